What follows belongs to an exercise in optimizing a design on an open flow for small area, a short achievable clock period and few clock cycles per item; a production flow would make more cautious choices. RTL that was checked went through simulation tests only; none was proved equivalent to the original. Runs are listed by start time; runs that overlapped did not see each other's results, and the first one shown may already differ from the original design. Not every run is shown, and edits may drop behaviour that the tests do not exercise. Only the layout flow was run in run 2; the RTL was not checked for function there. Power and IR drop assume default switching activity.

===== design.v =====
module bls_eval (
    input  wire         clk,
    input  wire         rst,       
    input  wire         start,     
    input  wire [1:0]   cmd,       
    input  wire [511:0] prog,      
    input  wire [6:0]   plen,      
    input  wire [31:0]  asgin,     
    input  wire [5:0]   nvin,      
    output wire         ready,
    output reg          done,
    output reg          out,
    output reg  [255:0] ttout,
    output reg  [7:0]   efault,
    output reg  [7:0]   einfo
);
    localparam integer LMAX        = 64;
    localparam integer SD          = LMAX;
    localparam integer TT_MAX_VARS = 8;
    localparam [7:0] F_NONE       = 8'h00;
    localparam [7:0] F_BAD_CMD    = 8'h10;
    localparam [7:0] F_TOO_LONG   = 8'h11;
    localparam [7:0] F_BAD_TOKEN  = 8'h12;
    localparam [7:0] F_UNDERFLOW  = 8'h13;
    localparam [7:0] F_OVERFLOW   = 8'h14;
    localparam [7:0] F_FINAL      = 8'h15;
    localparam [7:0] F_NO_VARS    = 8'h16;
    localparam [7:0] F_TT_LARGE   = 8'h17;
    localparam [1:0] CMD_TT = 2'd2;
    localparam [1:0] S_IDLE = 2'd0;
    localparam [1:0] S_RUN  = 2'd1;
    reg  [1:0]   state;
    reg  [6:0]   tp;         
    reg  [6:0]   sp;         
    reg  [SD-1:0] stk;       
    reg  [7:0]   row;        
    reg  [255:0] rows;       
    assign ready = (state == S_IDLE);
    wire is_tt = (cmd == CMD_TT);
    wire [7:0] tok  = prog[8*tp[5:0] +: 8];
    wire [2:0] kind = tok[7:5];
    wire [4:0] idx  = tok[4:0];
    wire [2:0] row_bit = nvin[2:0] - 3'd1 - idx[2:0];
    wire       var_bit = is_tt ? ((idx < {1'b0, nvin[4:0]}) ? row[row_bit] : 1'b0)
                               : asgin[idx];
    wire top_r = stk[sp - 7'd1];    
    wire top_l = stk[sp - 7'd2];    
    wire [7:0] last_row = (8'd1 << nvin[3:0]) - 8'd1;
    always @(posedge clk) begin
        if (rst) begin
            state  <= S_IDLE;
            done   <= 1'b0;
            out    <= 1'b0;
            ttout  <= 256'd0;
            efault <= F_NONE;
            einfo  <= 8'd0;
            tp     <= 7'd0;
            sp     <= 7'd0;
            row    <= 8'd0;
        end else begin
            done <= 1'b0;
            case (state)
                S_IDLE: begin
                    if (start) begin
                        tp   <= 7'd0;
                        sp   <= 7'd0;
                        row  <= 8'd0;
                        rows <= 256'd0;
                        if (cmd == 2'd3) begin
                            efault <= F_BAD_CMD;
                            einfo  <= {6'd0, cmd};
                            done   <= 1'b1;
                        end else if (is_tt && nvin == 6'd0) begin
                            efault <= F_NO_VARS;
                            einfo  <= 8'd0;
                            done   <= 1'b1;
                        end else if (is_tt && nvin > TT_MAX_VARS) begin
                            efault <= F_TT_LARGE;
                            einfo  <= {2'd0, nvin};
                            done   <= 1'b1;
                        end else if (plen > LMAX) begin
                            efault <= F_TOO_LONG;
                            einfo  <= {1'b0, plen};
                            done   <= 1'b1;
                        end else begin
                            state <= S_RUN;
                        end
                    end
                end
                S_RUN: begin
                    if (tp != plen) begin
                        tp <= tp + 7'd1;
                        if (kind == 3'b000) begin
                            if (sp == SD) begin
                                efault <= F_OVERFLOW;
                                einfo  <= {1'b0, tp};
                                done   <= 1'b1;
                                state  <= S_IDLE;
                            end else begin
                                stk[sp[5:0]] <= var_bit;
                                sp <= sp + 7'd1;
                            end
                        end else if (idx != 5'd0 || kind > 3'b100) begin
                            efault <= F_BAD_TOKEN;
                            einfo  <= {1'b0, tp};
                            done   <= 1'b1;
                            state  <= S_IDLE;
                        end else if (kind == 3'b100) begin
                            if (sp < 7'd1) begin
                                efault <= F_UNDERFLOW;
                                einfo  <= {1'b0, tp};
                                done   <= 1'b1;
                                state  <= S_IDLE;
                            end else begin
                                stk[sp[5:0] - 6'd1] <= ~top_r;
                            end
                        end else begin
                            if (sp < 7'd2) begin
                                efault <= F_UNDERFLOW;
                                einfo  <= {1'b0, tp};
                                done   <= 1'b1;
                                state  <= S_IDLE;
                            end else begin
                                case (kind)
                                    3'b001:  stk[sp[5:0] - 6'd2] <= top_l & top_r;
                                    3'b010:  stk[sp[5:0] - 6'd2] <= top_l | top_r;
                                    default: stk[sp[5:0] - 6'd2] <= top_l ^ top_r;
                                endcase
                                sp <= sp - 7'd1;
                            end
                        end
                    end else begin
                        if (sp != 7'd1) begin
                            efault <= F_FINAL;
                            einfo  <= {1'b0, sp};
                            done   <= 1'b1;
                            state  <= S_IDLE;
                        end else if (!is_tt) begin
                            out    <= stk[0];
                            efault <= F_NONE;
                            einfo  <= 8'd0;
                            done   <= 1'b1;
                            state  <= S_IDLE;
                        end else if (row == last_row) begin
                            ttout  <= rows | ({255'd0, stk[0]} << row);
                            efault <= F_NONE;
                            einfo  <= 8'd0;
                            done   <= 1'b1;
                            state  <= S_IDLE;
                        end else begin
                            rows[row] <= stk[0];
                            row <= row + 8'd1;
                            tp  <= 7'd0;
                            sp  <= 7'd0;
                        end
                    end
                end
                default: state <= S_IDLE;
            endcase
        end
    end
endmodule

===== run.sh =====
#!/bin/bash
# synth_recipe.tcl (not shown) runs the flow's synth.tcl, then flattens the netlist and writes it again
# the make line also repeats each setting of config.mk as NAME=value (left out here)
make -C /OpenROAD-flow-scripts/flow DESIGN_CONFIG=/design/flow/config.mk WORK_HOME=/design/flow/orfs CLKGATE_MAP_FILE= SYNTH_SCRIPT=/design/flow/synth_recipe.tcl finish

===== config.mk =====
export PLATFORM = sky130hd
export DESIGN_NAME = bls_eval
export DESIGN_NICKNAME = bls_eval
export VERILOG_FILES = /design/flow/design.v
export SDC_FILE = /design/flow/constraint.sdc
export NUM_CORES = 4
export LEC_CHECK = 0
export CAP_MARGIN = 20
export CORE_MARGIN = 2
export CORE_UTILIZATION = 40
export SLEW_MARGIN = 20

===== constraint.sdc =====
create_clock -name core_clock -period 10.0 [get_ports {clk}]
set_input_delay 2.0000 -clock core_clock [delete_from_list [all_inputs] [get_ports {clk}]]
set_output_delay 2.0000 -clock core_clock [all_outputs]
set_load 0.01 [all_outputs]

==> results of run 1 <==
==> synth_stat cells, types with 22 or more instances <==
library cell               instances  area (um^2)
sky130_fd_sc_hd__o21ai_0         365         1830
sky130_fd_sc_hd__ha_1             27          338
sky130_fd_sc_hd__a211oi_1        263         1970
sky130_fd_sc_hd__o211ai_1         30          225
sky130_fd_sc_hd__mux2_2           23          259
sky130_fd_sc_hd__buf_2            87          435
sky130_fd_sc_hd__nand2_1         326         1220
sky130_fd_sc_hd__nor2b_1          23          144
sky130_fd_sc_hd__nand3_1         214         1070
sky130_fd_sc_hd__nor2_1          438         1640
sky130_fd_sc_hd__mux2i_1          83          831
sky130_fd_sc_hd__a21oi_1         566         2830
sky130_fd_sc_hd__a31oi_1          52          325
sky130_fd_sc_hd__xnor2_1          33          289
sky130_fd_sc_hd__o41ai_1          48          420
sky130_fd_sc_hd__inv_1            22         82.6
sky130_fd_sc_hd__clkbuf_1        267         1000
sky130_fd_sc_hd__nor3_1           72          360
sky130_fd_sc_hd__edfxtp_1        320         9610
sky130_fd_sc_hd__dfxtp_1         292         5850
sky130_fd_sc_hd__mux4_2          169         3810
==> where the power goes <==
| part | total, mW | internal, mW | switching [mW] | leakage (nW) |
|---|---|---|---|---|
| combinational | 1.02 | 0.421 | 0.602 | 8.52 |
| clock | 2.71 | 1.55 | 1.16 | 1.16 |
| sequential | 2.72 | 2.69 | 0.0311 | 5.39 |
| total | 6.46 | 4.66 | 1.80 | 15.1 |
==> worst min-delay path, cell delays in order, from the launching register on <==
cell and delay (ps):
sky130_fd_sc_hd__dfxtp_1 310, sky130_fd_sc_hd__inv_1 60, sky130_fd_sc_hd__a221oi_2 50
==> logic make-up (layout without fill, tap and decap cells) <==
group,count (synthesis),in the layout,share of synthesized area [%]
compound gates,1524,1524,24.8
xor+xnor,54,54,1.25
fa+ha+maj,28,28,0.943
buf+inv,435,1081,5.17
flops,612,612,40.7
mux,277,277,13.0
other cells,1,20,0.00988
simple gates,1196,1196,14.1
==> final cells by class <==
cell class | instances | area [um^2]
fill | 8912 | 44200
multi-input combinational | 3084 | 20800
sequential | 612 | 15500
timing repair buffer | 924 | 9050
clock buffer | 104 | 2050
tap | 1254 | 1570
clock inverter | 27 | 339
inverter | 26 | 105
antenna | 15 | 37.5
==> stage by stage <==
step	hold WS, ps	std cells	setup WS (ps)
after floorplan	481	4131	1190
after global placement	448	5899	2540
after detailed placement	458	5899	2410
after CTS	466	6030	3070
after global routing	495	6037	2810
final	467	6046	2870
==> registers in the layout, summed over array words and instances (netlist names), 4 cells and up <==
| name | flops |
|---|---|
| tp | 7 |
| row | 8 |
| stk | 64 |
| einfo | 7 |
| efault | 4 |
| ttout | 256 |
| sp | 7 |
| rows | 256 |
==> path summary, 6_finish.rpt <==
check                           startpoint       end  slack (ps)  cells past startpoint
worst min-delay path              einfo[0]  einfo[0]         470                      2
worst max-delay path             prog[423]   stk[61]        2870                     13
worst max register to register       sp[1]   stk[23]        3580                     13
worst min register to register    einfo[0]  einfo[0]         470                      2
==> metal layers <==
metal  global-route usage, %  vias up  share of wire [%]
li1                        -    16932                  -
met5                       0        -              0.029
met2                    58.5     2877                 44
met3                    12.9      454                 13
met1                    51.7    19444                 38
met4                    16.9       10                4.7
==> impl_metrics.json, run 1 <==
{
  "run_status": "no timing/DRC/antenna violations",
  "critPathSlowestCell": "sky130_fd_sc_hd__mux4_2",
  "grt_util_all_layers_pct": 39.1,
  "cts-root-buf": "sky130_fd_sc_hd__clkbuf_16",
  "portBuffers": 831,
  "total_power_mw": 6.46,
  "grt_start_max_net_pins": 227,
  "io_pins": 837,
  "globalplace.congestion": 1.00,
  "critPathCaptureType": "flop",
  "detail-route-antenna-nets": 0,
  "synthArstFlopShare_pct": 0,
  "cts.sinks": 612,
  "worstSetupPathType": "input port to flop",
  "detail_route.drc_violations": 0,
  "timing.critical_path.required_ps": 10340,
  "post-dp-hpwl_um": 145000,
  "postLayoutCellArea_um2": 49400,
  "placement.cell_area_um2": 47000,
  "max_stage_delay_ps": 880,
  "cts_buffers": 72,
  "grt_pass1_wl_um": 278000,
  "finalWorstPathRequiredPeriod_ps": 7130,
  "crit_path_cell_trace": "clkdlybuf4s50_1, mux4_2, mux4_2, mux2i_1, o2bb2ai_4, buf_4, a311o_1, o211ai_1, a21bo_1, buf_4, and3_1, a21oi_1, o41ai_1",
  "maxSlewViolCount": 0,
  "critPathLaunchType": "input port",
  "cp_delay_by_family_top": "multiplexers",
  "ys_seq_elements": 612,
  "design.die.area_um2": 97400,
  "synthToLayoutAreaGrowth_pct": 30.3,
  "post_route_cells_drive_above_1_share_pct": 10.6,
  "power_density_normalized_to_cell_area_nw_per_um2": 131,
  "synth_sequential_area_ratio_pct": 40.7,
  "detail_route.iter0.violations": 6128,
  "cts_tree": "done",
  "netlist_instances": 4127,
  "path_clk_slew_ps": 60,
  "timing.clock.skew_ps": 42.2,
  "grt_pass1_vias": 36993,
  "relSlewSlack_pct": 11.4,
  "cts_htree_levels": 3,
  "unrepaired_setup_endpoints_after_global_routing": "no",
  "drt-wirelength-per-cell_um": 32.8,
  "drt_wl_total_um": 198000,
  "syn-mean-instance-area_um2": 9.20,
  "rows": 112,
  "finalSetupViolations": 0,
  "synth-main-ff-cell": "sky130_fd_sc_hd__edfxtp_1",
  "drv.max_cap_violation_count": 0,
  "synth_area_um2": 37900,
  "number_of_flops_mapped_to_enable_cells_by_yosys": 320,
  "post-cts-setup-buffers": 0,
  "path_buf_inv": 3,
  "die_height_um": 312,
  "count_of_cell_types_in_the_netlist": 99,
  "mostFrequentLayoutCell": "sky130_fd_sc_hd__clkdlybuf4s50_1",
  "final_core_utilization_pct": 52.8,
  "placeable_core_region_um2": 93600,
  "layout.nets": 5310,
  "vias_post_dr": 39717,
  "vias_per_cell": 6.57,
  "critical_path_arrival_ps": 7470,
  "clk_path_buf_depth": 3,
  "peakVddDrop_uv": 109,
  "yosys_warnings": 1,
  "gr-total-overflow": 0,
  "timing_worst_slew_pin_value_ps": 1320,
  "max_clock_freq_mhz": 140,
  "grt_antenna_before_repair": 33,
  "most-common-layout-cells": "sky130_fd_sc_hd__clkdlybuf4s50_1, sky130_fd_sc_hd__a21oi_1, sky130_fd_sc_hd__nor2_1",
  "setup_tns_ps": 0,
  "hold_path_class": "flop to flop",
  "post_cts.resized_instances": 0,
  "dr.pass1.iters": 8,
  "crit_fanout": 40,
  "total_leakage_power_nw": 15.1,
  "fraction_of_the_cycle_the_final_worst_path_needs_pct": 71.3,
  "clk_latency_ps": 650,
  "floorplan.die.width_um": 312,
  "cts_hold_repair_buffers": 0,
  "initial_utilization_pct": 40.5,
  "final-hold-violation-count": 0
}
Testbench counts, summed over its fixed seeds: cycles 203,688, commands 384.
==> run 2, diff against run 1 <==
==> design.v (replaced) <==
module bls_eval (
    input  wire         clk,
    input  wire         rst,       
    input  wire         start,     
    input  wire [1:0]   cmd,       
    input  wire [511:0] prog,      
    input  wire [6:0]   plen,      
    input  wire [31:0]  asgin,     
    input  wire [5:0]   nvin,      
    output wire         ready,
    output reg          done,
    output reg          out,
    output reg  [255:0] ttout,
    output reg  [7:0]   efault,
    output reg  [7:0]   einfo
);
    localparam integer K   = 4;           
    localparam integer LGK = 2;
    localparam integer W   = 16;          
    localparam integer LGW = 4;
    localparam integer DS  = 8;           
    localparam integer NE  = W * DS;      
    localparam integer NG  = 64 / K;      
    localparam integer LGG = 6 - LGK;
    localparam integer M   = 2 * K + 1;   
    localparam integer NC  = 256 / W;     
    localparam integer LGC = 8 - LGW;
    localparam [7:0] F_NONE       = 8'h00;
    localparam [7:0] F_BAD_CMD    = 8'h10;
    localparam [7:0] F_TOO_LONG   = 8'h11;
    localparam [7:0] F_BAD_TOKEN  = 8'h12;
    localparam [7:0] F_UNDERFLOW  = 8'h13;
    localparam [7:0] F_FINAL      = 8'h15;
    localparam [7:0] F_NO_VARS    = 8'h16;
    localparam [7:0] F_TT_LARGE   = 8'h17;
    integer i, t, d;
    reg            run;             
    reg            tt;              
    reg [LGG-1:0]  tp;              
    reg [6:0]      sp;              
    reg [2:0]      mode;            
    reg [LGW-1:0]  q;               
    reg [LGC-1:0]  c;               
    reg [NE-1:0]   E;               
    reg            gv;              
    reg            glast;           
    reg [LGG-1:0]  gidx;            
    reg [K-1:0]    k_var, k_not, k_bin, k_bad;
    reg [2*K-1:0]  k_op;
    reg [K-1:0]    k_ev;            
    reg [K-1:0]    k_vv;            
    reg [3*K-1:0]  k_bp;            
    assign ready = ~run;
    wire is_tt = (cmd == 2'd2);
    wire [8*K-1:0] fgrp = prog[8*K*tp +: 8*K];
    wire [6:0]     lm1  = plen - 7'd1;
    wire [LGG-1:0] lastg = (plen == 7'd0) ? {LGG{1'b0}} : lm1[5:LGK];
    reg [K-1:0]    f_var, f_not, f_bin, f_bad, f_ev, f_vv;
    reg [2*K-1:0]  f_op;
    reg [3*K-1:0]  f_bp;
    reg [7:0]      ftok;
    reg [6:0]      fpos;
    always @* begin
        for (t = 0; t < K; t = t + 1) begin
            ftok = fgrp[8*t +: 8];
            fpos = {tp, t[LGK-1:0]};
            if (LGK == 0) fpos = {1'b0, tp};
            if (fpos < plen) begin
                f_var[t] = (ftok[7:5] == 3'b000);
                f_not[t] = (ftok == 8'h80);
                f_bin[t] = (ftok == 8'h20) || (ftok == 8'h40) || (ftok == 8'h60);
                f_bad[t] = !(ftok[7:5] == 3'b000) && !(ftok == 8'h80) &&
                           !((ftok == 8'h20) || (ftok == 8'h40) || (ftok == 8'h60));
            end else begin
                f_var[t] = 1'b0; f_not[t] = 1'b0; f_bin[t] = 1'b0; f_bad[t] = 1'b0;
            end
            f_op[2*t +: 2] = ftok[6:5];
            f_ev[t]        = asgin[ftok[4:0]];
            f_vv[t]        = ({1'b0, ftok[4:0]} < nvin);
            f_bp[3*t +: 3] = nvin[2:0] - 3'd1 - ftok[2:0];
        end
    end
    reg [6:0]  s [0:K];             
    reg [K-1:0] flt;
    reg        anyflt;
    reg [6:0]  fltpos;
    reg        ovf;
    wire [7:0] cap = DS << mode;
    always @* begin
        s[0] = sp;
        for (t = 0; t < K; t = t + 1) begin
            flt[t] = k_bad[t] || (k_not[t] && s[t] == 7'd0) ||
                     (k_bin[t] && s[t] < 7'd2);
            s[t+1] = s[t] + {6'd0, k_var[t]} - {6'd0, k_bin[t]};
        end
        anyflt = 1'b0;
        fltpos = 7'd0;
        for (t = K - 1; t >= 0; t = t - 1)
            if (flt[t]) begin
                anyflt = 1'b1;
                fltpos = {gidx, t[LGK-1:0]};
                if (LGK == 0) fltpos = {1'b0, gidx};
            end
        ovf = 1'b0;
        for (t = 1; t <= K; t = t + 1)
            if ({1'b0, s[t]} > cap) ovf = 1'b1;
    end
    wire [7:0] dlt = {1'b0, s[K]} - {1'b0, sp};
    reg [2*K:0] dsel;
    always @* begin
        for (d = -K; d <= K; d = d + 1)
            dsel[d + K] = (dlt == d[7:0]);
    end
    reg [LGW-1:0] mmask;            
    always @* begin
        for (i = 0; i < LGW; i = i + 1) mmask[i] = (i < mode);
    end
    reg [K-1:0]   v_com;
    reg [K*LGW-1:0] v_lb;
    reg [2:0]     bp;
    reg           rb;
    always @* begin
        for (t = 0; t < K; t = t + 1) begin
            bp = k_bp[3*t +: 3];
            if (bp >= LGW) rb = c[bp - LGW];
            else           rb = (bp < mode) ? q[bp] : 1'b0;
            v_com[t] = tt ? (k_vv[t] & rb) : k_ev[t];
            for (i = 0; i < LGW; i = i + 1)
                v_lb[t*LGW + i] = tt & k_vv[t] & (bp == i) & ~mmask[i];
        end
    end
    wire [W*(K+1)-1:0] F;           
    genvar l;
    generate
        for (l = 0; l < W; l = l + 1) begin : lane
            reg [M-1:0] V [0:K];
            reg         v;
            integer a, b, j;
            always @* begin
                for (j = 0; j < M; j = j + 1)
                    V[0][j] = (l*DS + j < NE) ? E[l*DS + j] : 1'b0;
                for (a = 0; a < K; a = a + 1) begin
                    v = v_com[a];
                    for (b = 0; b < LGW; b = b + 1)
                        if ((l >> b) & 1) v = v | v_lb[a*LGW + b];
                    if (k_var[a]) begin
                        V[a+1][0] = v;
                        for (j = 1; j < M; j = j + 1) V[a+1][j] = V[a][j-1];
                    end else if (k_bin[a]) begin
                        case (k_op[2*a +: 2])
                            2'd1:    V[a+1][0] = V[a][1] & V[a][0];
                            2'd2:    V[a+1][0] = V[a][1] | V[a][0];
                            default: V[a+1][0] = V[a][1] ^ V[a][0];
                        endcase
                        for (j = 1; j < M - 1; j = j + 1) V[a+1][j] = V[a][j+1];
                        V[a+1][M-1] = 1'b0;
                    end else if (k_not[a]) begin
                        V[a+1] = V[a];
                        V[a+1][0] = ~V[a][0];
                    end else begin
                        V[a+1] = V[a];
                    end
                end
            end
            assign F[l*(K+1) +: K+1] = V[K][K:0];
        end
    endgenerate
    reg [NE-1:0] En;
    integer g, mm, off, h;
    always @* begin
        for (g = 0; g < NE; g = g + 1) begin
            En[g] = 1'b0;
            for (d = -K; d <= K; d = d + 1)
                if (g - d >= 0 && g - d < NE)
                    En[g] = En[g] | (dsel[d + K] & E[g - d]);
            for (mm = 0; mm <= LGW; mm = mm + 1) begin
                off = g % (DS << mm);
                h   = (g - off) / DS;
                if (mode == mm && off <= K) En[g] = F[h*(K+1) + off];
            end
        end
    end
    reg [W-1:0] resb;
    always @* begin
        for (i = 0; i < W; i = i + 1)
            resb[i] = F[(i & ~mmask) * (K+1)];
    end
    reg [7:0] nmask;                
    always @* begin
        nmask = 8'd0;
        for (i = 0; i < 8; i = i + 1) nmask[i] = (i < nvin[3:0]);
    end
    wire [LGW-1:0] qmax  = mmask & nmask[LGW-1:0];
    wire [LGC-1:0] cmax  = nmask[7:LGW];
    wire           lastq = (q == qmax);
    wire           lastp = lastq && (c == cmax);
    wire           first = (q == {LGW{1'b0}}) && (c == {LGC{1'b0}});
    wire exec    = run && gv;
    wire restart = exec && !anyflt && tt && ovf && (mode != LGW);
    wire pend    = exec && !anyflt && !restart && glast;    
    wire ok      = pend && (s[K] == 7'd1);
    wire ttwr    = ok && tt;
    always @(posedge clk) begin
        E <= En;
    end
    genvar r;
    generate
        for (r = 0; r < 256; r = r + 1) begin : ttbit
            wire wr = (c == (r / W)) && ((((r % W) & mmask) == q)) &&
                      ((r >= W) || (((r % W) & ~nmask) == 0));
            always @(posedge clk) begin
                if (rst)
                    ttout[r] <= 1'b0;
                else if (ttwr && wr)
                    ttout[r] <= resb[r % W];
                else if (ttwr && first)
                    ttout[r] <= 1'b0;
            end
        end
    endgenerate
    always @(posedge clk) begin
        if (rst) begin
            run    <= 1'b0;
            done   <= 1'b0;
            out    <= 1'b0;
            efault <= F_NONE;
            einfo  <= 8'd0;
            tp     <= {LGG{1'b0}};
            gv     <= 1'b0;
            sp     <= 7'd0;
        end else begin
            done <= 1'b0;
            k_var <= f_var; k_not <= f_not; k_bin <= f_bin; k_bad <= f_bad;
            k_op  <= f_op;  k_ev  <= f_ev;  k_vv  <= f_vv;  k_bp  <= f_bp;
            gidx  <= tp;
            glast <= (tp == lastg);
            tp    <= (tp == lastg) ? {LGG{1'b0}} : tp + 1'b1;
            if (!run) begin
                tp <= {LGG{1'b0}};
                gv <= 1'b0;
                sp <= 7'd0;
                if (start) begin
                    tt   <= is_tt;
                    mode <= is_tt ? 3'd0 : LGW[2:0];
                    q    <= {LGW{1'b0}};
                    c    <= {LGC{1'b0}};
                    if (cmd == 2'd3) begin
                        efault <= F_BAD_CMD;
                        einfo  <= {6'd0, cmd};
                        done   <= 1'b1;
                    end else if (is_tt && nvin == 6'd0) begin
                        efault <= F_NO_VARS;
                        einfo  <= 8'd0;
                        done   <= 1'b1;
                    end else if (is_tt && nvin > 6'd8) begin
                        efault <= F_TT_LARGE;
                        einfo  <= {2'd0, nvin};
                        done   <= 1'b1;
                    end else if (plen > 7'd64) begin
                        efault <= F_TOO_LONG;
                        einfo  <= {1'b0, plen};
                        done   <= 1'b1;
                    end else begin
                        run <= 1'b1;
                        gv  <= 1'b1;
                        tp  <= (lastg == {LGG{1'b0}}) ? {LGG{1'b0}} : {{(LGG-1){1'b0}}, 1'b1};
                    end
                end
            end else if (exec) begin
                sp <= s[K];
                if (anyflt) begin
                    efault <= (k_bad & ((~flt + 1'b1) & flt)) != 0 ? F_BAD_TOKEN : F_UNDERFLOW;
                    einfo  <= {1'b0, fltpos};
                    done   <= 1'b1;
                    run    <= 1'b0;
                    tp     <= {LGG{1'b0}};
                end else if (restart) begin
                    mode <= mode + 3'd1;
                    sp   <= 7'd0;
                    gv   <= 1'b0;
                    tp   <= {LGG{1'b0}};
                end else if (pend) begin
                    sp <= 7'd0;
                    if (s[K] != 7'd1) begin
                        efault <= F_FINAL;
                        einfo  <= {1'b0, s[K]};
                        done   <= 1'b1;
                        run    <= 1'b0;
                        tp     <= {LGG{1'b0}};
                    end else if (!tt) begin
                        out    <= F[0];
                        efault <= F_NONE;
                        einfo  <= 8'd0;
                        done   <= 1'b1;
                        run    <= 1'b0;
                        tp     <= {LGG{1'b0}};
                    end else if (lastp) begin
                        efault <= F_NONE;
                        einfo  <= 8'd0;
                        done   <= 1'b1;
                        run    <= 1'b0;
                        tp     <= {LGG{1'b0}};
                    end else if (lastq) begin
                        q <= {LGW{1'b0}};
                        c <= c + 1'b1;
                    end else begin
                        q <= q + 1'b1;
                    end
                end
            end else begin
                gv <= 1'b1;
            end
        end
    end
endmodule
==> run 2 against run 1 <==
Effect of this change:
- still clean on timing, DRC and antenna
- clock power fell by 18%
- highest routed layer unchanged
- critical path depth rose by 24
- core utilization fell by 3.1 points
- critical path type is now flop to flop
- worst setup slack got worse by 2300 ps
- non-clock buffer count rose by 53
- sequential power fell by about 10%
- largest power group is now combinational cells
- cell count rose by 35%
- synthesized cell count rose by 47%
==> impl_metrics.json, run 2 <==
{
  "run_status": "no timing/DRC/antenna violations",
  "detail-route-antenna-nets": 0,
  "dr.pass1.iters": 9,
  "post_route_cells_drive_above_1_share_pct": 9.61,
  "grt_start_max_net_pins": 164,
  "clk_latency_ps": 690,
  "cts_htree_levels": 2,
  "peakVddDrop_uv": 306,
  "synthMostInstantiatedCell": "sky130_fd_sc_hd__nand2_1",
  "relSlewSlack_pct": 19.8,
  "vias_per_cell": 6.70,
  "vias_post_dr": 54688,
  "setup_tns_ps": 0,
  "synth_top_area_share_pct": 17.0,
  "max_stage_delay_ps": 670,
  "post_place_worst_slack_ps": 169,
  "drt_wl_total_um": 270000,
  "crit_fanout": 16,
  "total_leakage_power_nw": 22.1,
  "synth-main-ff-cell": "sky130_fd_sc_hd__dfxtp_1",
  "globalplace.congestion": 1.03,
  "fraction_of_the_cycle_the_final_worst_path_needs_pct": 94.0,
  "critPathSlowestCell": "sky130_fd_sc_hd__nor3_4",
  "power_density_normalized_to_cell_area_nw_per_um2": 173,
  "post-dp-hpwl_um": 204000,
  "finalWorstPathRequiredPeriod_ps": 9400,
  "drt-wirelength-per-cell_um": 33.0,
  "num-fill-cells": 11571,
  "maxSlewViolCount": 0,
  "critical_path_arrival_ps": 10010,
  "timing.critical_path.required_ps": 10600,
  "detail_route.iter0.violations": 7622,
  "worstSetupPathType": "flop to flop",
  "rows": 127,
  "ys_seq_elements": 471,
  "timing.final.ws_setup_ps": 597,
  "placeable_core_region_um2": 120000,
  "timing_worst_slew_pin_value_ps": 1200,
  "largest_register": "ttout",
  "portBuffers": 831,
  "synth.cells.most_frequent": "sky130_fd_sc_hd__nand2_1, sky130_fd_sc_hd__clkbuf_1, sky130_fd_sc_hd__mux2i_1",
  "die_height_um": 352,
  "synth_area_um2": 48400,
  "critPathLaunchType": "flop",
  "layout.nets": 7263,
  "postLayoutCellArea_um2": 59600,
  "hold_slack_ps": 456,
  "grt_antenna_before_repair": 71,
  "drv.max_cap_violation_count": 0,
  "grt_util_all_layers_pct": 41.8,
  "number_of_flops_mapped_to_enable_cells_by_yosys": 61,
  "unrepaired_setup_endpoints_after_global_routing": "no",
  "synth.top_cells.by_area": "sky130_fd_sc_hd__dfxtp_1, sky130_fd_sc_hd__mux2i_1, sky130_fd_sc_hd__mux4_2",
  "number_of_flip_flops_in_the_largest_register": 256,
  "hold_path_class": "flop to flop",
  "netlist_instances": 6083,
  "detail_route.drc_violations": 0,
  "count_of_cell_types_in_the_netlist": 119,
  "cts-root-buf": "sky130_fd_sc_hd__clkbuf_16",
  "synthToLayoutAreaGrowth_pct": 23.2,
  "initial_utilization_pct": 40.3,
  "io_pins": 837,
  "synth_sequential_area_ratio_pct": 20.8,
  "cts.sinks": 471,
  "timing.clock.skew_ps": 59.3,
  "finalSetupViolations": 0,
  "max_clock_freq_mhz": 106,
  "most-common-layout-cells": "sky130_fd_sc_hd__clkdlybuf4s50_1, sky130_fd_sc_hd__nand2_1, sky130_fd_sc_hd__mux2i_1",
  "final-hold-violation-count": 0,
  "design.die.area_um2": 124000,
  "cts_tree": "done",
  "grt_pass1_vias": 49982,
  "gr-total-overflow": 0,
  "cell_occurring_most_often_along_the_worst_timing_path": "sky130_fd_sc_hd__ha_1",
  "path_clk_slew_ps": 60,
  "floorplan.die.width_um": 352,
  "mostFrequentLayoutCell": "sky130_fd_sc_hd__clkdlybuf4s50_1",
  "synthArstFlopShare_pct": 0,
  "synth_largest_area_cell": "sky130_fd_sc_hd__dfxtp_1",
  "clk_path_buf_depth": 3,
  "grt_pass1_wl_um": 376000,
  "placement.cell_area_um2": 57400,
  "cts_buffers": 57,
  "critPathCaptureType": "flop",
  "syn-mean-instance-area_um2": 7.95,
  "post-cts-setup-buffers": 0,
  "yosys_warnings": 18
}
## run 2: cell types whose count changed after synthesis, sizes merged, moves of 73 or more
cell | previous run | this run
inv | 24 | 297
o22ai | 6 | 93
dfxtp | 292 | 410
a222oi | 0 | 73
clkbuf | 273 | 516
a22oi | 16 | 182
edfxtp | 320 | 61
a211oi | 266 | 65
ha | 27 | 247
nand3 | 214 | 318
nand2 | 326 | 564
o31ai | 10 | 85
a21oi | 575 | 473
mux2i | 84 | 483
## run 2: final timing paths
kind / endpoint / startpoint / slack, ps / cells after the start
worst min-delay path: ttout[65] / ttout[65] / 460 / 2
worst max-delay path: ttout[41] / k_var[0] / 600 / 37
worst min register to register: ttout[65] / ttout[65] / 460 / 2
worst max register to register: ttout[41] / k_var[0] / 600 / 37
## run 2: power by group
part           internal [mW]  leakage, nW  switching [mW]
clock network           1.24        0.959           0.972
logic                   1.92         17.3            3.75
registers               2.05         3.91           0.392
total                   5.22         22.1            5.11
## run 2: critical path, delay by kind of cell, from the launching register on
family,cells,cell delay [ps]
xor+xnor,3,640
flops,1,400
buf+inv,7,650
simple gates,7,1600
compound gates,11,3130
fa+ha+maj,9,2890
## run 2: repair_timing
action	CTS	global route
hold buffers	0	0
resized for setup	0	7
endpoints found under the setup margin	0	232
## run 2: cell type report
| class | count | area, um^2 | share of cell area, % |
|---|---|---|---|
| Inverter | 301 | 1140 | 1.91 |
| Clock buffer | 83 | 1670 | 2.80 |
| Antenna cell | 63 | 158 | 0.265 |
| Tap cell | 1612 | 2020 | 3.38 |
| Sequential cell | 471 | 10000 | 16.9 |
| Multi-Input combinational cell | 4637 | 34800 | 58.4 |
| Clock inverter | 24 | 273 | 0.458 |
| Timing Repair Buffer | 977 | 9500 | 15.9 |
## run 2: kinds of logic after synthesis
| group | synth area share [%] |
|---|---|
| compound gates | 25.3 |
| simple gates | 16.8 |
| buf+inv | 7.83 |
| mux | 20.9 |
| flops | 20.8 |
| fa+ha+maj | 6.80 |
| xor+xnor | 1.57 |
| other cells | 0.00775 |
## run 2: metal layers
layer,vias to the layer above,share of wire (%),global-route usage [%]
met5,-,0.041,0
met4,16,11,35.0
met3,781,10,8.34
met2,3735,43,63.4
met1,26650,36,51.0
li1,23506,-,-
## run 2: through the flow
stage / util [%] / power, mW / cells
2_1_floorplan: - / 5.82 / 6087
5_1_grt: 49.6 / 10.7 / 8152
4_1_cts: 49.5 / 10.1 / 8104
3_3_place_gp: 47.9 / 7.87 / 7997
3_5_place_dp: 47.9 / 7.90 / 7997
6_report: 49.7 / 10.3 / 8168
==> run 3, diff against run 2 <==
--- a/design.v
+++ b/design.v
@@ -50,4 +50,5 @@
     reg [K-1:0]    k_ev;            
-    reg [K-1:0]    k_vv;            
-    reg [3*K-1:0]  k_bp;            
+    reg [8*K-1:0]  k_bp;            
+    reg [4*K-1:0]  k_pf;            
+    reg [2*K:0]    k_dsel;          
     assign ready = ~run;
@@ -57,8 +58,13 @@
     wire [LGG-1:0] lastg = (plen == 7'd0) ? {LGG{1'b0}} : lm1[5:LGK];
-    reg [K-1:0]    f_var, f_not, f_bin, f_bad, f_ev, f_vv;
+    reg [K-1:0]    f_var, f_not, f_bin, f_bad, f_ev;
     reg [2*K-1:0]  f_op;
-    reg [3*K-1:0]  f_bp;
+    reg [8*K-1:0]  f_bp;
+    reg [4*K-1:0]  f_pf;
+    reg [2*K:0]    f_dsel;
     reg [7:0]      ftok;
     reg [6:0]      fpos;
+    reg [2:0]      fbp;
+    reg [3:0]      fp;
     always @* begin
+        fp = 4'd0;
         for (t = 0; t < K; t = t + 1) begin
@@ -76,7 +82,12 @@
             end
+            fp = fp + {3'd0, f_var[t]} - {3'd0, f_bin[t]};
+            f_pf[4*t +: 4] = fp;
             f_op[2*t +: 2] = ftok[6:5];
             f_ev[t]        = asgin[ftok[4:0]];
-            f_vv[t]        = ({1'b0, ftok[4:0]} < nvin);
-            f_bp[3*t +: 3] = nvin[2:0] - 3'd1 - ftok[2:0];
+            fbp            = nvin[2:0] - 3'd1 - ftok[2:0];
+            for (i = 0; i < 8; i = i + 1)
+                f_bp[8*t + i] = ({1'b0, ftok[4:0]} < nvin) && (fbp == i);
         end
+        for (d = -K; d <= K; d = d + 1)
+            f_dsel[d + K] = (fp == d[3:0]);
     end
@@ -84,3 +95,3 @@
     reg [K-1:0] flt;
-    reg        anyflt;
+    reg        anyflt, fltbad;
     reg [6:0]  fltpos;
@@ -90,8 +101,9 @@
         s[0] = sp;
-        for (t = 0; t < K; t = t + 1) begin
+        for (t = 1; t <= K; t = t + 1)
+            s[t] = sp + {{3{k_pf[4*(t-1)+3]}}, k_pf[4*(t-1) +: 4]};
+        for (t = 0; t < K; t = t + 1)
             flt[t] = k_bad[t] || (k_not[t] && s[t] == 7'd0) ||
-                     (k_bin[t] && s[t] < 7'd2);
-            s[t+1] = s[t] + {6'd0, k_var[t]} - {6'd0, k_bin[t]};
-        end
+                     (k_bin[t] && (s[t] == 7'd0 || s[t] == 7'd1));
         anyflt = 1'b0;
+        fltbad = 1'b0;
         fltpos = 7'd0;
@@ -100,2 +112,3 @@
                 anyflt = 1'b1;
+                fltbad = k_bad[t];
                 fltpos = {gidx, t[LGK-1:0]};
@@ -107,8 +120,3 @@
     end
-    wire [7:0] dlt = {1'b0, s[K]} - {1'b0, sp};
-    reg [2*K:0] dsel;
-    always @* begin
-        for (d = -K; d <= K; d = d + 1)
-            dsel[d + K] = (dlt == d[7:0]);
-    end
+    wire [2*K:0] dsel = k_dsel;
     reg [LGW-1:0] mmask;            
@@ -117,14 +125,15 @@
     end
-    reg [K-1:0]   v_com;
+    reg [7:0]     rsel;
+    always @* begin
+        for (i = 0; i < 8; i = i + 1)
+            if (i >= LGW) rsel[i] = c[i - LGW];
+            else          rsel[i] = mmask[i] & q[i];
+    end
+    reg [K-1:0]     v_com;
     reg [K*LGW-1:0] v_lb;
-    reg [2:0]     bp;
-    reg           rb;
     always @* begin
         for (t = 0; t < K; t = t + 1) begin
-            bp = k_bp[3*t +: 3];
-            if (bp >= LGW) rb = c[bp - LGW];
-            else           rb = (bp < mode) ? q[bp] : 1'b0;
-            v_com[t] = tt ? (k_vv[t] & rb) : k_ev[t];
+            v_com[t] = tt ? |(k_bp[8*t +: 8] & rsel) : k_ev[t];
             for (i = 0; i < LGW; i = i + 1)
-                v_lb[t*LGW + i] = tt & k_vv[t] & (bp == i) & ~mmask[i];
+                v_lb[t*LGW + i] = tt & k_bp[8*t + i] & ~mmask[i];
         end
@@ -233,3 +242,4 @@
             k_var <= f_var; k_not <= f_not; k_bin <= f_bin; k_bad <= f_bad;
-            k_op  <= f_op;  k_ev  <= f_ev;  k_vv  <= f_vv;  k_bp  <= f_bp;
+            k_op  <= f_op;  k_ev  <= f_ev;  k_bp  <= f_bp;
+            k_pf  <= f_pf;  k_dsel <= f_dsel;
             gidx  <= tp;
@@ -271,3 +281,3 @@
                 if (anyflt) begin
-                    efault <= (k_bad & ((~flt + 1'b1) & flt)) != 0 ? F_BAD_TOKEN : F_UNDERFLOW;
+                    efault <= fltbad ? F_BAD_TOKEN : F_UNDERFLOW;
                     einfo  <= {1'b0, fltpos};
==> run 3 against run 2 <==
Effect of this change:
- still clean
- flip-flop and latch count rose by 38
- design area fell by 2.4%
- hold slack improved by 16 ps
- maximum frequency rose by 11%
- cell count fell by 6.5%
- sequential share of layout area rose by 2.4 points
- clock skew fell by 16 ps
- largest power group unchanged
==> impl_metrics.json, run 3 <==
{
  "run_status": "no timing/DRC/antenna violations",
  "synth_sequential_area_ratio_pct": 23.7,
  "clk_latency_ps": 710,
  "synth.mux.area_fraction_pct": 17.5,
  "path_clk_slew_ps": 60,
  "post_route_cells_drive_above_1_share_pct": 9.47,
  "detail-route-antenna-nets": 0,
  "synth_adder_area_share_pct": 6.74,
  "vias_post_dr": 51830,
  "cts_tree": "done",
  "final-hold-violation-count": 0,
  "timing.clock.skew_ps": 43.7,
  "worstSetupPathType": "flop to flop",
  "clk_path_buf_depth": 3,
  "syn-mean-instance-area_um2": 8.35,
  "max_clock_freq_mhz": 118,
  "layout.nets": 6823,
  "initial_utilization_pct": 40.5,
  "grt_start_max_net_pins": 207,
  "globalplace.congestion": 1.04,
  "netlist_instances": 5650,
  "critical_path.startpoint": "mode[2]",
  "grt_pass1_vias": 47604,
  "synth_top_area_share_pct": 17.4,
  "synthArstFlopShare_pct": 0,
  "grt_busiest_layer": "met2",
  "cts_buffers": 61,
  "detail_route.drc_violations": 0,
  "ys_seq_elements": 509,
  "detail_route.iter0.violations": 7278,
  "drt-wirelength-per-cell_um": 32.9,
  "drt_wl_total_um": 251000,
  "io_pins": 837,
  "relSlewSlack_pct": 22.8,
  "post_cts.resized_instances": 0,
  "finalWorstPathRequiredPeriod_ps": 8450,
  "synth_comb_area_leader": "compound AO/OA/AOI/OAI gates",
  "grt.met2_usage_pct": 61.8,
  "synth_area_um2": 47200,
  "post_synthesis_share_of_cell_area_spent_on_xor_and_xnor_gates_pct": 1.04,
  "synthMostInstantiatedCell": "sky130_fd_sc_hd__clkbuf_1",
  "max_stage_delay_ps": 930,
  "critPathSlowestCell": "sky130_fd_sc_hd__a311oi_1",
  "synth-compound-area-share_pct": 30.4,
  "synthToLayoutAreaGrowth_pct": 23.3,
  "crit_fanout": 17,
  "count_of_cell_types_in_the_netlist": 103,
  "placeable_core_region_um2": 117000,
  "hold_path_class": "flop to flop",
  "yosys_warnings": 18,
  "crit-reg2reg-launch": "mode[2]",
  "gr-total-overflow": 0,
  "maxSlewViolCount": 0,
  "critPathLaunchType": "flop",
  "met1_usage_pct": 49.3,
  "timing_worst_slew_pin_value_ps": 1150,
  "timing.critical_path.required_ps": 10600,
  "post_place_worst_slack_ps": 1780,
  "grt_util_all_layers_pct": 39.7,
  "synth_simple_gate_area_share_pct": 13.2,
  "portBuffers": 831,
  "fraction_of_the_cycle_the_final_worst_path_needs_pct": 84.5,
  "critical_path_arrival_ps": 9050,
  "total_leakage_power_nw": 21.5,
  "post-dp-hpwl_um": 187000,
  "drv.max_cap_violation_count": 0,
  "cts_htree_levels": 2,
  "rows": 125,
  "met3_capacity_usage_during_global_routing_pct": 6.64,
  "critPathCaptureType": "flop",
  "synth_largest_area_cell": "sky130_fd_sc_hd__dfxtp_1",
  "hp-start": "ttout[6]",
  "floorplan.die.width_um": 347,
  "finalSetupViolations": 0,
  "die_height_um": 347,
  "grt_pass1_wl_um": 354000,
  "synth-main-ff-cell": "sky130_fd_sc_hd__dfxtp_1",
  "cts-root-buf": "sky130_fd_sc_hd__clkbuf_16",
  "synth.cells.most_frequent": "sky130_fd_sc_hd__clkbuf_1, sky130_fd_sc_hd__dfxtp_1, sky130_fd_sc_hd__o21ai_0",
  "largest_register": "ttout",
  "peakVddDrop_uv": 159,
  "unrepaired_setup_endpoints_after_global_routing": "no",
  "dr.pass1.iters": 9,
  "cts_hold_repair_buffers": 0,
  "timing.final.ws_setup_ps": 1550,
  "design.die.area_um2": 121000,
  "setup_tns_ps": 0,
  "grt_antenna_before_repair": 62,
  "synth.top_cells.by_area": "sky130_fd_sc_hd__dfxtp_1, sky130_fd_sc_hd__mux4_2, sky130_fd_sc_hd__mux2i_1",
  "power_density_normalized_to_cell_area_nw_per_um2": 134,
  "post-cts-setup-buffers": 0,
  "number_of_flip_flops_in_the_largest_register": 256,
  "most-common-layout-cells": "sky130_fd_sc_hd__clkdlybuf4s50_1, sky130_fd_sc_hd__o21ai_0, sky130_fd_sc_hd__dfxtp_1",
  "number_of_flops_mapped_to_enable_cells_by_yosys": 99,
  "mostFrequentLayoutCell": "sky130_fd_sc_hd__clkdlybuf4s50_1",
  "vias_per_cell": 6.79,
  "cts.sinks": 509
}
run 3: logic make-up after synthesis:
logic type | after synthesis
adder cells (fa/ha/maj) | 247
multiplexers | 576
flip-flops | 509
XOR/XNOR | 55
AO/OA/AOI/OAI | 2040
other | 1
buffers and inverters | 910
AND/OR/NAND/NOR | 1312
run 3: worst max-delay path, delay by kind of cell (launching register included):
family	cells	cell delay, ps
AOI/OAI and AO/OA	16	4880
adders and majority gates	3	530
DFF	1	600
and+or+nand+nor	5	1390
buffers and inverters	6	880
run 3: where the power goes:
part / switching (mW) / internal, mW
logic: 1.71 / 1.18
registers: 0.299 / 2.21
clock network: 1.01 / 1.39
run 3: routing by layer:
layer	vias up	share of wire [%]
met4	8	9.3
met1	25466	38
met5	-	0.019
li1	22507	-
met2	3233	44
met3	616	9.0
run 3: stage by stage:
stage | hold slack (ps) | total power [mW] | util [%] | cells | area [um^2]
floorplan | 429 | 4.28 | - | 5654 | 47200
global placement | 445 | 5.29 | 48.0 | 7475 | 55900
detailed placement | 459 | 5.32 | 48.0 | 7475 | 55900
CTS | 467 | 7.69 | 49.8 | 7582 | 58000
global route | 489 | 8.08 | 49.9 | 7624 | 58100
finish | 471 | 7.79 | 49.9 | 7633 | 58200
run 3: layout make-up:
class	count	area [um^2]
Antenna cell	50	125
Sequential cell	509	11200
Clock inverter	21	302
Inverter	262	988
Clock buffer	86	1780
Multi-Input combinational cell	4235	32500
Tap cell	1524	1910
Fill cell	11131	58400
Timing Repair Buffer	946	9320
run 3: path summary, 6_finish.rpt:
kind	slack (ps)	to	depth (start not counted)
worst max register to register	1550	ttout[223]	30
worst min-delay path	470	ttout[6]	2
worst max-delay path	1550	ttout[223]	30
worst min register to register	470	ttout[6]	2
Testbench counts for the RTL of run 3, summed over its fixed seeds: cycles 7,219, commands 384.
==> run 4, diff against run 3 <==
--- a/design.v
+++ b/design.v
@@ -25,3 +25,2 @@
     localparam integer M   = 2 * K + 1;   
-    localparam integer NC  = 256 / W;     
     localparam integer LGC = 8 - LGW;
@@ -35,6 +34,8 @@
     localparam [7:0] F_TT_LARGE   = 8'h17;
-    integer i, t, d;
     reg            run;             
     reg            tt;              
+    reg [31:0]     asg;             
+    reg [3:0]      nv;              
     reg [LGG-1:0]  tp;              
+    reg [NG-1:0]   tpo;             
     reg [6:0]      sp;              
@@ -47,49 +48,47 @@
     reg [LGG-1:0]  gidx;            
-    reg [K-1:0]    k_var, k_not, k_bin, k_bad;
+    reg [K-1:0]    k_var, k_not, k_bin, k_bad;    
     reg [2*K-1:0]  k_op;
-    reg [K-1:0]    k_ev;            
-    reg [8*K-1:0]  k_bp;            
-    reg [4*K-1:0]  k_pf;            
-    reg [2*K:0]    k_dsel;          
+    reg [5*K-1:0]  k_idx;           
+    reg            wpend, wfirst, fin;
+    reg [LGW-1:0]  wq;
+    reg [LGC-1:0]  wc;
     assign ready = ~run;
     wire is_tt = (cmd == 2'd2);
-    wire [8*K-1:0] fgrp = prog[8*K*tp +: 8*K];
-    wire [6:0]     lm1  = plen - 7'd1;
-    wire [LGG-1:0] lastg = (plen == 7'd0) ? {LGG{1'b0}} : lm1[5:LGK];
-    reg [K-1:0]    f_var, f_not, f_bin, f_bad, f_ev;
-    reg [2*K-1:0]  f_op;
-    reg [8*K-1:0]  f_bp;
-    reg [4*K-1:0]  f_pf;
-    reg [2*K:0]    f_dsel;
-    reg [7:0]      ftok;
-    reg [6:0]      fpos;
-    reg [2:0]      fbp;
-    reg [3:0]      fp;
-    always @* begin
-        fp = 4'd0;
+    reg [8*K-1:0] fgrp;
+    reg [K-1:0]   f_var, f_not, f_bin, f_bad;
+    reg [6:0]     fpos;
+    reg [7:0]     ftk;
+    reg           fval;
+    always @* begin : comb1
+        integer i, t, d, p, pc, g, mm, off, h;
+        fgrp = {8*K{1'b0}};
+        for (i = 0; i < NG; i = i + 1)
+            fgrp = fgrp | ({8*K{tpo[i]}} & prog[8*K*i +: 8*K]);
         for (t = 0; t < K; t = t + 1) begin
-            ftok = fgrp[8*t +: 8];
             fpos = {tp, t[LGK-1:0]};
-            if (LGK == 0) fpos = {1'b0, tp};
-            if (fpos < plen) begin
-                f_var[t] = (ftok[7:5] == 3'b000);
-                f_not[t] = (ftok == 8'h80);
-                f_bin[t] = (ftok == 8'h20) || (ftok == 8'h40) || (ftok == 8'h60);
-                f_bad[t] = !(ftok[7:5] == 3'b000) && !(ftok == 8'h80) &&
-                           !((ftok == 8'h20) || (ftok == 8'h40) || (ftok == 8'h60));
-            end else begin
-                f_var[t] = 1'b0; f_not[t] = 1'b0; f_bin[t] = 1'b0; f_bad[t] = 1'b0;
-            end
-            fp = fp + {3'd0, f_var[t]} - {3'd0, f_bin[t]};
-            f_pf[4*t +: 4] = fp;
-            f_op[2*t +: 2] = ftok[6:5];
-            f_ev[t]        = asgin[ftok[4:0]];
-            fbp            = nvin[2:0] - 3'd1 - ftok[2:0];
+            fval = (fpos < plen);
+            ftk  = fgrp[8*t +: 8];
+            f_var[t] = fval && (ftk[7:5] == 3'b000);
+            f_not[t] = fval && (ftk == 8'h80);
+            f_bin[t] = fval && (ftk[4:0] == 5'd0) && (ftk[7:5] != 3'b000) && !ftk[7];
+            f_bad[t] = fval && (ftk[7:5] != 3'b000) && !(ftk[4:0] == 5'd0 && ftk[7:5] <= 3'b100);
+        end
+    end
+    wire [6:0]     lm1   = plen - 7'd1;
+    wire [LGG-1:0] lastg = (plen == 7'd0) ? {LGG{1'b0}} : lm1[5:LGK];
+    wire           flast = (tp == lastg);
+    reg [K-1:0]   k_ev;
+    reg [8*K-1:0] k_bp;             
+    reg [4:0]     tix;
+    reg [2:0]     tbp;
+    always @* begin : comb2
+        integer i, t, d, p, pc, g, mm, off, h;
+        for (t = 0; t < K; t = t + 1) begin
+            tix = k_idx[5*t +: 5];
+            k_ev[t] = asg[tix];
+            tbp = nv[2:0] - 3'd1 - tix[2:0];
             for (i = 0; i < 8; i = i + 1)
-                f_bp[8*t + i] = ({1'b0, ftok[4:0]} < nvin) && (fbp == i);
+                k_bp[8*t + i] = ({1'b0, tix} < {2'b0, nv}) && (tbp == i);
         end
-        for (d = -K; d <= K; d = d + 1)
-            f_dsel[d + K] = (fp == d[3:0]);
     end
-    reg [6:0]  s [0:K];             
     reg [K-1:0] flt;
@@ -98,10 +97,35 @@
     reg        ovf;
-    wire [7:0] cap = DS << mode;
-    always @* begin
-        s[0] = sp;
-        for (t = 1; t <= K; t = t + 1)
-            s[t] = sp + {{3{k_pf[4*(t-1)+3]}}, k_pf[4*(t-1) +: 4]};
-        for (t = 0; t < K; t = t + 1)
-            flt[t] = k_bad[t] || (k_not[t] && s[t] == 7'd0) ||
-                     (k_bin[t] && (s[t] == 7'd0 || s[t] == 7'd1));
+    reg [2*K:0] dsel;               
+    reg        fin1;                
+    reg [2*K:0] pfo [0:K];
+    reg [K:0]   nva, nbi;
+    reg [K+1:0] spd;                
+    reg [K:0]   hi;                 
+    wire [7:0]  cap = DS << mode;
+    always @* begin : ctl
+        integer t, u, a, b, j, pc;
+        for (j = 0; j <= K + 1; j = j + 1) spd[j] = (sp == j);
+        for (j = 0; j <= K; j = j + 1) hi[j] = ({1'b0, sp} + j > cap);
+        for (t = 0; t <= K; t = t + 1) begin
+            nva = {(K+1){1'b0}};
+            nbi = {(K+1){1'b0}};
+            for (a = 0; a < (1 << t); a = a + 1) begin
+                pc = 0;
+                for (u = 0; u < t; u = u + 1) pc = pc + ((a >> u) & 1);
+                if ((k_var & ((1 << t) - 1)) == a) nva[pc] = 1'b1;
+                if ((k_bin & ((1 << t) - 1)) == a) nbi[pc] = 1'b1;
+            end
+            pfo[t] = {(2*K+1){1'b0}};
+            for (a = 0; a <= t; a = a + 1)
+                for (b = 0; b <= t; b = b + 1)
+                    pfo[t][a - b + K] = pfo[t][a - b + K] | (nva[a] & nbi[b]);
+        end
+        dsel = pfo[K];
+        for (t = 0; t < K; t = t + 1) begin
+            flt[t] = k_bad[t];
+            for (j = 0; j <= t; j = j + 1)
+                if (spd[j] && pfo[t][K - j] && (k_not[t] || k_bin[t])) flt[t] = 1'b1;
+            for (j = 0; j <= t + 1; j = j + 1)
+                if (j <= K + 1 && 1 - j >= -t && spd[j] && pfo[t][K + 1 - j] && k_bin[t]) flt[t] = 1'b1;
+        end
         anyflt = 1'b0;
@@ -114,3 +138,2 @@
                 fltpos = {gidx, t[LGK-1:0]};
-                if (LGK == 0) fltpos = {1'b0, gidx};
             end
@@ -118,7 +141,18 @@
         for (t = 1; t <= K; t = t + 1)
-            if ({1'b0, s[t]} > cap) ovf = 1'b1;
+            for (j = 1; j <= t; j = j + 1)
+                if (pfo[t][K + j] && hi[j]) ovf = 1'b1;
+        fin1 = 1'b0;
+        for (j = 0; j <= K + 1; j = j + 1)
+            if (1 - j >= -K && spd[j] && dsel[K + 1 - j]) fin1 = 1'b1;
+    end
+    reg [6:0] sn;
+    always @* begin : spnext
+        integer d;
+        sn = sp;
+        for (d = -K; d <= K; d = d + 1)
+            if (dsel[d + K]) sn = sp + d[6:0];
     end
-    wire [2*K:0] dsel = k_dsel;
     reg [LGW-1:0] mmask;            
-    always @* begin
+    always @* begin : comb5
+        integer i, t, d, p, pc, g, mm, off, h;
         for (i = 0; i < LGW; i = i + 1) mmask[i] = (i < mode);
@@ -126,3 +160,4 @@
     reg [7:0]     rsel;
-    always @* begin
+    always @* begin : comb6
+        integer i, t, d, p, pc, g, mm, off, h;
         for (i = 0; i < 8; i = i + 1)
@@ -133,3 +168,4 @@
     reg [K*LGW-1:0] v_lb;
-    always @* begin
+    always @* begin : comb7
+        integer i, t, d, p, pc, g, mm, off, h;
         for (t = 0; t < K; t = t + 1) begin
@@ -177,4 +213,4 @@
     reg [NE-1:0] En;
-    integer g, mm, off, h;
-    always @* begin
+    always @* begin : comb8
+        integer i, t, d, p, pc, g, mm, off, h;
         for (g = 0; g < NE; g = g + 1) begin
@@ -192,10 +228,11 @@
     reg [W-1:0] resb;
-    always @* begin
+    always @* begin : comb9
+        integer i, t, d, p, pc, g, mm, off, h;
         for (i = 0; i < W; i = i + 1)
-            resb[i] = F[(i & ~mmask) * (K+1)];
+            resb[i] = E[(i & ~mmask) * DS];
     end
     reg [7:0] nmask;                
-    always @* begin
-        nmask = 8'd0;
-        for (i = 0; i < 8; i = i + 1) nmask[i] = (i < nvin[3:0]);
+    always @* begin : comb10
+        integer i, t, d, p, pc, g, mm, off, h;
+        for (i = 0; i < 8; i = i + 1) nmask[i] = (i < nv);
     end
@@ -209,4 +246,3 @@
     wire pend    = exec && !anyflt && !restart && glast;    
-    wire ok      = pend && (s[K] == 7'd1);
-    wire ttwr    = ok && tt;
+    wire ok      = pend && fin1;
     always @(posedge clk) begin
@@ -217,3 +253,3 @@
         for (r = 0; r < 256; r = r + 1) begin : ttbit
-            wire wr = (c == (r / W)) && ((((r % W) & mmask) == q)) &&
+            wire wr = (wc == (r / W)) && ((((r % W) & mmask) == wq)) &&
                       ((r >= W) || (((r % W) & ~nmask) == 0));
@@ -222,5 +258,5 @@
                     ttout[r] <= 1'b0;
-                else if (ttwr && wr)
+                else if (wpend && wr)
                     ttout[r] <= resb[r % W];
-                else if (ttwr && first)
+                else if (wpend && wfirst)
                     ttout[r] <= 1'b0;
@@ -229,3 +265,4 @@
     endgenerate
-    always @(posedge clk) begin
+    always @(posedge clk) begin : seq
+        integer t;
         if (rst) begin
@@ -237,16 +274,27 @@
             tp     <= {LGG{1'b0}};
+            tpo    <= {{(NG-1){1'b0}}, 1'b1};
             gv     <= 1'b0;
             sp     <= 7'd0;
+            wpend  <= 1'b0;
+            fin    <= 1'b0;
         end else begin
-            done <= 1'b0;
+            done  <= 1'b0;
+            wpend <= 1'b0;
+            fin   <= 1'b0;
             k_var <= f_var; k_not <= f_not; k_bin <= f_bin; k_bad <= f_bad;
-            k_op  <= f_op;  k_ev  <= f_ev;  k_bp  <= f_bp;
-            k_pf  <= f_pf;  k_dsel <= f_dsel;
+            for (t = 0; t < K; t = t + 1) begin
+                k_op[2*t +: 2]  <= fgrp[8*t+5 +: 2];
+                k_idx[5*t +: 5] <= fgrp[8*t +: 5];
+            end
             gidx  <= tp;
-            glast <= (tp == lastg);
-            tp    <= (tp == lastg) ? {LGG{1'b0}} : tp + 1'b1;
+            glast <= flast;
+            tp    <= flast ? {LGG{1'b0}} : tp + 1'b1;
+            tpo   <= flast ? {{(NG-1){1'b0}}, 1'b1} : {tpo[NG-2:0], 1'b0};
             if (!run) begin
-                tp <= {LGG{1'b0}};
-                gv <= 1'b0;
-                sp <= 7'd0;
+                tp  <= {LGG{1'b0}};
+                tpo <= {{(NG-1){1'b0}}, 1'b1};
+                gv  <= 1'b0;
+                sp  <= 7'd0;
+                asg <= asgin;
+                nv  <= nvin[3:0];
                 if (start) begin
@@ -275,7 +323,15 @@
                         gv  <= 1'b1;
-                        tp  <= (lastg == {LGG{1'b0}}) ? {LGG{1'b0}} : {{(LGG-1){1'b0}}, 1'b1};
+                        tp  <= flast ? {LGG{1'b0}} : {{(LGG-1){1'b0}}, 1'b1};
+                        tpo <= flast ? {{(NG-1){1'b0}}, 1'b1} : {{(NG-2){1'b0}}, 2'b10};
                     end
                 end
+            end else if (fin) begin
+                efault <= F_NONE;
+                einfo  <= 8'd0;
+                done   <= 1'b1;
+                run    <= 1'b0;
+                tp     <= {LGG{1'b0}};
+                tpo    <= {{(NG-1){1'b0}}, 1'b1};
             end else if (exec) begin
-                sp <= s[K];
+                sp <= sn;
                 if (anyflt) begin
@@ -286,2 +342,3 @@
                     tp     <= {LGG{1'b0}};
+                    tpo    <= {{(NG-1){1'b0}}, 1'b1};
                 end else if (restart) begin
@@ -291,7 +348,8 @@
                     tp   <= {LGG{1'b0}};
+                    tpo  <= {{(NG-1){1'b0}}, 1'b1};
                 end else if (pend) begin
                     sp <= 7'd0;
-                    if (s[K] != 7'd1) begin
+                    if (!fin1) begin
                         efault <= F_FINAL;
-                        einfo  <= {1'b0, s[K]};
+                        einfo  <= {1'b0, sn};
                         done   <= 1'b1;
@@ -299,2 +357,3 @@
                         tp     <= {LGG{1'b0}};
+                        tpo    <= {{(NG-1){1'b0}}, 1'b1};
                     end else if (!tt) begin
@@ -306,13 +365,17 @@
                         tp     <= {LGG{1'b0}};
-                    end else if (lastp) begin
-                        efault <= F_NONE;
-                        einfo  <= 8'd0;
-                        done   <= 1'b1;
-                        run    <= 1'b0;
-                        tp     <= {LGG{1'b0}};
-                    end else if (lastq) begin
-                        q <= {LGW{1'b0}};
-                        c <= c + 1'b1;
+                        tpo    <= {{(NG-1){1'b0}}, 1'b1};
                     end else begin
-                        q <= q + 1'b1;
+                        wpend  <= 1'b1;
+                        wq     <= q;
+                        wc     <= c;
+                        wfirst <= first;
+                        if (lastp) begin
+                            fin <= 1'b1;
+                            gv  <= 1'b0;
+                        end else if (lastq) begin
+                            q <= {LGW{1'b0}};
+                            c <= c + 1'b1;
+                        end else begin
+                            q <= q + 1'b1;
+                        end
                     end
--- a/config.mk
+++ b/config.mk
@@ -7,5 +7,7 @@
 export LEC_CHECK = 0
+export ABC_AREA = 1
 export CAP_MARGIN = 20
 export CORE_MARGIN = 2
-export CORE_UTILIZATION = 40
+export CORE_UTILIZATION = 30
+export SETUP_SLACK_MARGIN = 5
 export SLEW_MARGIN = 20
==> run 4 against run 3 <==
Effect of this change:
- sequential share of layout area rose by 0.11 points
- sequential power rose by 17%
- critical path depth did not move
- synthesized cell count rose by 26%
- hold slack got worse by 7.6 ps
- highest routed layer unchanged
- worst setup slack improved by 3200 ps
- design area rose by 4.6%
- clock power rose by 12%
- largest power group unchanged
- routed wire length rose by 18%
- still clean
- core utilization fell by 10 points
- non-clock buffer count rose by 171
- first-iteration DRC count rose by 15%
==> impl_metrics.json, run 4 <==
{
  "max_clock_freq_mhz": 192,
  "number_of_flip_flops_in_the_largest_register": 256,
  "run_status": "no timing/DRC/antenna violations",
  "rows": 144,
  "setup_tns_ps": 0,
  "synthMostInstantiatedCell": "sky130_fd_sc_hd__nand2_1",
  "grt_pass1_wl_um": 410000,
  "layout.nets": 8524,
  "placeable_core_region_um2": 154000,
  "syn-mean-instance-area_um2": 6.50,
  "yosys_warnings": 18,
  "drt-wirelength-per-cell_um": 29.9,
  "floorplan.die.width_um": 397,
  "hp-start": "ttout[220]",
  "cts_hold_repair_buffers": 0,
  "synth_sequential_area_ratio_pct": 25.4,
  "clk_latency_ps": 700,
  "synth_largest_area_cell": "sky130_fd_sc_hd__dfxtp_1",
  "ff_latch_area_um2": 11800,
  "drv.max_cap_violation_count": 0,
  "critPathLaunchType": "flop",
  "cts-root-buf": "sky130_fd_sc_hd__clkbuf_16",
  "vias_per_cell": 6.10,
  "synth.top_cells.by_area": "sky130_fd_sc_hd__dfxtp_1, sky130_fd_sc_hd__nand2_1, sky130_fd_sc_hd__o21ai_0",
  "crit-reg2reg-launch": "k_op[1]",
  "num-fill-cells": 16112,
  "worst_hold_path.endpoint": "ttout[220]",
  "unrepaired_setup_endpoints_after_global_routing": "yes",
  "crit_fanout": 17,
  "seqPwrFrac_pct": 30.5,
  "path_buf_inv": 5,
  "grt_antenna_before_repair": 49,
  "vias_post_dr": 60292,
  "regToRegEndpoint": "E[16]",
  "hold_path_class": "flop to flop",
  "synth.cells.most_frequent": "sky130_fd_sc_hd__nand2_1, sky130_fd_sc_hd__o21ai_0, sky130_fd_sc_hd__a21oi_1",
  "netlist_instances": 7126,
  "clock_share_of_power_pct": 27.9,
  "count_of_cell_types_in_the_netlist": 73,
  "multi_input_area_um2": 30900,
  "cp_delay_by_family_top": "compound AO/OA/AOI/OAI gates",
  "portBuffers": 831,
  "path_clk_slew_ps": 60,
  "grt_start_max_net_pins": 155,
  "initial_utilization_pct": 30.1,
  "grt_util_all_layers_pct": 35.7,
  "relSlewSlack_pct": 20.6,
  "maxSlewViolCount": 0,
  "finalWorstPathRequiredPeriod_ps": 5210,
  "power_density_normalized_to_cell_area_nw_per_um2": 158,
  "share_comb_of_total_power_pct": 41.6,
  "finalSetupViolations": 0,
  "post_route_cells_drive_above_1_share_pct": 9.77,
  "cts.sinks": 534,
  "io_pins": 837,
  "drt_wl_total_um": 296000,
  "globalplace.congestion": 1.04,
  "fraction_of_the_cycle_the_final_worst_path_needs_pct": 52.1,
  "die_height_um": 397,
  "critical_path_depth": 30,
  "timing_worst_slew_pin_value_ps": 1190,
  "detail-route-antenna-nets": 0,
  "cts_htree_levels": 3,
  "timing.critical_path.required_ps": 10490,
  "switch_pwr_mw": 4.28,
  "regToRegSetupSlack_ps": 4790,
  "max_stage_delay_ps": 550,
  "synthToLayoutAreaGrowth_pct": 31.4,
  "cts_tree": "done",
  "most-common-layout-cells": "sky130_fd_sc_hd__nand2_1, sky130_fd_sc_hd__clkdlybuf4s50_1, sky130_fd_sc_hd__o21ai_0",
  "total_leakage_power_nw": 22.5,
  "grt_pass1_vias": 55149,
  "cell_occurring_most_often_along_the_worst_timing_path": "sky130_fd_sc_hd__nand2_1",
  "final_core_utilization_pct": 39.6,
  "synth_area_um2": 46300,
  "number_of_flops_mapped_to_enable_cells_by_yosys": 106,
  "synthArstFlopShare_pct": 0,
  "p_int_mw": 5.32,
  "critPathSlowestCell": "sky130_fd_sc_hd__o21ai_1",
  "timing.hold.worst_path_depth": 2,
  "post-dp-hpwl_um": 215000,
  "synth-main-ff-cell": "sky130_fd_sc_hd__dfxtp_1",
  "worstSetupPathType": "flop to flop",
  "gr-total-overflow": 0,
  "detail_route.drc_violations": 0,
  "critPathCaptureType": "flop",
  "peakVddDrop_uv": 123,
  "timing.clock.skew_ps": 69.6,
  "clk_path_buf_depth": 3,
  "final-hold-violation-count": 0,
  "design.die.area_um2": 157000,
  "mostFrequentLayoutCell": "sky130_fd_sc_hd__nand2_1",
  "synth_top_area_share_pct": 18.5,
  "critical_path_arrival_ps": 5710,
  "ff2ff_path_depth": 30,
  "largest_register": "ttout",
  "dr.pass1.iters": 9,
  "ys_seq_elements": 534,
  "netSwitchingFraction_pct": 44.6,
  "cts_buffers": 68,
  "detail_route.iter0.violations": 8338
}
## run 4: cell types whose count changed after synthesis, moves of 191 or more
cell,delta
sky130_fd_sc_hd__mux4_2,-191
sky130_fd_sc_hd__a21oi_1,+417
sky130_fd_sc_hd__mux2i_1,-303
sky130_fd_sc_hd__inv_1,+295
sky130_fd_sc_hd__o21ai_0,+381
sky130_fd_sc_hd__nand2_1,+1188
## run 4: power by group through the flow
stage / Clock [mW] / Combinational [mW] / Sequential, mW
global placement: 0 / 3.45 / 2.95
CTS: 2.70 / 3.73 / 2.90
detailed placement: 0 / 3.48 / 2.94
global route: 2.78 / 4.26 / 2.95
finish: 2.68 / 4.00 / 2.93
floorplan: 0 / 2.28 / 2.69
## run 4: through the flow
stage	instance area [um^2]	total power, mW	std cells	worst slack [ps]	hold WS [ps]
final	60800	9.61	9883	4790	464
after floorplan	46300	4.97	7130	5160	468
after global routing	60800	9.99	9870	4460	474
after CTS	60100	9.33	9813	4820	464
after detailed placement	56100	6.42	9577	3460	455
after global placement	56000	6.40	9574	2160	451
## run 4: how the worst max path moves through the flow
stage          startpoint  endpoint  slack (ps)
2_1_floorplan       nv[0]    E[120]        5160
5_1_grt             nv[0]     E[88]        4460
6_report          k_op[1]     E[16]        4790
3_5_place_dp     prog[91]  k_not[3]        3460
3_3_place_gp     prog[52]  k_bad[2]        2160
4_1_cts             nv[0]    E[112]        4820
## run 4: timing repair
item                       in CTS  in global routing
setup endpoints to repair      94                 86
resized for setup             189                106
setup buffers                 114                 29
pin swaps                     161                107
cloned                          0                  0
## run 4: layout make-up
cell class	instances	area share (%)
inverter	637	4.03
sequential	534	19.4
tap	2044	4.21
clock inverter	30	0.780
multi-input combinational	5388	50.8
antenna	41	0.169
clock buffer	92	3.15
timing repair buffer	1117	17.5
## run 4: worst register-to-register path, delay by kind of cell (launching register included)
family	cells	cell delay [ps]
flip-flops	1	460
buffers and inverters	5	940
AND/OR/NAND/NOR	12	940
AO/OA/AOI/OAI	9	1740
adder cells (fa/ha/maj)	4	970
## run 4: layer usage
layer / global-route usage (%) / vias to the layer above / share of wire (%)
met5: 0 / - / 0.028
li1: - / 26595 / -
met1: 39.9 / 28374 / 35
met4: 31.9 / 12 / 11
met2: 56.3 / 4346 / 44
met3: 8.73 / 965 / 10
## run 4: cell families (layout without fill, tap and decap cells)
family / Yosys count / in the layout / synth area share (%)
other: 1 / 46 / 0.00810
buffers and inverters: 1208 / 1876 / 10.2
AND/OR/NAND/NOR: 2485 / 2485 / 22.3
AO/OA/AOI/OAI: 2639 / 2639 / 35.3
XOR/XNOR: 43 / 43 / 0.814
adder cells (fa/ha/maj): 216 / 216 / 5.90
flip-flops: 534 / 534 / 25.4
Testbench counts for the RTL of run 4, summed over its fixed seeds: cycles 7,315, commands 384.
==> run 5, diff against run 4 <==
--- a/design.v
+++ b/design.v
@@ -39,3 +39,2 @@
     reg [LGG-1:0]  tp;              
-    reg [NG-1:0]   tpo;             
     reg [6:0]      sp;              
@@ -63,5 +62,3 @@
         integer i, t, d, p, pc, g, mm, off, h;
-        fgrp = {8*K{1'b0}};
-        for (i = 0; i < NG; i = i + 1)
-            fgrp = fgrp | ({8*K{tpo[i]}} & prog[8*K*i +: 8*K]);
+        fgrp = prog[8*K*tp +: 8*K];
         for (t = 0; t < K; t = t + 1) begin
@@ -79,14 +76,21 @@
     wire           flast = (tp == lastg);
-    reg [K-1:0]   k_ev;
-    reg [8*K-1:0] k_bp;             
-    reg [4:0]     tix;
-    reg [2:0]     tbp;
-    always @* begin : comb2
-        integer i, t, d, p, pc, g, mm, off, h;
+    reg [K-1:0]   k_ev;             
+    reg [8*K-1:0] k_ioh;            
+    reg [K-1:0]   k_and, k_or, k_xor, k_hold, k_hold0;
+    reg [4*K-1:0] k_lut;
+    always @* begin : dec
+        integer t, i;
         for (t = 0; t < K; t = t + 1) begin
-            tix = k_idx[5*t +: 5];
-            k_ev[t] = asg[tix];
-            tbp = nv[2:0] - 3'd1 - tix[2:0];
+            k_ev[t] = ~tt & asg[k_idx[5*t +: 5]];
             for (i = 0; i < 8; i = i + 1)
-                k_bp[8*t + i] = ({1'b0, tix} < {2'b0, nv}) && (tbp == i);
+                k_ioh[8*t + i] = (k_idx[5*t +: 5] == i);
+            k_and[t]   = k_bin[t] && (k_op[2*t +: 2] == 2'd1);
+            k_or[t]    = k_bin[t] && (k_op[2*t +: 2] == 2'd2);
+            k_xor[t]   = k_bin[t] && (k_op[2*t +: 2] == 2'd3);
+            k_hold[t]  = !k_var[t] && !k_bin[t];
+            k_hold0[t] = !k_var[t] && !k_bin[t] && !k_not[t];
+            k_lut[4*t+0] = k_not[t];
+            k_lut[4*t+1] = k_or[t] | k_xor[t] | k_hold0[t];
+            k_lut[4*t+2] = k_or[t] | k_xor[t] | k_not[t];
+            k_lut[4*t+3] = k_and[t] | k_or[t] | k_hold0[t];
         end
@@ -159,17 +163,39 @@
     end
-    reg [7:0]     rsel;
-    always @* begin : comb6
-        integer i, t, d, p, pc, g, mm, off, h;
-        for (i = 0; i < 8; i = i + 1)
-            if (i >= LGW) rsel[i] = c[i - LGW];
-            else          rsel[i] = mmask[i] & q[i];
-    end
+    reg [7:0]       rsl;
+    reg [8*LGW-1:0] lsl;
+    function [8*LGW+7:0] vsel;
+        input [LGC-1:0] fc;
+        input [LGW-1:0] fq;
+        input [2:0]     fm;
+        input [3:0]     fn;
+        input           ft;
+        reg   [7:0]     rs;
+        reg   [7:0]     r8;
+        reg   [8*LGW-1:0] ls;
+        integer i, k;
+        begin
+            for (i = 0; i < 8; i = i + 1)
+                if (i >= LGW) rs[i] = fc[i - LGW];
+                else          rs[i] = (i < fm) & fq[i];
+            for (k = 0; k < 8; k = k + 1) begin
+                r8[k] = 1'b0;
+                for (i = 0; i < 8; i = i + 1)
+                    if (k + i + 1 == fn) r8[k] = ft & rs[i];
+                for (i = 0; i < LGW; i = i + 1)
+                    ls[k*LGW + i] = ft && (k + i + 1 == fn) && !(i < fm);
+            end
+            vsel = {ls, r8};
+        end
+    endfunction
     reg [K-1:0]     v_com;
     reg [K*LGW-1:0] v_lb;
-    always @* begin : comb7
-        integer i, t, d, p, pc, g, mm, off, h;
+    always @* begin : vval
+        integer t, i, k;
         for (t = 0; t < K; t = t + 1) begin
-            v_com[t] = tt ? |(k_bp[8*t +: 8] & rsel) : k_ev[t];
-            for (i = 0; i < LGW; i = i + 1)
-                v_lb[t*LGW + i] = tt & k_bp[8*t + i] & ~mmask[i];
+            v_com[t] = k_ev[t] | |(k_ioh[8*t +: 8] & rsl);
+            for (i = 0; i < LGW; i = i + 1) begin
+                v_lb[t*LGW + i] = 1'b0;
+                for (k = 0; k < 8; k = k + 1)
+                    v_lb[t*LGW + i] = v_lb[t*LGW + i] | (k_ioh[8*t + k] & lsl[k*LGW + i]);
+            end
         end
@@ -190,19 +216,10 @@
                         if ((l >> b) & 1) v = v | v_lb[a*LGW + b];
-                    if (k_var[a]) begin
-                        V[a+1][0] = v;
-                        for (j = 1; j < M; j = j + 1) V[a+1][j] = V[a][j-1];
-                    end else if (k_bin[a]) begin
-                        case (k_op[2*a +: 2])
-                            2'd1:    V[a+1][0] = V[a][1] & V[a][0];
-                            2'd2:    V[a+1][0] = V[a][1] | V[a][0];
-                            default: V[a+1][0] = V[a][1] ^ V[a][0];
-                        endcase
-                        for (j = 1; j < M - 1; j = j + 1) V[a+1][j] = V[a][j+1];
-                        V[a+1][M-1] = 1'b0;
-                    end else if (k_not[a]) begin
-                        V[a+1] = V[a];
-                        V[a+1][0] = ~V[a][0];
-                    end else begin
-                        V[a+1] = V[a];
-                    end
+                    V[a+1][0] = V[a][1] ? (V[a][0] ? ((k_var[a] & v) | k_lut[4*a+3])
+                                                   : ((k_var[a] & v) | k_lut[4*a+2]))
+                                        : (V[a][0] ? ((k_var[a] & v) | k_lut[4*a+1])
+                                                   : ((k_var[a] & v) | k_lut[4*a+0]));
+                    for (j = 1; j < M; j = j + 1)
+                        V[a+1][j] = (k_var[a] & V[a][j-1]) |
+                                    (k_bin[a] & (j + 1 < M ? V[a][(j + 1) % M] : 1'b0)) |
+                                    (k_hold[a] & V[a][j]);
                 end
@@ -274,3 +291,2 @@
             tp     <= {LGG{1'b0}};
-            tpo    <= {{(NG-1){1'b0}}, 1'b1};
             gv     <= 1'b0;
@@ -291,6 +307,4 @@
             tp    <= flast ? {LGG{1'b0}} : tp + 1'b1;
-            tpo   <= flast ? {{(NG-1){1'b0}}, 1'b1} : {tpo[NG-2:0], 1'b0};
             if (!run) begin
                 tp  <= {LGG{1'b0}};
-                tpo <= {{(NG-1){1'b0}}, 1'b1};
                 gv  <= 1'b0;
@@ -304,2 +318,4 @@
                     c    <= {LGC{1'b0}};
+                    {lsl, rsl} <= vsel({LGC{1'b0}}, {LGW{1'b0}}, is_tt ? 3'd0 : LGW[2:0],
+                                       nvin[3:0], is_tt);
                     if (cmd == 2'd3) begin
@@ -324,3 +340,2 @@
                         tp  <= flast ? {LGG{1'b0}} : {{(LGG-1){1'b0}}, 1'b1};
-                        tpo <= flast ? {{(NG-1){1'b0}}, 1'b1} : {{(NG-2){1'b0}}, 2'b10};
                     end
@@ -333,3 +348,2 @@
                 tp     <= {LGG{1'b0}};
-                tpo    <= {{(NG-1){1'b0}}, 1'b1};
             end else if (exec) begin
@@ -342,5 +356,7 @@
                     tp     <= {LGG{1'b0}};
-                    tpo    <= {{(NG-1){1'b0}}, 1'b1};
                 end else if (restart) begin
                     mode <= mode + 3'd1;
+                    q    <= {LGW{1'b0}};
+                    c    <= {LGC{1'b0}};
+                    {lsl, rsl} <= vsel({LGC{1'b0}}, {LGW{1'b0}}, mode + 3'd1, nv, tt);
                     sp   <= 7'd0;
@@ -348,3 +364,2 @@
                     tp   <= {LGG{1'b0}};
-                    tpo  <= {{(NG-1){1'b0}}, 1'b1};
                 end else if (pend) begin
@@ -357,3 +372,2 @@
                         tp     <= {LGG{1'b0}};
-                        tpo    <= {{(NG-1){1'b0}}, 1'b1};
                     end else if (!tt) begin
@@ -365,3 +379,2 @@
                         tp     <= {LGG{1'b0}};
-                        tpo    <= {{(NG-1){1'b0}}, 1'b1};
                     end else begin
@@ -377,4 +390,6 @@
                             c <= c + 1'b1;
+                            {lsl, rsl} <= vsel(c + 1'b1, {LGW{1'b0}}, mode, nv, tt);
                         end else begin
                             q <= q + 1'b1;
+                            {lsl, rsl} <= vsel(c, q + 1'b1, mode, nv, tt);
                         end
==> run 5 against run 4 <==
Effect of this change:
- first-iteration DRC count up 5.1%
- critical endpoint is now efault[4]
- sequential share of layout area up 2.3 points
- global-route usage down 1.9 points
- sequential power up 8.5%
- highest routed layer unchanged
- clock skew down 31 ps
- core utilization down 1.1 points
- clock power up 3%
- die area down 0.63%
- power up 5.6%
- count of clock-buffer cells in the layout up 2
- critical path type unchanged
==> impl_metrics.json, run 5 <==
{
  "run_status": "no timing/DRC/antenna violations",
  "layout.nets": 8381,
  "post_route_cells_drive_above_1_share_pct": 4.93,
  "cts-root-buf": "sky130_fd_sc_hd__clkbuf_16",
  "number_of_flip_flops_in_the_largest_register": 256,
  "ff_latch_area_um2": 12600,
  "num-fill-cells": 16337,
  "final_core_utilization_pct": 38.5,
  "path_buf_inv": 6,
  "yosys_warnings": 18,
  "max_clock_freq_mhz": 208,
  "clk_path_buf_depth": 3,
  "timing.critical_path.required_ps": 10610,
  "grt_pass1_wl_um": 398000,
  "vias_post_dr": 61259,
  "unrepaired_setup_endpoints_after_global_routing": "yes",
  "number_of_flops_mapped_to_enable_cells_by_yosys": 146,
  "peakVddDrop_uv": 122,
  "post-dp-hpwl_um": 203000,
  "multi_input_area_um2": 29200,
  "drt-wirelength-per-cell_um": 28.3,
  "gr-total-overflow": 0,
  "max_stage_delay_ps": 460,
  "largest_register": "ttout",
  "finalSetupViolations": 0,
  "placeable_core_region_um2": 152000,
  "syn-mean-instance-area_um2": 6.33,
  "portBuffers": 831,
  "critical_path_depth": 22,
  "detail_route.drc_violations": 0,
  "ff2ff_path_depth": 22,
  "rows": 143,
  "number_of_non_filler_instances_in_the_completed_layout": 9866,
  "synth_largest_area_cell": "sky130_fd_sc_hd__dfxtp_1",
  "critPathSlowestCell": "sky130_fd_sc_hd__buf_4",
  "synth-main-ff-cell": "sky130_fd_sc_hd__dfxtp_1",
  "finalWorstPathRequiredPeriod_ps": 4820,
  "power_density_normalized_to_cell_area_nw_per_um2": 173,
  "detail_route.iter0.violations": 8767,
  "crit_fanout": 40,
  "synth.cells.most_frequent": "sky130_fd_sc_hd__nand2_1, sky130_fd_sc_hd__o21ai_0, sky130_fd_sc_hd__nor2_1",
  "design.die.area_um2": 156000,
  "numPlacedInstances": 9714,
  "synth.top_cells.by_area": "sky130_fd_sc_hd__dfxtp_1, sky130_fd_sc_hd__nand2_1, sky130_fd_sc_hd__edfxtp_1",
  "drt_wl_total_um": 280000,
  "synthToLayoutAreaGrowth_pct": 27.3,
  "mostFrequentLayoutCell": "sky130_fd_sc_hd__nand2_1",
  "critical_path.startpoint": "k_bin[0]",
  "synth_top_area_share_pct": 17.9,
  "timing.clock.skew_ps": 38.4,
  "cts.sinks": 558,
  "grt_pass1_vias": 56318,
  "synthArstFlopShare_pct": 0,
  "count_of_cell_types_in_the_netlist": 66,
  "worstSetupPathType": "flop to flop",
  "detail-route-antenna-nets": 0,
  "grt_start_max_net_pins": 117,
  "postLayoutCellArea_um2": 58500,
  "cts_tree": "done",
  "regToRegSetupSlack_ps": 5180,
  "relSlewSlack_pct": 19.5,
  "critPathCaptureType": "flop",
  "regToRegEndpoint": "efault[4]",
  "crit_path_cell_trace": "buf_4, inv_2, ha_1, nor2_1, nand2_1, o21ai_1, o21ai_0, nand2_1, nand3_4, inv_8, o221ai_1, a21oi_1, nand2_1, inv_1, nor2_2, nand2_2, inv_1, a21oi_1, nand2_1, inv_2, o21ai_0, a21oi_1",
  "vias_per_cell": 6.21,
  "initial_utilization_pct": 30.2,
  "total_leakage_power_nw": 21.4,
  "most-common-layout-cells": "sky130_fd_sc_hd__nand2_1, sky130_fd_sc_hd__clkdlybuf4s50_1, sky130_fd_sc_hd__nor2_1",
  "critPathLaunchType": "flop",
  "cell_occurring_most_often_along_the_worst_timing_path": "sky130_fd_sc_hd__nand2_1",
  "ys_seq_elements": 558,
  "synthMostInstantiatedCell": "sky130_fd_sc_hd__nand2_1",
  "critical_path_arrival_ps": 5430,
  "cts_htree_levels": 3,
  "setup_tns_ps": 0,
  "globalplace.congestion": 1.06,
  "synth_sequential_area_ratio_pct": 27.5,
  "clk_latency_ps": 690,
  "synth_area_um2": 46000,
  "timing_worst_slew_pin_value_ps": 1210,
  "maxSlewViolCount": 0,
  "floorplan.die.width_um": 396,
  "placement.cell_area_um2": 55900,
  "drv.max_cap_violation_count": 0,
  "cts_hold_repair_buffers": 0,
  "hold_path_class": "flop to flop",
  "crit-reg2reg-launch": "k_bin[0]",
  "critPathCapture": "efault[4]",
  "cp_delay_by_family_top": "buffers and inverters",
  "dr.pass1.iters": 9,
  "fraction_of_the_cycle_the_final_worst_path_needs_pct": 48.2,
  "path_clk_slew_ps": 60,
  "cts_buffers": 71,
  "grt_antenna_before_repair": 24,
  "netlist_instances": 7267,
  "die_height_um": 396,
  "io_pins": 837,
  "grt_util_all_layers_pct": 33.8,
  "final-hold-violation-count": 0
}
## run 5: changes by cell type after synthesis, sizes merged, moves of 112 or more
cell,previous run,this run
nor2,386,639
a21oi,715,495
nand3,272,465
nand2,1631,1808
o21ai,837,661
ha,212,58
o22ai,175,307
o221ai,152,264
## run 5: stage by stage
stage,hold slack (ps),setup WS (ps),power [mW]
floorplan,432,5220,5.56
global placement,451,4550,7.14
detailed placement,456,4610,7.17
CTS,465,5050,9.92
global route,479,4990,10.6
finish,463,5180,10.1
## run 5: area by class of cell
| type | count | area share, % |
|---|---|---|
| Multi-Input combinational cell | 5590 | 49.9 |
| Tap cell | 2030 | 4.34 |
| Antenna cell | 21 | 0.0898 |
| Clock inverter | 33 | 0.755 |
| Sequential cell | 558 | 21.6 |
| Inverter | 562 | 3.66 |
| Clock buffer | 94 | 3.42 |
| Timing Repair Buffer | 978 | 16.2 |
## run 5: cells by family (layout without fill, tap and decap cells)
| family | after synthesis | count (layout) | share of synthesized area [%] |
|---|---|---|---|
| adder cells (fa/ha/maj) | 58 | 58 | 1.58 |
| other | 1 | 26 | 0.00815 |
| XOR/XNOR | 37 | 37 | 0.705 |
| buffers and inverters | 1123 | 1667 | 9.38 |
| flip-flops | 558 | 558 | 27.5 |
| AND/OR/NAND/NOR | 3106 | 3106 | 27.7 |
| multiplexers | 1 | 1 | 0.0218 |
| AO/OA/AOI/OAI | 2383 | 2383 | 33.2 |
## run 5: power breakdown
| group | switching, mW | internal [mW] | total, mW |
|---|---|---|---|
| registers | 0.584 | 2.60 | 3.18 |
| clock network | 1.20 | 1.57 | 2.76 |
| logic | 2.92 | 1.28 | 4.20 |
| total | 4.70 | 5.44 | 10.1 |
## run 5: layer usage
layer	GRT usage [%]	wire length, um	vias up
met1	40.0	100000	28675
met3	7.72	30100	1111
met4	27.9	28800	14
met5	0	93	-
li1	-	-	26942
met2	52.2	120000	4517
## run 5: how the worst min path moves through the flow
stage	to	start	depth (start not counted)	slack, ps
final	ttout[36]	ttout[36]	2	460
after global routing	ttout[57]	ttout[57]	2	480
after detailed placement	ttout[108]	ttout[108]	2	460
after CTS	ttout[108]	ttout[108]	2	460
after global placement	ttout[1]	ttout[1]	2	450
after floorplan	gidx[3]	tp[3]	0	430
## run 5: what timing repair did
item,CTS,global route
pin swaps,0,1
resized for setup,9,21
endpoints found under the setup margin,70,77
setup buffers,0,4
## run 5: worst reg2reg max path, cell delays in order (launching register included)
cell                       delay (ps)
sky130_fd_sc_hd__edfxtp_1         320
sky130_fd_sc_hd__buf_4            460
sky130_fd_sc_hd__inv_2            230
sky130_fd_sc_hd__ha_1             250
sky130_fd_sc_hd__nor2_1           200
sky130_fd_sc_hd__nand2_1           80
sky130_fd_sc_hd__o21ai_1          140
sky130_fd_sc_hd__o21ai_0          280
sky130_fd_sc_hd__nand2_1          220
sky130_fd_sc_hd__nand3_4          400
sky130_fd_sc_hd__inv_8            430
sky130_fd_sc_hd__o221ai_1         180
sky130_fd_sc_hd__a21oi_1          130
sky130_fd_sc_hd__nand2_1          120
sky130_fd_sc_hd__inv_1            100
sky130_fd_sc_hd__nor2_2            60
sky130_fd_sc_hd__nand2_2          120
sky130_fd_sc_hd__inv_1             70
sky130_fd_sc_hd__a21oi_1          120
sky130_fd_sc_hd__nand2_1          270
sky130_fd_sc_hd__inv_2            300
sky130_fd_sc_hd__o21ai_0          120
sky130_fd_sc_hd__a21oi_1          180
Testbench counts for the RTL of run 5, summed over its fixed seeds: cycles 7,315, commands 384.
==> run 6, diff against run 5 <==
--- a/design.v
+++ b/design.v
@@ -267,15 +267,32 @@
     end
+    reg  [W-1:0] stage;
+    reg  [W-1:0] dline;             
+    reg  [W-1:0] qsel;              
+    always @* begin : chunk
+        integer b;
+        for (b = 0; b < W; b = b + 1) begin
+            qsel[b]  = ((b & mmask) == wq);
+            dline[b] = qsel[b] ? resb[b] : stage[b];
+        end
+    end
+    always @(posedge clk) begin : stg
+        integer b;
+        if (wpend)
+            for (b = 0; b < W; b = b + 1)
+                if (qsel[b]) stage[b] <= resb[b];
+    end
+    wire           wlast = wpend && (wq == qmax);
+    reg  [W-1:0]   rowok;           
+    always @* begin : rok
+        integer b;
+        for (b = 0; b < W; b = b + 1) rowok[b] = ((b & ~nmask) == 0);
+    end
+    wire [W-1:0]   d_lo  = rst ? {W{1'b0}} : (dline & rowok);
+    wire [W-1:0]   d_hi  = (rst || wfirst) ? {W{1'b0}} : dline;
     genvar r;
     generate
-        for (r = 0; r < 256; r = r + 1) begin : ttbit
-            wire wr = (wc == (r / W)) && ((((r % W) & mmask) == wq)) &&
-                      ((r >= W) || (((r % W) & ~nmask) == 0));
-            always @(posedge clk) begin
-                if (rst)
-                    ttout[r] <= 1'b0;
-                else if (wpend && wr)
-                    ttout[r] <= resb[r % W];
-                else if (wpend && wfirst)
-                    ttout[r] <= 1'b0;
-            end
+        for (r = 0; r < 256 / W; r = r + 1) begin : ttch
+            wire en = rst || (wlast && wc == r) || (r != 0 && wpend && wfirst);
+            always @(posedge clk)
+                if (en) ttout[W*r +: W] <= (r == 0) ? d_lo : d_hi;
         end
--- a/config.mk
+++ b/config.mk
@@ -10,3 +10,3 @@
 export CORE_MARGIN = 2
-export CORE_UTILIZATION = 30
+export CORE_UTILIZATION = 45
 export SETUP_SLACK_MARGIN = 5
==> run 6 against run 5 <==
Effect of this change:
- flip-flop and latch count increased by 16
- critical path type unchanged
- non-clock buffer count decreased by 51
- sequential power increased by 11%
- synthesized area decreased by 2.7%
- die area decreased by 35%
- design area decreased by 3.5%
- clock skew increased by 32 ps
- routed wire length decreased by 12%
- power increased by 4.2%
==> impl_metrics.json, run 6 <==
{
  "synthArstFlopShare_pct": 0,
  "run_status": "no timing/DRC/antenna violations",
  "critPathLaunchType": "flop",
  "seqPwrFrac_pct": 33.4,
  "cp_delay_by_family_top": "buffers and inverters",
  "cts_htree_levels": 3,
  "post_route_cells_drive_above_1_share_pct": 5.69,
  "total_leakage_power_nw": 22.0,
  "clk_path_buf_depth": 3,
  "vias_post_dr": 55883,
  "path_buf_inv": 7,
  "power_density_normalized_to_cell_area_nw_per_um2": 187,
  "grt_pass1_wl_um": 352000,
  "detail_route.drc_violations": 0,
  "num-fill-cells": 9322,
  "critical_path_arrival_ps": 5620,
  "hold_slack_ps": 505,
  "post_synthesis_share_of_cell_area_spent_on_xor_and_xnor_gates_pct": 0.842,
  "netlist_instances": 6325,
  "max_stage_delay_ps": 800,
  "design.die.area_um2": 102000,
  "grt_util_all_layers_pct": 46.0,
  "cts.sinks": 574,
  "finalWorstPathRequiredPeriod_ps": 5030,
  "layout.nets": 7510,
  "synth-compound-area-share_pct": 27.3,
  "io_pins": 837,
  "final-hold-violation-count": 0,
  "cts_buffers": 68,
  "hold_path_class": "flop to flop",
  "grt_antenna_before_repair": 29,
  "timing.clock.skew_ps": 69.9,
  "cts-root-buf": "sky130_fd_sc_hd__clkbuf_16",
  "critPathSlowestCell": "sky130_fd_sc_hd__inv_2",
  "drt-wirelength-per-cell_um": 30.0,
  "synth.top_cells.by_area": "sky130_fd_sc_hd__edfxtp_1, sky130_fd_sc_hd__nand2_1, sky130_fd_sc_hd__dfxtp_1",
  "crit_path_cell_trace": "buf_4, inv_8, ha_1, buf_4, inv_2, buf_4, o221ai_1, a22o_1, nor2_1, inv_1, nand2_1, nand3_1, nand3_1, nand3_1, nand2_1, inv_1",
  "gr-total-overflow": 0,
  "globalplace.congestion": 1.06,
  "switch_pwr_mw": 4.67,
  "placeable_core_region_um2": 98400,
  "rows": 115,
  "count_of_cell_types_in_the_netlist": 68,
  "dr.pass1.iters": 11,
  "cts_hold_repair_buffers": 0,
  "max_clock_freq_mhz": 199,
  "detail-route-antenna-nets": 0,
  "synth_largest_area_cell": "sky130_fd_sc_hd__edfxtp_1",
  "netSwitchingFraction_pct": 44.2,
  "ys_seq_elements": 574,
  "path_clk_slew_ps": 60,
  "synth_top_area_share_pct": 28.1,
  "crit_fanout": 48,
  "synth_area_um2": 44700,
  "initial_utilization_pct": 45.5,
  "synth_adder_area_share_pct": 1.62,
  "synth_simple_gate_area_share_pct": 26.6,
  "grt_start_max_net_pins": 162,
  "portBuffers": 831,
  "most-common-layout-cells": "sky130_fd_sc_hd__nand2_1, sky130_fd_sc_hd__clkdlybuf4s50_1, sky130_fd_sc_hd__nand3_1",
  "number_of_flip_flops_in_the_largest_register": 256,
  "synth-main-ff-cell": "sky130_fd_sc_hd__edfxtp_1",
  "synth.mux.area_fraction_pct": 0.0224,
  "clk_latency_ps": 690,
  "regToRegSetupSlack_ps": 4970,
  "floorplan.die.width_um": 319,
  "mostFrequentLayoutCell": "sky130_fd_sc_hd__nand2_1",
  "synth_comb_area_leader": "compound AO/OA/AOI/OAI gates",
  "clock_share_of_power_pct": 25.4,
  "synth_sequential_area_ratio_pct": 35.0,
  "peakVddDrop_uv": 110,
  "setup_tns_ps": 0,
  "unrepaired_setup_endpoints_after_global_routing": "no",
  "synthToLayoutAreaGrowth_pct": 26.2,
  "fraction_of_the_cycle_the_final_worst_path_needs_pct": 50.3,
  "detail_route.iter0.violations": 10661,
  "cts_tree": "done",
  "synth.cells.most_frequent": "sky130_fd_sc_hd__nand2_1, sky130_fd_sc_hd__nand3_1, sky130_fd_sc_hd__inv_1",
  "drt_wl_total_um": 247000,
  "syn-mean-instance-area_um2": 7.07,
  "die_height_um": 319,
  "timing.critical_path.required_ps": 10580,
  "finalSetupViolations": 0,
  "drv.max_cap_violation_count": 0,
  "worstSetupPathType": "flop to flop",
  "number_of_flops_mapped_to_enable_cells_by_yosys": 418,
  "vias_per_cell": 6.77,
  "p_int_mw": 5.90,
  "timing_worst_slew_pin_value_ps": 1220,
  "maxSlewViolCount": 0,
  "share_comb_of_total_power_pct": 41.2,
  "synthMostInstantiatedCell": "sky130_fd_sc_hd__nand2_1",
  "yosys_warnings": 18,
  "post-dp-hpwl_um": 180000,
  "critPathCaptureType": "flop",
  "grt_pass1_vias": 50691,
  "relSlewSlack_pct": 17.6,
  "largest_register": "ttout"
}
## run 6: power groups by stage
stage / clock [mW] / combinational (mW) / sequential, mW
final: 2.69 / 4.36 / 3.53
after detailed placement: 0 / 4.11 / 3.53
after floorplan: 0 / 2.82 / 3.23
after CTS: 2.69 / 4.14 / 3.49
after global placement: 0 / 4.07 / 3.54
after global routing: 2.78 / 4.66 / 3.55
## run 6: cell families after synthesis
kind of cell    count (synthesis)
simple gates                 2829
compound gates               1837
buf+inv                       982
flops                         574
fa+ha+maj                      58
xor+xnor                       43
other cells                     1
mux                             1
## run 6: per-layer routing
| layer | wire, um | global-route usage (%) |
|---|---|---|
| met5 | 61 | 0 |
| met4 | 21900 | 32.6 |
| met3 | 30900 | 12.1 |
| met2 | 107000 | 71.2 |
| met1 | 87200 | 55.7 |
## run 6: what timing repair did
action,4_1_cts,5_1_grt
setup buffers,1,5
pin swaps,0,1
setup endpoints to repair,199,67
gates resized for setup,17,17
gates cloned,0,1
## run 6: worst paths after layout
check            from      to  cells after the start
min            E[127]  E[127]                      2
max          k_bin[0]   E[48]                     16
max reg2reg  k_bin[0]   E[48]                     16
min reg2reg    E[127]  E[127]                      2
## run 6: area by class of cell
type | count | area, um^2 | area share [%]
Clock buffer | 82 | 1820 | 3.22
Tap cell | 1287 | 1610 | 2.85
Antenna cell | 23 | 57.6 | 0.102
Timing Repair Buffer | 927 | 9160 | 16.2
Inverter | 545 | 2080 | 3.69
Clock inverter | 40 | 567 | 1.00
Sequential cell | 574 | 15700 | 27.8
Multi-Input combinational cell | 4774 | 25500 | 45.2
## run 6: through the flow
| step | instances | setup WS [ps] | util, % | power (mW) | area (um^2) |
|---|---|---|---|---|---|
| 6_report | 8252 | 4970 | 57.4 | 10.6 | 56500 |
| 5_1_grt | 8245 | 5010 | 57.4 | 11.0 | 56500 |
| 4_1_cts | 8222 | 5040 | 57.2 | 10.3 | 56300 |
| 3_5_place_dp | 8099 | 3970 | 54.7 | 7.65 | 53800 |
| 3_3_place_gp | 8098 | 3950 | 54.7 | 7.61 | 53800 |
| 2_1_floorplan | 6329 | 5270 | - | 6.06 | 44800 |
## run 6: worst min-delay path, stage by stage (launching register included)
cell and delay, ps:
sky130_fd_sc_hd__dfxtp_1 330, sky130_fd_sc_hd__a21oi_1 70, sky130_fd_sc_hd__o221ai_1 70
Testbench counts for the RTL of run 6, summed over its fixed seeds: cycles 7,315, commands 384.
==> run 7, diff against run 6 <==
--- a/design.v
+++ b/design.v
@@ -53,3 +53,4 @@
     reg [LGC-1:0]  wc;
-    assign ready = ~run;
+    reg            rdy;             
+    assign ready = rdy;
     wire is_tt = (cmd == 2'd2);
@@ -303,2 +304,3 @@
             run    <= 1'b0;
+            rdy    <= 1'b1;
             done   <= 1'b0;
@@ -355,2 +357,3 @@
                         run <= 1'b1;
+                        rdy <= 1'b0;
                         gv  <= 1'b1;
@@ -364,2 +367,3 @@
                 run    <= 1'b0;
+                rdy    <= 1'b1;
                 tp     <= {LGG{1'b0}};
@@ -372,2 +376,3 @@
                     run    <= 1'b0;
+                    rdy    <= 1'b1;
                     tp     <= {LGG{1'b0}};
@@ -388,2 +393,3 @@
                         run    <= 1'b0;
+                        rdy    <= 1'b1;
                         tp     <= {LGG{1'b0}};
@@ -395,2 +401,3 @@
                         run    <= 1'b0;
+                        rdy    <= 1'b1;
                         tp     <= {LGG{1'b0}};
--- a/config.mk
+++ b/config.mk
@@ -10,3 +10,3 @@
 export CORE_MARGIN = 2
-export CORE_UTILIZATION = 45
+export CORE_UTILIZATION = 40
 export SETUP_SLACK_MARGIN = 5
==> run 7 against run 6 <==
Effect of this change:
- still clean on timing, DRC and antenna
- core utilization is 6.3 points lower
- die area is 11% higher
- count of clock-buffer cells in the layout is 12 higher
- non-clock buffer count stayed put
- maximum frequency is 2.9% higher
- synthesized area is 1.1% lower
- worst setup slack better by 140 ps
- flip-flop and latch count is 1 higher
- critical path type unchanged
- largest cell class unchanged
- highest routed layer unchanged
==> impl_metrics.json, run 7 <==
{
  "run_status": "no timing/DRC/antenna violations",
  "critical_path_arrival_ps": 5430,
  "met2_routed_length_um": 107000,
  "synth_area_um2": 44300,
  "ff_latch_area_um2": 15700,
  "route.layer.met1.wl_um": 91900,
  "finalSetupViolations": 0,
  "routed-wl-met3_um": 30600,
  "rows": 122,
  "drt_wl_total_um": 246000,
  "ff2ff_path_depth": 17,
  "detail-route-antenna-nets": 0,
  "gr-total-overflow": 0,
  "drv.max_cap_violation_count": 0,
  "synthArstFlopShare_pct": 0,
  "globalplace.congestion": 1.02,
  "grt_antenna_before_repair": 40,
  "critPathLaunchType": "flop",
  "cts_htree_levels": 3,
  "mostFrequentLayoutCell": "sky130_fd_sc_hd__nand2_1",
  "regToRegSetupSlack_ps": 5110,
  "critPathCaptureType": "flop",
  "layout.nets": 7379,
  "portBuffers": 831,
  "cts_tree": "done",
  "fraction_of_the_cycle_the_final_worst_path_needs_pct": 48.9,
  "syn-mean-instance-area_um2": 7.15,
  "synth.top_cells.by_area": "sky130_fd_sc_hd__edfxtp_1, sky130_fd_sc_hd__nand2_1, sky130_fd_sc_hd__o221ai_1",
  "synth_top_area_share_pct": 28.4,
  "cts.sinks": 575,
  "grt_pass1_vias": 49471,
  "timing.critical_path.required_ps": 10540,
  "post-dp-hpwl_um": 178000,
  "placeable_core_region_um2": 110000,
  "synthMostInstantiatedCell": "sky130_fd_sc_hd__nand2_1",
  "highest-signal-layer": "met5",
  "detail_route.iter0.violations": 7938,
  "timing_worst_slew_pin_value_ps": 1260,
  "dr.pass1.iters": 14,
  "unrepaired_setup_endpoints_after_global_routing": "no",
  "timing.clock.skew_ps": 81.2,
  "maxSlewViolCount": 0,
  "total_leakage_power_nw": 22.0,
  "path_clk_slew_ps": 70,
  "worstSetupPathType": "flop to flop",
  "total_power_mw": 10.5,
  "initial_utilization_pct": 40.2,
  "critPathCapture": "E[4]",
  "synth-main-ff-cell": "sky130_fd_sc_hd__edfxtp_1",
  "io_pins": 837,
  "clk_path_buf_depth": 3,
  "max_clock_freq_mhz": 204,
  "clk_latency_ps": 710,
  "floorplan.die.width_um": 337,
  "synthToLayoutAreaGrowth_pct": 27.2,
  "grt_util_all_layers_pct": 41.5,
  "regToRegEndpoint": "E[4]",
  "count_of_cell_types_in_the_netlist": 66,
  "netlist_instances": 6190,
  "critical_path.startpoint": "mode[0]",
  "design.die.area_um2": 113000,
  "number_of_flops_mapped_to_enable_cells_by_yosys": 418,
  "number_of_flip_flops_in_the_largest_register": 256,
  "crit-reg2reg-launch": "mode[0]",
  "peakVddDrop_uv": 134,
  "yosys_warnings": 18,
  "grt_pass1_wl_um": 349000,
  "most-common-layout-cells": "sky130_fd_sc_hd__nand2_1, sky130_fd_sc_hd__clkdlybuf4s50_1, sky130_fd_sc_hd__inv_1",
  "synth_sequential_area_ratio_pct": 35.5,
  "vias_per_cell": 6.46,
  "power_density_normalized_to_cell_area_nw_per_um2": 187,
  "synth_largest_area_cell": "sky130_fd_sc_hd__edfxtp_1",
  "largest_register": "ttout",
  "num-fill-cells": 10938,
  "finalWorstPathRequiredPeriod_ps": 4890,
  "die_height_um": 337,
  "cts-root-buf": "sky130_fd_sc_hd__clkbuf_16",
  "synth.cells.most_frequent": "sky130_fd_sc_hd__nand2_1, sky130_fd_sc_hd__inv_1, sky130_fd_sc_hd__edfxtp_1",
  "post_route_cells_drive_above_1_share_pct": 5.37,
  "final-hold-violation-count": 0,
  "setup_tns_ps": 0,
  "drt-wirelength-per-cell_um": 29.5,
  "grt_start_max_net_pins": 97,
  "crit_fanout": 47,
  "cts_buffers": 70,
  "hold_path_class": "flop to flop",
  "numPlacedInstances": 8173,
  "detail_route.drc_violations": 0,
  "vias_post_dr": 53829,
  "number_of_non_filler_instances_in_the_completed_layout": 8330,
  "multi_input_area_um2": 24900,
  "ys_seq_elements": 575,
  "relSlewSlack_pct": 16.0
}
## run 7: changes by cell type in the layout (fill, tap and decap cells not counted), moves of 39 or more
cell,before,now
sky130_fd_sc_hd__o22ai_1,281,234
sky130_fd_sc_hd__a21oi_1,332,398
sky130_fd_sc_hd__nor2_1,446,302
sky130_fd_sc_hd__o221ai_1,253,386
sky130_fd_sc_hd__a221oi_1,148,109
sky130_fd_sc_hd__nand3_1,477,414
sky130_fd_sc_hd__nand2_1,1650,1732
sky130_fd_sc_hd__inv_1,462,519
sky130_fd_sc_hd__o21ai_0,356,202
## run 7: power by group
group	leakage [nW]	internal [mW]	switching, mW
Sequential	5.47	2.91	0.647
Clock	1.15	1.56	1.14
Combinational	15.3	1.38	2.88
## run 7: area by class of cell
cell class | count | area share [%]
antenna | 27 | 0.120
clock buffer | 94 | 3.36
clock inverter | 35 | 0.900
inverter | 589 | 4.00
multi-input combinational | 4595 | 44.2
sequential | 575 | 27.9
tap | 1488 | 3.31
timing repair buffer | 927 | 16.3
## run 7: cell families (layout without fill, tap and decap cells)
group	Yosys count	after routing	share of synthesized area, %
AOI/OAI and AO/OA	1825	1825	28.2
xor gates and xnor gates	40	40	0.792
adders and majority gates	59	59	1.67
buffers and inverters	1024	1645	8.93
DFF	575	575	35.5
other	1	32	0.00847
and+or+nand+nor	2666	2666	24.9
## run 7: stage by stage
step           hold slack [ps]  utilization (%)  setup WS [ps]  cell area (um^2)
2_1_floorplan              432                -           5250             44300
3_3_place_gp               499             48.6           4290             53600
3_5_place_dp               501             48.7           4190             53600
4_1_cts                    520             50.9           5020             56100
5_1_grt                    558             51.1           4960             56300
6_report                   519             51.1           5110             56300
## run 7: worst min-delay path by stage
stage / from / end / slack [ps] / depth (start not counted)
after floorplan: tp[3] / gidx[3] / 430 / 0
after global placement: E[27] / E[29] / 500 / 2
after detailed placement: E[27] / E[29] / 500 / 2
after CTS: E[27] / E[29] / 520 / 2
after global routing: efault[1] / efault[1] / 560 / 2
final: E[27] / E[29] / 520 / 2
## run 7: metal layers
layer / vias to the layer above / global-route usage, %
met4: 22 / 22.3
li1: 23564 / -
met5: - / 0
met3: 888 / 12.7
met2: 3989 / 64.1
met1: 25366 / 51.7
## run 7: timing repair
item	in CTS	in global routing
setup endpoints to repair	197	98
hold endpoints to repair	0	0
gates cloned	0	1
gates resized for setup	17	26
setup buffers	0	0
hold buffers	0	0
## run 7: worst max-delay path, cell delays in order (launching register included)
cell                       delay (ps)
sky130_fd_sc_hd__edfxtp_1         530
sky130_fd_sc_hd__inv_1            200
sky130_fd_sc_hd__ha_1             250
sky130_fd_sc_hd__nand2_1           80
sky130_fd_sc_hd__buf_6            470
sky130_fd_sc_hd__inv_2            250
sky130_fd_sc_hd__nor2_2           150
sky130_fd_sc_hd__buf_4            460
sky130_fd_sc_hd__nand2_1          550
sky130_fd_sc_hd__nor2_1           220
sky130_fd_sc_hd__buf_4            250
sky130_fd_sc_hd__nand2_1          270
sky130_fd_sc_hd__inv_1            300
sky130_fd_sc_hd__o221ai_1         160
sky130_fd_sc_hd__a21oi_1          140
sky130_fd_sc_hd__o21ai_0          100
sky130_fd_sc_hd__nor3_1           310
sky130_fd_sc_hd__a31oi_1           70
Testbench counts for the RTL of run 7, summed over its fixed seeds: cycles 7,315, commands 384.
==> run 8, diff against run 7 <==
--- a/design.v
+++ b/design.v
@@ -26,2 +26,3 @@
     localparam integer LGC = 8 - LGW;
+    localparam [5-LGK:0] TP_IDLE = 1;   
     localparam [7:0] F_NONE       = 8'h00;
@@ -35,17 +36,17 @@
     reg            run;             
-    reg            tt;              
+    reg            r_tt;            
     reg [31:0]     asg;             
-    reg [3:0]      nv;              
+    reg [3:0]      r_nv;            
     reg [LGG-1:0]  tp;              
-    reg [6:0]      sp;              
-    reg [2:0]      mode;            
-    reg [LGW-1:0]  q;               
-    reg [LGC-1:0]  c;               
+    reg [6:0]      r_sp;            
+    reg [2:0]      r_mode;          
+    reg [LGW-1:0]  r_q;             
+    reg [LGC-1:0]  r_c;             
     reg [NE-1:0]   E;               
     reg            gv;              
-    reg            glast;           
-    reg [LGG-1:0]  gidx;            
-    reg [K-1:0]    k_var, k_not, k_bin, k_bad;    
-    reg [2*K-1:0]  k_op;
-    reg [5*K-1:0]  k_idx;           
+    reg            r_glast;         
+    reg [LGG-1:0]  r_gidx;          
+    reg [K-1:0]    r_var, r_not, r_bin, r_bad;    
+    reg [2*K-1:0]  r_op;
+    reg [5*K-1:0]  r_idx;           
     reg            wpend, wfirst, fin;
@@ -77,2 +78,37 @@
     wire           flast = (tp == lastg);
+    wire [K-1:0]   d_var, d_not, d_bin, d_bad;
+    wire [2*K-1:0] d_op;
+    wire [5*K-1:0] d_idx;
+    genvar dt;
+    generate
+        for (dt = 0; dt < K; dt = dt + 1) begin : ddec
+            wire [7:0] dtk  = prog[8*dt +: 8];
+            wire       dval = (dt < plen);
+            assign d_var[dt] = dval && (dtk[7:5] == 3'b000);
+            assign d_not[dt] = dval && (dtk == 8'h80);
+            assign d_bin[dt] = dval && (dtk[4:0] == 5'd0) && (dtk[7:5] != 3'b000) && !dtk[7];
+            assign d_bad[dt] = dval && (dtk[7:5] != 3'b000) &&
+                               !(dtk[4:0] == 5'd0 && dtk[7:5] <= 3'b100);
+            assign d_op[2*dt +: 2]  = dtk[6:5];
+            assign d_idx[5*dt +: 5] = dtk[4:0];
+        end
+    endgenerate
+    wire [2:0]     d_mode = is_tt ? 3'd0 : LGW[2:0];
+    wire [K-1:0]   k_var = run ? r_var : d_var;
+    wire [K-1:0]   k_not = run ? r_not : d_not;
+    wire [K-1:0]   k_bin = run ? r_bin : d_bin;
+    wire [K-1:0]   k_bad = run ? r_bad : d_bad;
+    wire [2*K-1:0] k_op  = run ? r_op  : d_op;
+    wire [5*K-1:0] k_idx = run ? r_idx : d_idx;
+    wire           tt    = run ? r_tt  : is_tt;
+    wire [31:0]    asgx  = run ? asg   : asgin;
+    wire [3:0]     nv    = run ? r_nv  : nvin[3:0];
+    wire [6:0]     sp    = run ? r_sp  : 7'd0;
+    wire [2:0]     mode  = run ? r_mode : d_mode;
+    wire [LGW-1:0] q     = run ? r_q   : {LGW{1'b0}};
+    wire [LGC-1:0] c     = run ? r_c   : {LGC{1'b0}};
+    wire           glast = run ? r_glast : (lastg == {LGG{1'b0}});
+    wire [LGG-1:0] gidx  = run ? r_gidx : {LGG{1'b0}};
+    wire immflt = (cmd == 2'd3) || (is_tt && nvin == 6'd0) || (is_tt && nvin > 6'd8) ||
+                  (plen > 7'd64);
     reg [K-1:0]   k_ev;             
@@ -84,3 +120,3 @@
         for (t = 0; t < K; t = t + 1) begin
-            k_ev[t] = ~tt & asg[k_idx[5*t +: 5]];
+            k_ev[t] = ~tt & asgx[k_idx[5*t +: 5]];
             for (i = 0; i < 8; i = i + 1)
@@ -164,4 +200,4 @@
     end
-    reg [7:0]       rsl;
-    reg [8*LGW-1:0] lsl;
+    reg [7:0]       r_rsl;
+    reg [8*LGW-1:0] r_lsl;
     function [8*LGW+7:0] vsel;
@@ -190,2 +226,5 @@
     endfunction
+    wire [8*LGW+7:0] d_vsel = vsel({LGC{1'b0}}, {LGW{1'b0}}, d_mode, nvin[3:0], is_tt);
+    wire [7:0]       rsl = run ? r_rsl : d_vsel[7:0];
+    wire [8*LGW-1:0] lsl = run ? r_lsl : d_vsel[8*LGW+7:8];
     reg [K-1:0]     v_com;
@@ -261,3 +300,3 @@
     wire           first = (q == {LGW{1'b0}}) && (c == {LGC{1'b0}});
-    wire exec    = run && gv;
+    wire exec    = run ? gv : (start && !immflt);
     wire restart = exec && !anyflt && tt && ovf && (mode != LGW);
@@ -309,5 +348,5 @@
             einfo  <= 8'd0;
-            tp     <= {LGG{1'b0}};
+            tp     <= TP_IDLE;
             gv     <= 1'b0;
-            sp     <= 7'd0;
+            r_sp   <= 7'd0;
             wpend  <= 1'b0;
@@ -318,23 +357,21 @@
             fin   <= 1'b0;
-            k_var <= f_var; k_not <= f_not; k_bin <= f_bin; k_bad <= f_bad;
+            r_var <= f_var; r_not <= f_not; r_bin <= f_bin; r_bad <= f_bad;
             for (t = 0; t < K; t = t + 1) begin
-                k_op[2*t +: 2]  <= fgrp[8*t+5 +: 2];
-                k_idx[5*t +: 5] <= fgrp[8*t +: 5];
+                r_op[2*t +: 2]  <= fgrp[8*t+5 +: 2];
+                r_idx[5*t +: 5] <= fgrp[8*t +: 5];
             end
-            gidx  <= tp;
-            glast <= flast;
-            tp    <= flast ? {LGG{1'b0}} : tp + 1'b1;
+            r_gidx  <= tp;
+            r_glast <= flast;
+            tp      <= flast ? {LGG{1'b0}} : tp + 1'b1;
             if (!run) begin
-                tp  <= {LGG{1'b0}};
-                gv  <= 1'b0;
-                sp  <= 7'd0;
-                asg <= asgin;
-                nv  <= nvin[3:0];
+                tp   <= TP_IDLE;
+                gv   <= 1'b0;
+                asg  <= asgin;
+                r_nv <= nvin[3:0];
                 if (start) begin
-                    tt   <= is_tt;
-                    mode <= is_tt ? 3'd0 : LGW[2:0];
-                    q    <= {LGW{1'b0}};
-                    c    <= {LGC{1'b0}};
-                    {lsl, rsl} <= vsel({LGC{1'b0}}, {LGW{1'b0}}, is_tt ? 3'd0 : LGW[2:0],
-                                       nvin[3:0], is_tt);
+                    r_tt   <= is_tt;
+                    r_mode <= d_mode;
+                    r_q    <= {LGW{1'b0}};
+                    r_c    <= {LGC{1'b0}};
+                    {r_lsl, r_rsl} <= d_vsel;
                     if (cmd == 2'd3) begin
@@ -359,3 +396,3 @@
                         gv  <= 1'b1;
-                        tp  <= flast ? {LGG{1'b0}} : {{(LGG-1){1'b0}}, 1'b1};
+                        tp  <= flast ? {LGG{1'b0}} : tp + 1'b1;
                     end
@@ -368,5 +405,8 @@
                 rdy    <= 1'b1;
-                tp     <= {LGG{1'b0}};
-            end else if (exec) begin
-                sp <= sn;
+                tp     <= TP_IDLE;
+            end else if (!gv) begin
+                gv <= 1'b1;
+            end
+            if (exec) begin
+                r_sp <= sn;
                 if (anyflt) begin
@@ -377,13 +417,13 @@
                     rdy    <= 1'b1;
-                    tp     <= {LGG{1'b0}};
+                    tp     <= TP_IDLE;
                 end else if (restart) begin
-                    mode <= mode + 3'd1;
-                    q    <= {LGW{1'b0}};
-                    c    <= {LGC{1'b0}};
-                    {lsl, rsl} <= vsel({LGC{1'b0}}, {LGW{1'b0}}, mode + 3'd1, nv, tt);
-                    sp   <= 7'd0;
-                    gv   <= 1'b0;
-                    tp   <= {LGG{1'b0}};
+                    r_mode <= mode + 3'd1;
+                    r_q    <= {LGW{1'b0}};
+                    r_c    <= {LGC{1'b0}};
+                    {r_lsl, r_rsl} <= vsel({LGC{1'b0}}, {LGW{1'b0}}, mode + 3'd1, nv, tt);
+                    r_sp   <= 7'd0;
+                    gv     <= 1'b0;
+                    tp     <= {LGG{1'b0}};
                 end else if (pend) begin
-                    sp <= 7'd0;
+                    r_sp <= 7'd0;
                     if (!fin1) begin
@@ -394,3 +434,3 @@
                         rdy    <= 1'b1;
-                        tp     <= {LGG{1'b0}};
+                        tp     <= TP_IDLE;
                     end else if (!tt) begin
@@ -402,3 +442,3 @@
                         rdy    <= 1'b1;
-                        tp     <= {LGG{1'b0}};
+                        tp     <= TP_IDLE;
                     end else begin
@@ -411,9 +451,15 @@
                             gv  <= 1'b0;
-                        end else if (lastq) begin
-                            q <= {LGW{1'b0}};
-                            c <= c + 1'b1;
-                            {lsl, rsl} <= vsel(c + 1'b1, {LGW{1'b0}}, mode, nv, tt);
                         end else begin
-                            q <= q + 1'b1;
-                            {lsl, rsl} <= vsel(c, q + 1'b1, mode, nv, tt);
+                            if (lastq) begin
+                                r_q <= {LGW{1'b0}};
+                                r_c <= c + 1'b1;
+                                {r_lsl, r_rsl} <= vsel(c + 1'b1, {LGW{1'b0}}, mode, nv, tt);
+                            end else begin
+                                r_q <= q + 1'b1;
+                                {r_lsl, r_rsl} <= vsel(c, q + 1'b1, mode, nv, tt);
+                            end
+                            if (!run) begin
+                                gv <= 1'b0;
+                                tp <= {LGG{1'b0}};
+                            end
                         end
@@ -421,4 +467,2 @@
                 end
-            end else begin
-                gv <= 1'b1;
             end
--- a/config.mk
+++ b/config.mk
@@ -10,3 +10,3 @@
 export CORE_MARGIN = 2
-export CORE_UTILIZATION = 40
+export CORE_UTILIZATION = 30
 export SETUP_SLACK_MARGIN = 5
==> run 8 against run 7 <==
Effect of this change:
- first-iteration DRC count rose by 9.5%
- die area rose by 47%
- core utilization fell by 9.7 points
- sequential share of layout area fell by 4.4 points
- worst setup slack got worse by 320 ps
- non-clock buffer count rose by 275
- maximum frequency fell by 6.1%
- synthesized cell count rose by 13%
- critical path type is now input port to flop
- largest cell class unchanged
- highest routed layer unchanged
==> impl_metrics.json, run 8 <==
{
  "grt_pass1_wl_um": 415000,
  "hold_slack_ps": 450,
  "cts_buffers": 72,
  "synthMostInstantiatedCell": "sky130_fd_sc_hd__nand2_1",
  "ff2ff_path_depth": 27,
  "vias_post_dr": 62248,
  "cts_htree_levels": 3,
  "number_of_flops_mapped_to_enable_cells_by_yosys": 418,
  "worstSetupPathType": "input port to flop",
  "drv.max_cap_violation_count": 0,
  "initial_utilization_pct": 30.1,
  "post-dp-hpwl_um": 205000,
  "final-hold-violation-count": 0,
  "mostFrequentLayoutCell": "sky130_fd_sc_hd__nand2_1",
  "clk_latency_ps": 740,
  "total_leakage_power_nw": 26.6,
  "finalWorstPathRequiredPeriod_ps": 5210,
  "synthToLayoutAreaGrowth_pct": 37.4,
  "globalplace.congestion": 0.999,
  "regToRegSetupSlack_ps": 4850,
  "max_clock_freq_mhz": 192,
  "drt_wl_total_um": 303000,
  "gr-total-overflow": 0,
  "synth_adder_area_share_pct": 1.48,
  "design.die.area_um2": 166000,
  "cts.sinks": 580,
  "clk_path_buf_depth": 3,
  "fraction_of_the_cycle_the_final_worst_path_needs_pct": 52.1,
  "timing_worst_slew_pin_value_ps": 1260,
  "io_pins": 837,
  "dr.pass1.iters": 9,
  "layout.nets": 8440,
  "critical_path_arrival_ps": 5810,
  "synth_area_um2": 48900,
  "synth.mux.area_fraction_pct": 0.0614,
  "detail_route.drc_violations": 0,
  "hp-start": "efault[6]",
  "numPlacedInstances": 9653,
  "final_core_utilization_pct": 41.4,
  "ys_seq_elements": 580,
  "hold_path_class": "flop to flop",
  "yosys_warnings": 18,
  "critPathCapture": "E[32]",
  "finalSetupViolations": 0,
  "synthArstFlopShare_pct": 0,
  "critical_path.startpoint": "prog[27]",
  "relSlewSlack_pct": 15.7,
  "timing.clock.skew_ps": 39.7,
  "post_synthesis_share_of_cell_area_spent_on_xor_and_xnor_gates_pct": 0.806,
  "critPathLaunchType": "input port",
  "synth-compound-area-share_pct": 27.1,
  "grt_start_max_net_pins": 129,
  "cts-root-buf": "sky130_fd_sc_hd__clkbuf_16",
  "placement.cell_area_um2": 59200,
  "post_route_cells_drive_above_1_share_pct": 16.0,
  "drt-wirelength-per-cell_um": 30.1,
  "synth_comb_area_leader": "simple AND/OR/NAND/NOR gates",
  "grt_antenna_before_repair": 32,
  "ff_latch_area_um2": 15800,
  "count_of_cell_types_in_the_netlist": 82,
  "path_clk_slew_ps": 50,
  "largest_register": "ttout",
  "num-fill-cells": 16672,
  "syn-mean-instance-area_um2": 6.98,
  "most-common-layout-cells": "sky130_fd_sc_hd__nand2_1, sky130_fd_sc_hd__clkdlybuf4s50_1, sky130_fd_sc_hd__inv_1",
  "portBuffers": 836,
  "power_density_normalized_to_cell_area_nw_per_um2": 185,
  "synth-main-ff-cell": "sky130_fd_sc_hd__edfxtp_1",
  "unrepaired_setup_endpoints_after_global_routing": "yes",
  "synth_simple_gate_area_share_pct": 28.4,
  "synth.cells.most_frequent": "sky130_fd_sc_hd__nand2_1, sky130_fd_sc_hd__inv_1, sky130_fd_sc_hd__nand3_1",
  "maxSlewViolCount": 0,
  "peakVddDrop_uv": 121,
  "die_height_um": 408,
  "floorplan.die.width_um": 408,
  "cts_tree": "done",
  "multi_input_area_um2": 30900,
  "crit-reg2reg-launch": "run",
  "regToRegEndpoint": "r_lsl[11]",
  "crit_fanout": 17,
  "run_status": "no timing/DRC/antenna violations",
  "number_of_flip_flops_in_the_largest_register": 256,
  "postLayoutCellArea_um2": 67200,
  "vias_per_cell": 6.18,
  "setup_tns_ps": 0,
  "synth_largest_area_cell": "sky130_fd_sc_hd__edfxtp_1",
  "synth_sequential_area_ratio_pct": 32.3,
  "synth.top_cells.by_area": "sky130_fd_sc_hd__edfxtp_1, sky130_fd_sc_hd__nand2_1, sky130_fd_sc_hd__o221ai_1",
  "rows": 148,
  "netlist_instances": 7006,
  "critPathCaptureType": "flop",
  "synth_top_area_share_pct": 25.7,
  "detail-route-antenna-nets": 0,
  "placeable_core_region_um2": 162000,
  "cts_hold_repair_buffers": 0,
  "detail_route.iter0.violations": 8693,
  "timing.hold.worst_path_depth": 2,
  "grt_util_all_layers_pct": 33.5,
  "number_of_non_filler_instances_in_the_completed_layout": 10071,
  "grt_pass1_vias": 57305,
  "timing.critical_path.required_ps": 10600
}
run 8: layout make-up:
cell class | instances | area share, %
repair buffers | 1202 | 18.4
well taps | 2175 | 4.05
repair inverters | 4 | 0.0857
clock buffers | 91 | 2.91
inverters | 661 | 4.08
diodes | 20 | 0.0745
clock inverters | 39 | 0.812
multi-input cells | 5299 | 46.1
flip-flops and latches | 580 | 23.5
run 8: where the power goes:
| group | switching [mW] | internal [mW] | leakage, nW | total, mW |
|---|---|---|---|---|
| Sequential | 0.613 | 2.96 | 5.56 | 3.57 |
| Clock | 1.24 | 1.60 | 1.21 | 2.84 |
| Combinational | 4.07 | 1.97 | 19.8 | 6.04 |
| Total | 5.92 | 6.52 | 26.6 | 12.4 |
run 8: worst min path at each step:
stage	endpoint	slack, ps
finish	efault[6]	450
global route	efault[7]	480
global placement	efault[6]	430
detailed placement	einfo[7]	440
CTS	efault[5]	450
floorplan	r_sp[0]	450
run 8: what timing repair did:
action,4_1_cts,5_1_grt
cloned,21,14
pin swaps,56,144
gates resized for setup,399,437
setup buffers,132,97
endpoints found under the setup margin,696,365
run 8: metal layers:
layer  vias to the layer above  wire [um]  GRT usage (%)
met5                         -        162          0.489
met4                        22      27900           23.8
met3                      1272      36700           10.3
met2                      4872     130000           51.8
met1                     29340     109000           39.3
li1                      26742          -              -
run 8: logic make-up (layout without fill, tap and decap cells):
logic type / count (synthesis) / after routing
adder cells (fa/ha/maj): 58 / 58
AND/OR/NAND/NOR: 3245 / 3257
other: 0 / 20
multiplexers: 3 / 3
buffers and inverters: 1140 / 1997
XOR/XNOR: 45 / 45
AO/OA/AOI/OAI: 1935 / 1936
flip-flops: 580 / 580
run 8: metrics by stage:
step / power (mW) / setup WS (ps)
CTS: 11.8 / 4960
global placement: 8.74 / 1780
global route: 12.9 / 4710
floorplan: 6.84 / 4380
detailed placement: 8.79 / 1690
finish: 12.4 / 4790
run 8: critical path, stage by stage:
cell                              delay, ps
sky130_fd_sc_hd__clkdlybuf4s50_1        550
sky130_fd_sc_hd__nor3_2                 250
sky130_fd_sc_hd__nand3_2                200
sky130_fd_sc_hd__o31ai_4                680
sky130_fd_sc_hd__clkinv_2               630
sky130_fd_sc_hd__nand2_1                230
sky130_fd_sc_hd__nand2_1                120
sky130_fd_sc_hd__clkinvlp_4             450
sky130_fd_sc_hd__nand2_1                140
sky130_fd_sc_hd__nand3_1                100
sky130_fd_sc_hd__nand3_1                260
sky130_fd_sc_hd__nand2_1                130
sky130_fd_sc_hd__inv_1                   40
Testbench counts for the RTL of run 8, summed over its fixed seeds: cycles 6,932, commands 384.
==> run 9, diff against run 8 <==
==> design.v: back to that of run 7 <==
==> flow/run.sh (new file) <==
#!/bin/bash
# The standard layout (standard.sh, all steps from its synthesis to
# finish), except that every input and output port is buffered with a
# sky130_fd_sc_hd__buf_1 instead of the cell buffer_ports picks by itself.
# make's full output goes to standard_flow.log; ORFS's own per-step logs stay
# under orfs/logs.
set -euo pipefail
export BUFFER_PORTS_ARGS="-buffer_cell sky130_fd_sc_hd__buf_1"
bash standard.sh > standard_flow.log 2>&1
==> standard.sh (new file) <==
#!/bin/bash
# synth_recipe.tcl (not shown) runs the flow's synth.tcl, then flattens the netlist and writes it again
# the make line also repeats each setting of config.mk as NAME=value (left out here)
make -C /OpenROAD-flow-scripts/flow DESIGN_CONFIG=/design/flow/config.mk WORK_HOME=/design/flow/orfs CLKGATE_MAP_FILE= SYNTH_SCRIPT=/design/flow/synth_recipe.tcl "${@:-finish}"
--- a/config.mk
+++ b/config.mk
@@ -10,3 +10,3 @@
 export CORE_MARGIN = 2
-export CORE_UTILIZATION = 30
+export CORE_UTILIZATION = 40
 export SETUP_SLACK_MARGIN = 5
removed: run.sh
==> run 9 against run 8 <==
Effect of this change:
- worst setup slack gained 230 ps
- largest cell class unchanged
- maximum frequency up 4.6%
- hold slack worse by 27 ps
- routed wire length shrank 21%
- critical path depth fell by 3
- highest routed layer unchanged
- combinational power decreased by 33%
- power decreased by 17%
- sequential power about the same
- sequential share of layout area grew 7.1 points
- still clean on timing, DRC and antenna
==> impl_metrics.json, run 9 <==
{
  "finalSetupViolations": 0,
  "max_clock_freq_mhz": 201,
  "cts-root-buf": "sky130_fd_sc_hd__clkbuf_16",
  "dr.pass1.iters": 7,
  "hp-start": "tp[3]",
  "critPathSlowestCell": "sky130_fd_sc_hd__nor4_1",
  "grt_antenna_before_repair": 35,
  "vias_post_dr": 54167,
  "number_of_non_filler_instances_in_the_completed_layout": 8341,
  "globalplace.congestion": 1.03,
  "path_buf_inv": 3,
  "ys_seq_elements": 575,
  "unrepaired_setup_endpoints_after_global_routing": "no",
  "timing.final.ws_setup_ps": 5020,
  "path_clk_slew_ps": 60,
  "placement.cell_area_um2": 48500,
  "synthArstFlopShare_pct": 0,
  "detail_route.drc_violations": 0,
  "synthToLayoutAreaGrowth_pct": 15.7,
  "peakVddDrop_uv": 152,
  "grt_util_all_layers_pct": 40.1,
  "crit_fanout": 63,
  "synth_largest_area_cell": "sky130_fd_sc_hd__edfxtp_1",
  "post_place_worst_slack_ps": 4320,
  "clk_path_buf_depth": 3,
  "portBuffers": 831,
  "design.die.area_um2": 113000,
  "numPlacedInstances": 8178,
  "number_of_flip_flops_in_the_largest_register": 256,
  "mostFrequentLayoutCell": "sky130_fd_sc_hd__nand2_1",
  "setup_tns_ps": 0,
  "synth_sequential_area_ratio_pct": 35.5,
  "total_leakage_power_nw": 19.8,
  "hold_path_class": "flop to flop",
  "critPathLaunchType": "flop",
  "count_of_cell_types_in_the_netlist": 66,
  "drt_wl_total_um": 239000,
  "rows": 122,
  "io_pins": 837,
  "timing.clock.skew_ps": 67.0,
  "maxSlewViolCount": 0,
  "fraction_of_the_cycle_the_final_worst_path_needs_pct": 49.8,
  "timing.critical_path.required_ps": 10350,
  "crit_path_cell_trace": "inv_6, nand2_4, buf_4, o221ai_1, o221ai_1, nand2_1, inv_1, nor4_1, nand3_1, nor3_1",
  "grt_start_max_net_pins": 96,
  "power_density_normalized_to_cell_area_nw_per_um2": 201,
  "largest_register": "ttout",
  "drt-wirelength-per-cell_um": 28.6,
  "cell_occurring_most_often_along_the_worst_timing_path": "sky130_fd_sc_hd__o221ai_1",
  "cts_buffers": 70,
  "cts_htree_levels": 3,
  "detail_route.iter0.violations": 7862,
  "synthMostInstantiatedCell": "sky130_fd_sc_hd__nand2_1",
  "run_status": "no timing/DRC/antenna violations",
  "cts_hold_repair_buffers": 0,
  "syn-mean-instance-area_um2": 7.15,
  "detail-route-antenna-nets": 0,
  "synth.cells.most_frequent": "sky130_fd_sc_hd__nand2_1, sky130_fd_sc_hd__inv_1, sky130_fd_sc_hd__edfxtp_1",
  "clk_latency_ps": 700,
  "cts_tree": "done",
  "critical_path_arrival_ps": 5330,
  "synth.top_cells.by_area": "sky130_fd_sc_hd__edfxtp_1, sky130_fd_sc_hd__nand2_1, sky130_fd_sc_hd__o221ai_1",
  "critPathCaptureType": "flop",
  "worstSetupPathType": "flop to flop",
  "number_of_flops_mapped_to_enable_cells_by_yosys": 418,
  "synth_area_um2": 44300,
  "finalWorstPathRequiredPeriod_ps": 4980,
  "postLayoutCellArea_um2": 51200,
  "critical_path.startpoint": "tp[0]",
  "timing_worst_slew_pin_value_ps": 1240,
  "post-dp-hpwl_um": 170000,
  "grt_pass1_vias": 49163,
  "most-common-layout-cells": "sky130_fd_sc_hd__nand2_1, sky130_fd_sc_hd__buf_1, sky130_fd_sc_hd__inv_1",
  "cts.sinks": 575,
  "floorplan.die.width_um": 337,
  "crit-reg2reg-launch": "tp[0]",
  "cp_delay_by_family_top": "simple AND/OR/NAND/NOR gates",
  "layout.nets": 7388,
  "initial_utilization_pct": 40.2,
  "max_stage_delay_ps": 900,
  "die_height_um": 337,
  "grt_pass1_wl_um": 339000,
  "final-hold-violation-count": 0,
  "hold_slack_ps": 423,
  "relSlewSlack_pct": 16.9,
  "drv.max_cap_violation_count": 0,
  "gr-total-overflow": 0,
  "post_route_cells_drive_above_1_share_pct": 5.54,
  "netlist_instances": 6190,
  "placeable_core_region_um2": 110000,
  "synth_top_area_share_pct": 28.4,
  "synth-main-ff-cell": "sky130_fd_sc_hd__edfxtp_1",
  "yosys_warnings": 18,
  "vias_per_cell": 6.49
}
[run 9: cell types whose count changed after synthesis, sizes merged, moves of 26 or more]
cell	previous run	this run
nand2	2062	1761
nor2	480	328
nand3	491	424
o21ai	340	274
buf	196	134
inv	611	556
a21oi	428	401
o221ai	412	386
[run 9: path summary, 6_finish.rpt]
kind / end / slack (ps) / depth (start not counted)
max: k_not[0] / 5020 / 10
min reg2reg: gidx[3] / 420 / 0
max reg2reg: k_not[0] / 5020 / 10
min: gidx[3] / 420 / 0
[run 9: repair_timing]
action                                 CTS  global route
pin swaps                                0             1
endpoints found under the hold margin    0             0
resized for setup                       15            35
setup buffers                            0             2
cloned                                   0             1
setup endpoints to repair              143            91
[run 9: layout make-up]
type                    instances  area [um^2]
clock inverters                41          522
fillers                     11432        59000
inverters                     589         2230
multi-input cells            4596        24900
repair buffers                935         4030
diodes                         30         75.1
well taps                    1488         1860
clock buffers                  87         1900
flip-flops and latches        575        15700
[run 9: power breakdown]
part | leakage, nW | internal, mW | switching [mW]
Sequential | 5.47 | 2.90 | 0.636
Combinational | 13.1 | 1.17 | 2.86
Clock | 1.16 | 1.53 | 1.16
[run 9: worst reg2reg max path, delay by kind of cell (launching register included)]
kind | cells | cell delay, ps
AND/OR/NAND/NOR | 5 | 2540
flip-flops | 1 | 500
AO/OA/AOI/OAI | 2 | 650
buffers and inverters | 3 | 1010
[run 9: kinds of logic after synthesis]
family / synth area share, %
simple gates: 24.9
compound gates: 28.2
buf+inv: 8.93
flops: 35.5
fa+ha+maj: 1.67
xor+xnor: 0.792
other cells: 0.00847
[run 9: metrics by stage]
| step | total power, mW | util (%) |
|---|---|---|
| 6_report | 10.3 | 46.5 |
| 5_1_grt | 10.7 | 46.4 |
| 3_5_place_dp | 7.35 | 44.0 |
| 2_1_floorplan | 5.96 | - |
| 3_3_place_gp | 7.34 | 44.0 |
| 4_1_cts | 10.0 | 46.2 |
[run 9: routing by layer]
layer  global-route usage, %  share of wire, %  vias to the layer above  wire (um)
li1                        -                 -                    23598          -
met1                    50.1                37                    25403      88400
met2                    60.1                42                     4247     101000
met3                    12.1                13                      905      31100
met4                    25.4               7.7                       14      18300
met5                   0.766              0.10                        -        239
Testbench counts for the RTL of run 9, summed over its fixed seeds: cycles 7,315, commands 384.

what the ideal ports hide:
In the flow no input, the clock included, has a driving cell. The finished layouts below were timed again as built, in two steps.
Step 1 assumes that a clkbuf_16 drives the clock port and a buf_2 every other input.
Step 2, shift: input delay + t, output delay - t, t = (earliest + latest rising clock arrival at the registers) / 2. This alone moves slack from input paths to output paths.
Slacks: ideal ports / drivers / drivers and shift; pairs: ideal ports / drivers.
run	shift t [ns]	setup WS [ns]	hold WS [ns]	worst register clock-pin slew, ns	worst slew at a driven data input, ns
run 1	0.696	2.869 / 2.877 / 2.181	0.467 / 0.467 / 0.467	0.07 / 0.07	0.29
run 2	0.761	0.597 / 0.597 / 0.597	0.456 / 0.456 / 0.456	0.07 / 0.07	0.42
run 3	0.749	1.552 / 1.552 / 1.552	0.471 / 0.471 / 0.471	0.07 / 0.07	0.41
run 4	0.744	4.785 / 4.785 / 4.226	0.464 / 0.464 / 0.464	0.07 / 0.07	0.38
run 5	0.746	5.181 / 5.181 / 4.592	0.463 / 0.463 / 0.463	0.07 / 0.07	0.27
run 6	0.704	4.966 / 4.966 / 4.620	0.505 / 0.505 / 0.505	0.07 / 0.07	0.24
run 7	0.751	5.110 / 5.110 / 4.585	0.519 / 0.519 / 0.519	0.07 / 0.07	0.36
run 8	0.801	4.792 / 4.842 / 4.041	0.450 / 0.450 / 0.450	0.07 / 0.07	0.24
run 9	0.736	5.022 / 5.022 / 4.444	0.423 / 0.423 / 0.423	0.07 / 0.07	0.35
After both steps setup and hold are still met in every run listed. For run 8, which loses most, drivers alone change the setup slack by +0.050 ns; drivers and shift together by -0.751 ns.
